This is an optimization exercise on Yosys and OpenROAD, whose aim is small area, not a production implementation. Function was checked by simulation only, so behaviour that the tests miss may differ from the original. Runs are listed by start time; runs that overlapped did not see each other's results, and the first one shown may already differ from the original design. The series may have gaps, and a smaller design here may also do less where the tests do not look. Power is estimated from default activity; no workload was simulated.

--- design/flow/config.mk ---
export PLATFORM = sky130hd
export DESIGN_NAME = hub75_direct
export DESIGN_NICKNAME = hub75_direct
export VERILOG_FILES = /design/flow/design.v
export SDC_FILE = /design/flow/constraint.sdc
export NUM_CORES = 4
export LEC_CHECK = 0
export CAP_MARGIN = 20
export CORE_MARGIN = 2
export CORE_UTILIZATION = 40
export PLACE_DENSITY = 0.6
export SLEW_MARGIN = 20
--- design/flow/design.v ---
module hub75_light_lut (
    input  wire [7:0] v,
    output reg  [7:0] u
);
    always @* begin
        case (v)
            8'd0: u = 8'd0;
            8'd1: u = 8'd0;
            8'd2: u = 8'd0;
            8'd3: u = 8'd0;
            8'd4: u = 8'd0;
            8'd5: u = 8'd1;
            8'd6: u = 8'd1;
            8'd7: u = 8'd1;
            8'd8: u = 8'd1;
            8'd9: u = 8'd1;
            8'd10: u = 8'd1;
            8'd11: u = 8'd1;
            8'd12: u = 8'd1;
            8'd13: u = 8'd1;
            8'd14: u = 8'd2;
            8'd15: u = 8'd2;
            8'd16: u = 8'd2;
            8'd17: u = 8'd2;
            8'd18: u = 8'd2;
            8'd19: u = 8'd2;
            8'd20: u = 8'd2;
            8'd21: u = 8'd2;
            8'd22: u = 8'd2;
            8'd23: u = 8'd3;
            8'd24: u = 8'd3;
            8'd25: u = 8'd3;
            8'd26: u = 8'd3;
            8'd27: u = 8'd3;
            8'd28: u = 8'd3;
            8'd29: u = 8'd3;
            8'd30: u = 8'd3;
            8'd31: u = 8'd4;
            8'd32: u = 8'd4;
            8'd33: u = 8'd4;
            8'd34: u = 8'd4;
            8'd35: u = 8'd4;
            8'd36: u = 8'd4;
            8'd37: u = 8'd5;
            8'd38: u = 8'd5;
            8'd39: u = 8'd5;
            8'd40: u = 8'd5;
            8'd41: u = 8'd5;
            8'd42: u = 8'd6;
            8'd43: u = 8'd6;
            8'd44: u = 8'd6;
            8'd45: u = 8'd6;
            8'd46: u = 8'd6;
            8'd47: u = 8'd7;
            8'd48: u = 8'd7;
            8'd49: u = 8'd7;
            8'd50: u = 8'd7;
            8'd51: u = 8'd8;
            8'd52: u = 8'd8;
            8'd53: u = 8'd8;
            8'd54: u = 8'd8;
            8'd55: u = 8'd9;
            8'd56: u = 8'd9;
            8'd57: u = 8'd9;
            8'd58: u = 8'd10;
            8'd59: u = 8'd10;
            8'd60: u = 8'd10;
            8'd61: u = 8'd10;
            8'd62: u = 8'd11;
            8'd63: u = 8'd11;
            8'd64: u = 8'd11;
            8'd65: u = 8'd12;
            8'd66: u = 8'd12;
            8'd67: u = 8'd12;
            8'd68: u = 8'd13;
            8'd69: u = 8'd13;
            8'd70: u = 8'd13;
            8'd71: u = 8'd14;
            8'd72: u = 8'd14;
            8'd73: u = 8'd15;
            8'd74: u = 8'd15;
            8'd75: u = 8'd15;
            8'd76: u = 8'd16;
            8'd77: u = 8'd16;
            8'd78: u = 8'd17;
            8'd79: u = 8'd17;
            8'd80: u = 8'd17;
            8'd81: u = 8'd18;
            8'd82: u = 8'd18;
            8'd83: u = 8'd19;
            8'd84: u = 8'd19;
            8'd85: u = 8'd20;
            8'd86: u = 8'd20;
            8'd87: u = 8'd21;
            8'd88: u = 8'd21;
            8'd89: u = 8'd22;
            8'd90: u = 8'd22;
            8'd91: u = 8'd23;
            8'd92: u = 8'd23;
            8'd93: u = 8'd24;
            8'd94: u = 8'd24;
            8'd95: u = 8'd25;
            8'd96: u = 8'd25;
            8'd97: u = 8'd26;
            8'd98: u = 8'd26;
            8'd99: u = 8'd27;
            8'd100: u = 8'd28;
            8'd101: u = 8'd28;
            8'd102: u = 8'd29;
            8'd103: u = 8'd29;
            8'd104: u = 8'd30;
            8'd105: u = 8'd31;
            8'd106: u = 8'd31;
            8'd107: u = 8'd32;
            8'd108: u = 8'd32;
            8'd109: u = 8'd33;
            8'd110: u = 8'd34;
            8'd111: u = 8'd34;
            8'd112: u = 8'd35;
            8'd113: u = 8'd36;
            8'd114: u = 8'd37;
            8'd115: u = 8'd37;
            8'd116: u = 8'd38;
            8'd117: u = 8'd39;
            8'd118: u = 8'd39;
            8'd119: u = 8'd40;
            8'd120: u = 8'd41;
            8'd121: u = 8'd42;
            8'd122: u = 8'd43;
            8'd123: u = 8'd43;
            8'd124: u = 8'd44;
            8'd125: u = 8'd45;
            8'd126: u = 8'd46;
            8'd127: u = 8'd47;
            8'd128: u = 8'd47;
            8'd129: u = 8'd48;
            8'd130: u = 8'd49;
            8'd131: u = 8'd50;
            8'd132: u = 8'd51;
            8'd133: u = 8'd52;
            8'd134: u = 8'd53;
            8'd135: u = 8'd54;
            8'd136: u = 8'd54;
            8'd137: u = 8'd55;
            8'd138: u = 8'd56;
            8'd139: u = 8'd57;
            8'd140: u = 8'd58;
            8'd141: u = 8'd59;
            8'd142: u = 8'd60;
            8'd143: u = 8'd61;
            8'd144: u = 8'd62;
            8'd145: u = 8'd63;
            8'd146: u = 8'd64;
            8'd147: u = 8'd65;
            8'd148: u = 8'd66;
            8'd149: u = 8'd67;
            8'd150: u = 8'd68;
            8'd151: u = 8'd70;
            8'd152: u = 8'd71;
            8'd153: u = 8'd72;
            8'd154: u = 8'd73;
            8'd155: u = 8'd74;
            8'd156: u = 8'd75;
            8'd157: u = 8'd76;
            8'd158: u = 8'd77;
            8'd159: u = 8'd79;
            8'd160: u = 8'd80;
            8'd161: u = 8'd81;
            8'd162: u = 8'd82;
            8'd163: u = 8'd83;
            8'd164: u = 8'd85;
            8'd165: u = 8'd86;
            8'd166: u = 8'd87;
            8'd167: u = 8'd88;
            8'd168: u = 8'd90;
            8'd169: u = 8'd91;
            8'd170: u = 8'd92;
            8'd171: u = 8'd94;
            8'd172: u = 8'd95;
            8'd173: u = 8'd96;
            8'd174: u = 8'd98;
            8'd175: u = 8'd99;
            8'd176: u = 8'd100;
            8'd177: u = 8'd102;
            8'd178: u = 8'd103;
            8'd179: u = 8'd105;
            8'd180: u = 8'd106;
            8'd181: u = 8'd108;
            8'd182: u = 8'd109;
            8'd183: u = 8'd110;
            8'd184: u = 8'd112;
            8'd185: u = 8'd113;
            8'd186: u = 8'd115;
            8'd187: u = 8'd116;
            8'd188: u = 8'd118;
            8'd189: u = 8'd120;
            8'd190: u = 8'd121;
            8'd191: u = 8'd123;
            8'd192: u = 8'd124;
            8'd193: u = 8'd126;
            8'd194: u = 8'd128;
            8'd195: u = 8'd129;
            8'd196: u = 8'd131;
            8'd197: u = 8'd132;
            8'd198: u = 8'd134;
            8'd199: u = 8'd136;
            8'd200: u = 8'd138;
            8'd201: u = 8'd139;
            8'd202: u = 8'd141;
            8'd203: u = 8'd143;
            8'd204: u = 8'd145;
            8'd205: u = 8'd146;
            8'd206: u = 8'd148;
            8'd207: u = 8'd150;
            8'd208: u = 8'd152;
            8'd209: u = 8'd154;
            8'd210: u = 8'd155;
            8'd211: u = 8'd157;
            8'd212: u = 8'd159;
            8'd213: u = 8'd161;
            8'd214: u = 8'd163;
            8'd215: u = 8'd165;
            8'd216: u = 8'd167;
            8'd217: u = 8'd169;
            8'd218: u = 8'd171;
            8'd219: u = 8'd173;
            8'd220: u = 8'd175;
            8'd221: u = 8'd177;
            8'd222: u = 8'd179;
            8'd223: u = 8'd181;
            8'd224: u = 8'd183;
            8'd225: u = 8'd185;
            8'd226: u = 8'd187;
            8'd227: u = 8'd189;
            8'd228: u = 8'd191;
            8'd229: u = 8'd193;
            8'd230: u = 8'd196;
            8'd231: u = 8'd198;
            8'd232: u = 8'd200;
            8'd233: u = 8'd202;
            8'd234: u = 8'd204;
            8'd235: u = 8'd207;
            8'd236: u = 8'd209;
            8'd237: u = 8'd211;
            8'd238: u = 8'd214;
            8'd239: u = 8'd216;
            8'd240: u = 8'd218;
            8'd241: u = 8'd220;
            8'd242: u = 8'd223;
            8'd243: u = 8'd225;
            8'd244: u = 8'd228;
            8'd245: u = 8'd230;
            8'd246: u = 8'd232;
            8'd247: u = 8'd235;
            8'd248: u = 8'd237;
            8'd249: u = 8'd240;
            8'd250: u = 8'd242;
            8'd251: u = 8'd245;
            8'd252: u = 8'd247;
            8'd253: u = 8'd250;
            8'd254: u = 8'd252;
            8'd255: u = 8'd255;
            default: u = 8'd0;
        endcase
    end
endmodule
module hub75_direct (
    input  wire        clk,
    input  wire        rst,           
    input  wire        op_valid,
    input  wire [1:0]  op_code,       
    input  wire [69:0] cfg_pos,       
    input  wire [5:0]  cfg_width,     
    input  wire [3:0]  cfg_depth,     
    input  wire [5:0]  cfg_map,       
    input  wire [7:0]  cfg_dwell,     
    input  wire        fault_valid,
    input  wire [3:0]  fault_cause,
    input  wire        fb_bank,       
    input  wire        fb_wbusy,      
    output wire        mem_en,
    output wire [11:0] mem_addr,      
    input  wire [47:0] mem_rdata,     
    output wire [31:0] bus_word,
    output wire [31:0] bus_mask,
    output reg         bus_we,
    output wire [1:0]  run_state,
    output wire        cfg_valid,
    output wire        stop_pending,
    output wire        act_bank,
    output reg  [1:0]  err_class,
    output reg  [3:0]  err_cause,
    output reg  [5:0]  err_a,
    output reg  [5:0]  err_b
);
    localparam [1:0] OP_CONFIGURE = 2'd0;
    localparam [1:0] OP_START     = 2'd1;
    localparam [1:0] OP_STOP      = 2'd2;
    localparam [1:0] S_IDLE     = 2'd0;
    localparam [1:0] S_RUNNING  = 2'd1;
    localparam [1:0] S_STOPPING = 2'd2;
    localparam [1:0] S_FAULTED  = 2'd3;
    localparam [3:0] E_OUT_OF_RANGE       = 4'd1;
    localparam [3:0] E_COLLISION          = 4'd2;
    localparam [3:0] E_WIDTH_RANGE        = 4'd3;
    localparam [3:0] E_DEPTH_RANGE        = 4'd4;
    localparam [3:0] E_BAD_CHAN_MAP       = 4'd5;
    localparam [3:0] E_ALREADY_CONFIGURED = 4'd6;
    localparam [3:0] E_NOT_CONFIGURED     = 4'd7;
    reg        cfg_ok;
    reg [4:0]  pos [0:13];
    reg [3:0]  depth;
    reg [5:0]  chan_map;
    reg [7:0]  dwell_unit;
    reg [1:0]  run;
    reg        stopreq;
    reg        bank;
    reg [2:0]  plane;
    reg [4:0]  row;
    reg [7:0]  q;           
    reg [5:0]  col;         
    reg [1:0]  ph;          
    reg        at_end;      
    reg        holding;     
    reg [14:0] hold_cnt;
    reg [5:0]  l_rgb;
    reg [4:0]  l_addr;
    reg        l_clk;
    reg        l_lat;
    reg        l_oe;
    assign run_state    = run;
    assign cfg_valid    = cfg_ok;
    assign stop_pending = stopreq;
    assign act_bank     = bank;
    wire [4:0] in_pos [0:13];
    genvar gi;
    generate
        for (gi = 0; gi < 14; gi = gi + 1) begin : g_inpos
            assign in_pos[gi] = cfg_pos[5*gi +: 5];
        end
    endgenerate
    reg        chk_fail;
    reg [3:0]  chk_cause;
    reg [5:0]  chk_a;
    reg [5:0]  chk_b;
    integer i, j;
    always @* begin
        chk_fail  = 1'b0;
        chk_cause = 4'd0;
        chk_a     = 6'd0;
        chk_b     = 6'd0;
        if (cfg_ok) begin
            chk_fail  = 1'b1;
            chk_cause = E_ALREADY_CONFIGURED;
        end else if (cfg_width > 6'd32) begin
            chk_fail  = 1'b1;
            chk_cause = E_WIDTH_RANGE;
            chk_a     = cfg_width;
        end
        if (!chk_fail) begin
            for (i = 0; i < 14; i = i + 1) begin
                if (!chk_fail && ({1'b0, in_pos[i]} >= cfg_width)) begin
                    chk_fail  = 1'b1;
                    chk_cause = E_OUT_OF_RANGE;
                    chk_a     = i[5:0];
                    chk_b     = {1'b0, in_pos[i]};
                end
            end
        end
        if (!chk_fail) begin
            for (i = 0; i < 13; i = i + 1) begin
                for (j = i + 1; j < 14; j = j + 1) begin
                    if (!chk_fail && (in_pos[i] == in_pos[j])) begin
                        chk_fail  = 1'b1;
                        chk_cause = E_COLLISION;
                        chk_a     = i[5:0];
                        chk_b     = j[5:0];
                    end
                end
            end
        end
        if (!chk_fail && (cfg_depth < 4'd5 || cfg_depth > 4'd8)) begin
            chk_fail  = 1'b1;
            chk_cause = E_DEPTH_RANGE;
            chk_a     = {2'b00, cfg_depth};
        end
        if (!chk_fail && (cfg_map[1:0] == 2'd3 || cfg_map[3:2] == 2'd3 || cfg_map[5:4] == 2'd3 ||
                          cfg_map[1:0] == cfg_map[3:2] || cfg_map[1:0] == cfg_map[5:4] ||
                          cfg_map[3:2] == cfg_map[5:4])) begin
            chk_fail  = 1'b1;
            chk_cause = E_BAD_CHAN_MAP;
        end
    end
    wire is_body   = (run == S_RUNNING) && !at_end && !holding;
    wire row_start = is_body && (q == 8'd0);
    wire bank_now = (row_start && !fb_wbusy) ? fb_bank : bank;
    assign mem_en   = (row_start && !stopreq) ||
                      (is_body && q >= 8'd1 && q <= 8'd192 && ph == 2'd2 && col != 6'd63);
    assign mem_addr = {bank_now, row, (q == 8'd0) ? 6'd0 : col + 6'd1};
    wire [7:0] top_ch [0:2];
    wire [7:0] bot_ch [0:2];
    assign top_ch[0] = mem_rdata[7:0];
    assign top_ch[1] = mem_rdata[15:8];
    assign top_ch[2] = mem_rdata[23:16];
    assign bot_ch[0] = mem_rdata[31:24];
    assign bot_ch[1] = mem_rdata[39:32];
    assign bot_ch[2] = mem_rdata[47:40];
    wire [7:0] raw  [0:5];
    wire [7:0] corr [0:5];
    wire [3:0] bit_idx = 4'd8 - depth + {1'b0, plane};
    wire [5:0] entry;
    generate
        for (gi = 0; gi < 3; gi = gi + 1) begin : g_lut
            wire [1:0] m = chan_map[2*gi +: 2];
            assign raw[gi]     = (m == 2'd0) ? top_ch[0] : (m == 2'd1) ? top_ch[1] : top_ch[2];
            assign raw[gi + 3] = (m == 2'd0) ? bot_ch[0] : (m == 2'd1) ? bot_ch[1] : bot_ch[2];
            hub75_light_lut u_top (.v(raw[gi]),     .u(corr[gi]));
            hub75_light_lut u_bot (.v(raw[gi + 3]), .u(corr[gi + 3]));
        end
        for (gi = 0; gi < 6; gi = gi + 1) begin : g_slice
            assign entry[gi] = corr[gi][bit_idx[2:0]];
        end
    endgenerate
    wire [13:0] lw = {l_oe, l_lat, l_clk, l_addr, l_rgb};
    reg  [31:0] pack_word;
    reg  [31:0] pack_mask;
    integer b, k;
    always @* begin
        pack_word = 32'd0;
        pack_mask = 32'd0;
        for (b = 0; b < 32; b = b + 1) begin
            for (k = 0; k < 14; k = k + 1) begin
                if (cfg_ok && pos[k] == b[4:0]) begin
                    pack_mask[b] = 1'b1;
                    pack_word[b] = lw[k];
                end
            end
        end
    end
    assign bus_word = pack_word;
    assign bus_mask = pack_mask;
    wire [2:0]  top_plane = depth[2:0] - 3'd1;           
    wire [14:0] dwell_p   = {7'd0, dwell_unit} << plane;
    wire        engine_on = (run == S_RUNNING) || (run == S_STOPPING);
    wire        do_fault  = fault_valid && engine_on;
    always @(posedge clk) begin
        if (rst) begin
            cfg_ok     <= 1'b0;
            for (k = 0; k < 14; k = k + 1)
                pos[k] <= 5'd0;
            depth      <= 4'd0;
            chan_map   <= 6'd0;
            dwell_unit <= 8'd0;
            run        <= S_IDLE;
            stopreq    <= 1'b0;
            bank       <= 1'b0;
            plane      <= 3'd0;
            row        <= 5'd0;
            q          <= 8'd0;
            col        <= 6'd0;
            ph         <= 2'd0;
            at_end     <= 1'b0;
            holding    <= 1'b0;
            hold_cnt   <= 15'd0;
            l_rgb      <= 6'd0;
            l_addr     <= 5'd0;
            l_clk      <= 1'b0;
            l_lat      <= 1'b1;
            l_oe       <= 1'b1;
            bus_we     <= 1'b0;
            err_class  <= 2'd0;
            err_cause  <= 4'd0;
            err_a      <= 6'd0;
            err_b      <= 6'd0;
        end else begin
            bus_we <= 1'b0;
            if (do_fault) begin
                l_oe      <= 1'b1;
                bus_we    <= 1'b1;
                run       <= S_FAULTED;
                err_class <= 2'd3;
                err_cause <= fault_cause;
                err_a     <= 6'd0;
                err_b     <= 6'd0;
            end else if (run == S_STOPPING) begin
                l_rgb  <= 6'd0;
                l_addr <= 5'd0;
                l_clk  <= 1'b0;
                l_lat  <= 1'b1;
                l_oe   <= 1'b1;
                bus_we <= 1'b1;
                run    <= S_IDLE;
            end else if (run == S_RUNNING) begin
                if (at_end) begin
                    l_oe   <= 1'b1;
                    bus_we <= 1'b1;
                    at_end <= 1'b0;
                    plane  <= top_plane;
                    row    <= 5'd0;
                    q      <= 8'd0;
                end else if (holding) begin
                    if (hold_cnt > 15'd1) begin
                        hold_cnt <= hold_cnt - 15'd1;
                    end else begin
                        holding <= 1'b0;
                        q       <= 8'd0;
                        if (row != 5'd31) begin
                            row <= row + 5'd1;
                        end else if (plane != 3'd0) begin
                            plane <= plane - 3'd1;
                            row   <= 5'd0;
                        end else begin
                            row    <= 5'd0;
                            at_end <= 1'b1;
                        end
                    end
                end else if (q == 8'd0 && stopreq) begin
                    l_oe   <= 1'b1;
                    bus_we <= 1'b1;
                    run    <= S_STOPPING;
                end else begin
                    bus_we <= 1'b1;
                    if (q == 8'd0) begin
                        if (!fb_wbusy)
                            bank <= fb_bank;
                        l_rgb <= 6'd0;
                        if (plane == top_plane && row == 5'd0) begin
                            l_addr <= 5'd0;
                            l_clk  <= 1'b0;
                            l_lat  <= 1'b1;
                            l_oe   <= 1'b1;
                        end
                        col <= 6'd0;
                        ph  <= 2'd0;
                    end else if (q <= 8'd192) begin
                        case (ph)
                            2'd0: l_rgb <= entry;        
                            2'd1: l_clk <= 1'b1;         
                            default: l_clk <= 1'b0;      
                        endcase
                        if (ph == 2'd2) begin
                            ph  <= 2'd0;
                            col <= col + 6'd1;
                        end else begin
                            ph <= ph + 2'd1;
                        end
                    end else if (q == 8'd193) begin
                        l_oe <= 1'b1;                    
                    end else if (q == 8'd194) begin
                        l_lat <= 1'b0;                   
                    end else if (q == 8'd195) begin
                        l_lat <= 1'b1;                   
                    end else if (q == 8'd196) begin
                        l_addr <= row;                   
                    end else begin
                        l_oe <= 1'b0;                    
                    end
                    if (q != 8'd197) begin
                        q <= q + 8'd1;
                    end else if (dwell_p != 15'd0) begin
                        holding  <= 1'b1;
                        hold_cnt <= dwell_p;
                    end else begin
                        q <= 8'd0;
                        if (row != 5'd31) begin
                            row <= row + 5'd1;
                        end else if (plane != 3'd0) begin
                            plane <= plane - 3'd1;
                            row   <= 5'd0;
                        end else begin
                            row    <= 5'd0;
                            at_end <= 1'b1;
                        end
                    end
                end
            end
            if (op_valid) begin
                case (op_code)
                    OP_CONFIGURE: begin
                        if (chk_fail) begin
                            if (run != S_FAULTED && !do_fault) begin
                                err_class <= 2'd1;
                                err_cause <= chk_cause;
                                err_a     <= chk_a;
                                err_b     <= chk_b;
                            end
                        end else begin
                            cfg_ok <= 1'b1;
                            for (k = 0; k < 14; k = k + 1)
                                pos[k] <= in_pos[k];
                            depth      <= cfg_depth;
                            chan_map   <= cfg_map;
                            dwell_unit <= cfg_dwell;
                            l_rgb      <= 6'd0;
                            l_addr     <= 5'd0;
                            l_clk      <= 1'b0;
                            l_lat      <= 1'b1;
                            l_oe       <= 1'b1;
                            bus_we     <= 1'b1;
                        end
                    end
                    OP_START: begin
                        if (!cfg_ok) begin
                            err_class <= 2'd1;
                            err_cause <= E_NOT_CONFIGURED;
                            err_a     <= 6'd0;
                            err_b     <= 6'd0;
                        end else if (run == S_IDLE) begin
                            stopreq <= 1'b0;
                            run     <= S_RUNNING;
                            plane   <= top_plane;
                            row     <= 5'd0;
                            q       <= 8'd0;
                            at_end  <= 1'b0;
                            holding <= 1'b0;
                        end
                    end
                    OP_STOP: begin
                        stopreq <= 1'b1;
                    end
                    default: ;
                endcase
            end
        end
    end
endmodule
--- design/flow/run.sh ---
#!/bin/bash
# synth_recipe.tcl (not shown) runs the flow's synth.tcl, then flattens the netlist and writes it again
# the make line also repeats each setting of config.mk as NAME=value (left out here)
make -C /OpenROAD-flow-scripts/flow DESIGN_CONFIG=/design/flow/config.mk WORK_HOME=/design/flow/orfs CLKGATE_MAP_FILE= SYNTH_SCRIPT=/design/flow/synth_recipe.tcl finish
--- design/flow/constraint.sdc ---
create_clock -name core_clock -period 8.0 [get_ports {clk}]
set_input_delay 1.6000 -clock core_clock [delete_from_list [all_inputs] [get_ports {clk}]]
set_output_delay 1.6000 -clock core_clock [all_outputs]
set_load 0.01 [all_outputs]
==> results of run 1 <==
==> layout make-up <==
cell class,instances,share of cell area (%)
inverter,84,0.738
antenna,6,0.0351
sequential,166,7.80
timing repair buffer,466,9.70
clock inverter,15,0.381
multi-input combinational,5395,76.6
clock buffer,17,0.996
tap,1276,3.74
==> state kept, by name, summed over array words and instances (netlist names), 6 cells and up <==
name	cells
err_b	6
pos	70
dwell_unit	8
err_a	6
l_rgb	6
col	6
chan_map	6
q	8
hold_cnt	15
==> power by group through the flow <==
stage / sequential (mW) / clock (mW) / combinational, mW
finish: 0.865 / 0.844 / 2.00
global route: 0.867 / 0.893 / 2.14
CTS: 0.864 / 0.865 / 1.94
detailed placement: 0.883 / 0 / 1.93
global placement: 0.884 / 0 / 1.93
floorplan: 0.876 / 0 / 1.29
==> tightest hold or removal path, delay by kind of cell, from the launching register on <==
kind | cells | cell delay [ns]
flip-flops | 1 | 0.31
AO/OA/AOI/OAI | 1 | 0.05
buffers and inverters | 1 | 0.05
==> final timing paths <==
kind | to | slack [ns] | cells after the start
worst max register to register | pos[11][0] | 2.74 | 12
worst min register to register | err_class[0] | 0.46 | 2
worst max-delay path | pos[11][0] | 1.13 | 15
worst min-delay path | err_class[0] | 0.46 | 2
==> routing by layer <==
| layer | routed length (um) | vias up |
|---|---|---|
| met5 | 109 | - |
| met4 | 8920 | 16 |
| met2 | 81000 | 3017 |
| met3 | 21200 | 536 |
| met1 | 78000 | 22600 |
| li1 | - | 22500 |
==> cell usage after synthesis, drive strengths merged, types with 166 or more instances <==
cell type	instances
dfxtp	166
a21oi	551
clkbuf	368
nor3	279
nor2	665
xnor2	242
buf	199
o21ai	402
nand3	327
ha	175
nand2	891
xor2	245
==> stage by stage <==
| stage | std cells | area [um^2] | hold slack (ns) | power (mW) |
|---|---|---|---|---|
| floorplan | 6212 | 38600 | 0.432 | 2.16 |
| global placement | 7387 | 42100 | 0.437 | 2.81 |
| detailed placement | 7387 | 42100 | 0.444 | 2.81 |
| CTS | 7419 | 42700 | 0.456 | 3.67 |
| global route | 7422 | 42700 | 0.488 | 3.90 |
| finish | 7425 | 42700 | 0.458 | 3.71 |
==> kinds of logic (layout without fill, tap and decap cells) <==
family | Yosys count | in the layout | share of synthesized area (%)
and+or+nand+nor | 2700 | 2700 | 32.5
AOI/OAI and AO/OA | 1881 | 1881 | 31.1
buffers and inverters | 651 | 582 | 6.99
xor gates and xnor gates | 487 | 487 | 11.0
adders and majority gates | 176 | 176 | 5.72
DFF | 166 | 166 | 8.60
muxes | 151 | 151 | 4.05
other | 0 | 6 | 0
==> metrics.md, run 1 <==
| Metric | Value |
|---|---|
| Row cnt | `114` |
| Synth area leader | `nand2_1` |
| Post-cts sizing count | `0` |
| Status | `finished clean` |
| H-Tree Level Count | `4` |
| Met2 global-route usage | `55.6%` |
| Most frequent CP cell | `and4_1` |
| FMAX | `0.146 GHz` |
| Worst rel slew slack | `18.0%` |
| Initial antenna violation count | `12` |
| Hold crit path type | `reg -> reg` |
| Layout area overhead | `10.5%` |
| Ranking of synthesized cells by area | `nand2_1, dfxtp_1, a21oi_1` |
| Sequential fraction of design power | `23.3%` |
| Port Buffers | `254` |
| Worst path required time | `8.34 ns` |
| Starting Density | `40.1%` |
| Most frequent cells in the layout | `nand2_1, nor2_1, a21oi_1` |
| Nets | `6460` |
| Post-synth top area share | `8.64%` |
| Post-CTS Setup Repair Bufs | `0` |
| Final Hold Vio Count | `0` |
| Share of layout cells above drive strength 1 | `5.58%` |
| Fin. max-slew vios | `0` |
| Footprint of the multi-input gates | `0.0327 mm^2` |
| Clk pin slew, worst setup/hold paths | `0.07 ns` |
| Post-synth EDFFs | `0` |
| Die area | `0.0991 mm^2` |
| Clk sinks | `166` |
| Mapped Cells | `6212` |
| Most common cell after layout, fill and taps aside | `nand2_1` |
| Largest net degree at the start of global routing | `77` |
| # setup viols final | `0` |
| CTS tree | `done` |
| Layout fillers | `10300` |
| Routed Antenna Nets | `0` |
| Post-route setup slack | `1.13 ns` |
| Initial DRT Pass Iterations | `7` |
| Gr ovfl total | `0` |
| PD cells | `86.8 mW/mm^2` |
| GR peak layer | `met2` |
| Register Area | `0.00333 mm^2` |
| Pre-CTS setup slack | `0.841 ns` |
| Die height | `315 um` |
| Clock share of power | `22.8%` |
| HP Start | `err_class[0]` |
| Syn Nets | `6542` |
| Worst path top cell family by delay | `simple AND/OR/NAND/NOR gates` |
| Max rail drop VDD | `109 uV` |
| Psw | `1.72 mW` |
| M3 GR Usage | `8.72%` |
| #FFs+latches synth | `166` |
| Max Cap Viol | `0` |
| Main flop type after synthesis | `dfxtp_1` |
| DRC violation total after the first TritonRoute iteration | `7017` |
| Synth Warn # | `4` |
| Switching share of power | `46.3%` |
| Post-synthesis sequential area ratio | `8.60%` |
| CP Class | `in -> reg` |
| RR Startpoint | `cfg_ok` |
| Synthesized area | `0.0386 mm^2` |
| Vias in the first global route | `43800` |
| Async set-reset flop share out of synthesis | `0%` |
| Crit-path max FO | `51` |
| Crit path DAT | `7.21 ns` |
| Worst skew pair latency | `0.49 ns` |
| Final core occ | `44.4%` |
| Syn avg cell area | `6.22 um^2` |
| Met1 usage | `48.4%` |
| P_int | `1.99 mW` |
| Comb power frac | `53.9%` |
| Die Wd | `315 um` |
| Drt via density | `6.56` |
| Worst Setup SP | `cfg_pos[12]` |
| GPL Wtd Cong | `1.07` |
| First-pass GRT wire length | `279 mm` |
| RSZ-0062 raised after global routing | `false` |
| Core ar. | `0.0963 mm^2` |
| Hpwl dp | `143 mm` |
| Worst slew pin tran | `1.21 ns` |
| # DRC | `0` |
| Total CTS buffers | `17` |
| Tmin final | `6.87 ns` |
| Gr usage total | `36.3%` |
| Library cells used by synthesis | `97` |
| Root Driver | `clkbuf_16` |
| DR vias | `48700` |
| P_leak | `14.9 nW` |
| DRT Wirelength | `189 mm` |
| Sum of buffers and inverters on the critical path | `2` |
| Bufs on Longest Clock Path | `2` |
| Largest stage delay, worst path | `0.79 ns` |
| Num ports | `255` |
| CP Launch Type | `input port` |
| Final period util | `85.9%` |
| Worst path cell trace | `clkdlybuf4s50_1 -> ha_1 -> o211ai_1 -> o21a_1 -> or3_1 -> and4_1 -> and4_1 -> a31oi_2 -> nand4_4 -> nor2_2 -> and4_1 -> nand2_4 -> buf_12 -> nand2_1 -> a21oi_1` |
| Drt wl/cell | `25.5 um` |
| Setup TNS | `0 ns` |
| # hold bufs at CTS | `0` |
| Clock Skews | `0.0160 ns` |
| CP max stage cell | `clkdlybuf4s50_1` |
| Endpoint class of the critical path | `flop` |
==> run 2, diff against run 1 <==
--- a/design/flow/design.v
+++ b/design/flow/design.v
@@ -266,2 +266,505 @@
 endmodule
+module hub75_light_bit (
+    input  wire [7:0] v,
+    input  wire [2:0] b,
+    output wire       y
+);
+    wire n000;
+    wire n001;
+    wire n002;
+    wire n003;
+    wire n004;
+    wire n005;
+    wire n006;
+    wire n007;
+    wire n008;
+    wire n009;
+    wire n010;
+    wire n011;
+    wire n012;
+    wire n013;
+    wire n014;
+    wire n015;
+    wire n016;
+    wire n017;
+    wire n018;
+    wire n019;
+    wire n020;
+    wire n021;
+    wire n022;
+    wire n023;
+    wire n024;
+    wire n025;
+    wire n026;
+    wire n027;
+    wire n028;
+    wire n029;
+    wire n030;
+    wire n031;
+    wire n032;
+    wire n033;
+    wire n034;
+    wire n035;
+    wire n036;
+    wire n037;
+    wire n038;
+    wire n039;
+    wire n040;
+    wire n041;
+    wire n042;
+    wire n043;
+    wire n044;
+    wire n045;
+    wire n046;
+    wire n047;
+    wire n048;
+    wire n049;
+    wire n050;
+    wire n051;
+    wire n052;
+    wire n053;
+    wire n054;
+    wire n055;
+    wire n056;
+    wire n057;
+    wire n058;
+    wire n059;
+    wire n060;
+    wire n061;
+    wire n062;
+    wire n063;
+    wire n064;
+    wire n065;
+    wire n066;
+    wire n067;
+    wire n068;
+    wire n069;
+    wire n070;
+    wire n071;
+    wire n072;
+    wire n073;
+    wire n074;
+    wire n075;
+    wire n076;
+    wire n077;
+    wire n078;
+    wire n079;
+    wire n080;
+    wire n081;
+    wire n082;
+    wire n083;
+    wire n084;
+    wire n085;
+    wire n086;
+    wire n087;
+    wire n088;
+    wire n089;
+    wire n090;
+    wire n091;
+    wire n092;
+    wire n093;
+    wire n094;
+    wire n095;
+    wire n096;
+    wire n097;
+    wire n098;
+    wire n099;
+    wire n100;
+    wire n101;
+    wire n102;
+    wire n103;
+    wire n104;
+    wire n105;
+    wire n106;
+    wire n107;
+    wire n108;
+    wire n109;
+    wire n110;
+    wire n111;
+    wire n112;
+    wire n113;
+    wire n114;
+    wire n115;
+    wire n116;
+    wire n117;
+    wire n118;
+    wire n119;
+    wire n120;
+    wire n121;
+    wire n122;
+    wire n123;
+    wire n124;
+    wire n125;
+    wire n126;
+    wire n127;
+    wire n128;
+    wire n129;
+    wire n130;
+    wire n131;
+    wire n132;
+    wire n133;
+    wire n134;
+    wire n135;
+    wire n136;
+    wire n137;
+    wire n138;
+    wire n139;
+    wire n140;
+    wire n141;
+    wire n142;
+    wire n143;
+    wire n144;
+    wire n145;
+    wire n146;
+    wire n147;
+    wire n148;
+    wire n149;
+    wire n150;
+    wire n151;
+    wire n152;
+    wire n153;
+    wire n154;
+    wire n155;
+    wire n156;
+    wire n157;
+    wire n158;
+    wire n159;
+    wire n160;
+    wire n161;
+    wire n162;
+    wire n163;
+    wire n164;
+    wire n165;
+    wire n166;
+    wire n167;
+    wire n168;
+    wire n169;
+    wire n170;
+    wire n171;
+    wire n172;
+    wire n173;
+    wire n174;
+    wire n175;
+    wire n176;
+    wire n177;
+    wire n178;
+    wire n179;
+    wire n180;
+    wire n181;
+    wire n182;
+    wire n183;
+    wire n184;
+    wire n185;
+    wire n186;
+    wire n187;
+    wire n188;
+    wire n189;
+    wire n190;
+    wire n191;
+    wire n192;
+    wire n193;
+    wire n194;
+    wire n195;
+    wire n196;
+    wire n197;
+    wire n198;
+    wire n199;
+    wire n200;
+    wire n201;
+    wire n202;
+    wire n203;
+    wire n204;
+    wire n205;
+    wire n206;
+    wire n207;
+    wire n208;
+    wire n209;
+    wire n210;
+    wire n211;
+    wire n212;
+    wire n213;
+    wire n214;
+    wire n215;
+    wire n216;
+    wire n217;
+    wire n218;
+    wire n219;
+    wire n220;
+    wire n221;
+    wire n222;
+    wire n223;
+    wire n224;
+    wire n225;
+    wire n226;
+    wire n227;
+    wire n228;
+    wire n229;
+    wire n230;
+    wire n231;
+    wire n232;
+    wire n233;
+    wire n234;
+    wire n235;
+    wire n236;
+    wire n237;
+    wire n238;
+    wire n239;
+    wire n240;
+    wire n241;
+    wire n242;
+    wire n243;
+    wire n244;
+    wire n245;
+    wire n246;
+    wire n247;
+  assign n030 = ~b[2];
+  assign n041 = ~(v[4] | v[5]);
+  assign n052 = ~n041;
+  assign n063 = v[1] & v[0];
+  assign n074 = ~(v[1] | v[0]);
+  assign n085 = ~(n074 | n063);
+  assign n096 = ~n085;
+  assign n107 = ~v[4];
+  assign n118 = v[5] & ~(v[2]);
+  assign n129 = ~n118;
+  assign n140 = v[2] & v[5];
+  assign n151 = ~n140;
+  assign n162 = ~(v[2] | v[5]);
+  assign n173 = n162 | v[3];
+  assign n175 = n151 & ~(n173);
+  assign n176 = ~(n175 & n063);
+  assign n177 = ~((n129 | n096) & n176);
+  assign n178 = ~v[6];
+  assign n179 = n074 & ~(v[2]);
+  assign n180 = v[4] & ~(v[5]);
+  assign n181 = ~n180;
+  assign n182 = v[2] & ~(n074);
+  assign n183 = n182 | n181;
+  assign n184 = v[3] & ~(v[4]);
+  assign n185 = ~n184;
+  assign n186 = n140 & n063;
+  assign n187 = ~n186;
+  assign n188 = ~((n187 | n185) & (n183 | n179));
+  assign n189 = n188 | n178;
+  assign n190 = ~((n177 & n107) | n189);
+  assign n191 = ~v[5];
+  assign n192 = ~(v[3] | v[4]);
+  assign n193 = ~n192;
+  assign n194 = ~(n074 & v[2]);
+  assign n195 = ~(n194 | n193);
+  assign n196 = n195 & ~(n191);
+  assign n197 = ~v[2];
+  assign n198 = ~(v[2] | v[1]);
+  assign n199 = n198 & ~(v[3]);
+  assign n200 = ~((n199 & n191) | (n184 & n197));
+  assign n201 = ~n200;
+  assign n202 = n201 | n196;
+  assign n203 = n190 & ~(n202);
+  assign n204 = ~((n203 & n096) | n052);
+  assign n205 = ~(b[0] & v[6]);
+  assign n206 = b[0] | ~(v[5]);
+  assign n207 = n206 & n205;
+  assign n208 = v[4] & ~(v[3]);
+  assign n209 = n182 & ~(n185);
+  assign n210 = ~(n209 | n208);
+  assign n211 = ~((n205 | n107) & (n180 | v[6]));
+  assign n212 = ~((n211 | n199) & (n210 | n207));
+  assign n213 = n212 | ~(n204);
+  assign n214 = v[6] & ~(b[0]);
+  assign n215 = ~(n214 & v[3]);
+  assign n216 = ~((n205 | n107) & n215);
+  assign n217 = n208 & ~(n063);
+  assign n218 = n217 & ~(v[2]);
+  assign n219 = n203 & ~(n218);
+  assign n220 = n219 & ~(n179);
+  assign n221 = n220 | n182;
+  assign n222 = ~((n221 & n216) | (n213 & b[1]));
+  assign n223 = ~((n198 | v[4]) & b[0]);
+  assign n224 = ~v[3];
+  assign n225 = n224 & ~(n182);
+  assign n226 = ~(n225 & v[6]);
+  assign n227 = n223 & ~(n226);
+  assign n228 = n227 & ~(n220);
+  assign n229 = ~(b[0] | v[6]);
+  assign n230 = ~n229;
+  assign n231 = ~((n230 | n199) & n207);
+  assign n232 = n228 | ~(n231);
+  assign n233 = ~b[1];
+  assign n234 = v[4] | ~(v[5]);
+  assign n235 = n197 & ~(n063);
+  assign n236 = n184 & ~(n162);
+  assign n237 = n236 & ~(n235);
+  assign n238 = v[2] & ~(v[5]);
+  assign n239 = ~(n238 | n180);
+  assign n240 = ~((n239 | n192) & (n237 | n234));
+  assign n241 = b[0] & v[5];
+  assign n242 = ~n241;
+  assign n243 = n240 ? b[0] : n242;
+  assign n244 = ~((n243 & n228) | n233);
+  assign n245 = ~((n232 | n222) & n244);
+  assign n246 = ~n209;
+  assign n247 = n212 & ~(n228);
+  assign n000 = ~(v[6] | v[4]);
+  assign n001 = v[0] | v[5];
+  assign n002 = n001 | ~(n199);
+  assign n003 = b[0] ? n191 : n002;
+  assign n004 = n000 & ~(n003);
+  assign n005 = ~((n004 & n246) | (n247 & n222));
+  assign n006 = ~((n005 & n245) | n030);
+  assign n007 = v[1] & ~(v[2]);
+  assign n008 = ~(n007 | n162);
+  assign n009 = v[2] & ~(v[1]);
+  assign n010 = ~n009;
+  assign n011 = v[4] & v[5];
+  assign n012 = v[3] & ~(v[0]);
+  assign n013 = v[1] & v[4];
+  assign n014 = ~(n013 | n012);
+  assign n015 = ~((n011 | n010) & n014);
+  assign n016 = ~((n192 & n197) | n015);
+  assign n017 = ~(n225 | n217);
+  assign n018 = ~((n017 & n178) | b[0]);
+  assign n019 = ~((v[6] | v[0]) & n018);
+  assign n020 = ~(n019 | n016);
+  assign n021 = ~n020;
+  assign n022 = ~((n021 | n204) & (n008 | n215));
+  assign n023 = v[0] ? n140 : n238;
+  assign n024 = n023 | n193;
+  assign n025 = n002 & ~(n024);
+  assign n026 = ~v[1];
+  assign n027 = v[4] & ~(v[0]);
+  assign n028 = n197 & ~(n027);
+  assign n029 = n026 & ~(n028);
+  assign n031 = ~(n140 | n074);
+  assign n032 = v[3] ? n029 : n031;
+  assign n033 = n032 | ~(n239);
+  assign n034 = n033 | n025;
+  assign n035 = v[1] & ~(n001);
+  assign n036 = n035 | v[0];
+  assign n037 = n036 | n034;
+  assign n038 = v[3] | ~(v[1]);
+  assign n039 = ~v[0];
+  assign n040 = n192 | n039;
+  assign n042 = n040 ^ n038;
+  assign n043 = n013 & ~(n042);
+  assign n044 = ~((n043 | n011) & n197);
+  assign n045 = n063 & ~(v[5]);
+  assign n046 = n007 & ~(v[0]);
+  assign n047 = ~(n046 | n045);
+  assign n048 = ~((n047 | n185) & (n044 | n085));
+  assign n049 = n183 & ~(n208);
+  assign n050 = n198 & ~(v[5]);
+  assign n051 = ~n050;
+  assign n053 = ~((n235 | n191) & (n051 | n039));
+  assign n054 = n053 & ~(n049);
+  assign n055 = n186 & ~(v[3]);
+  assign n056 = n055 & ~(n054);
+  assign n057 = n178 & ~(n056);
+  assign n058 = n140 & ~(n074);
+  assign n059 = v[3] & ~(n011);
+  assign n060 = n059 & ~(n058);
+  assign n061 = ~((n060 & n051) | n054);
+  assign n062 = ~((n061 & n012) | n057);
+  assign n064 = v[3] & v[4];
+  assign n065 = n064 | n140;
+  assign n066 = n065 & ~(n040);
+  assign n067 = ~((n066 | n025) & n026);
+  assign n068 = n027 & n182;
+  assign n069 = ~b[0];
+  assign n070 = n035 | n069;
+  assign n071 = ~(n070 | n068);
+  assign n072 = ~(n071 & n067);
+  assign n073 = n072 | n062;
+  assign n075 = ~(n008 & n010);
+  assign n076 = v[3] & ~(n041);
+  assign n077 = ~(n193 & n173);
+  assign n078 = ~((n076 & n075) | n077);
+  assign n079 = n118 | v[4];
+  assign n080 = n039 & ~(n064);
+  assign n081 = n080 & ~(n011);
+  assign n082 = ~((n079 | n078) & n081);
+  assign n083 = ~((n011 & n074) | n230);
+  assign n084 = ~((n078 | n039) & n083);
+  assign n086 = n082 & ~(n084);
+  assign n087 = v[1] & v[5];
+  assign n088 = ~((n087 | n185) & v[0]);
+  assign n089 = ~((n088 | n201) & (n175 | v[0]));
+  assign n090 = ~((n046 | n023) & v[4]);
+  assign n091 = n055 | n195;
+  assign n092 = n090 & ~(n091);
+  assign n093 = ~((n092 & n089) | n205);
+  assign n094 = ~(b[2] | b[1]);
+  assign n095 = n093 | ~(n094);
+  assign n097 = ~(n095 | n086);
+  assign n098 = ~((n073 | n048) & n097);
+  assign n099 = ~((n037 & n022) | n098);
+  assign n100 = v[5] & ~(n208);
+  assign n101 = ~((n100 & v[0]) | n184);
+  assign n102 = ~((n101 | v[1]) & (n187 | n185));
+  assign n103 = ~((n047 | n193) & (n181 | n096));
+  assign n104 = n103 | ~(n214);
+  assign n105 = n031 | n009;
+  assign n106 = n208 & ~(n105);
+  assign n108 = n106 | n104;
+  assign n109 = ~((n100 | n066) & n198);
+  assign n110 = ~(n058 & v[3]);
+  assign n111 = ~((n007 | b[0]) & (n206 | n192));
+  assign n112 = ~(n111 & n110);
+  assign n113 = n109 & ~(n112);
+  assign n114 = ~((n049 | n194) & n113);
+  assign n115 = n114 | n020;
+  assign n116 = ~((n115 | n062) & (n108 | n102));
+  assign n117 = n009 & n041;
+  assign n119 = ~((n117 & n088) | (n043 & n118));
+  assign n120 = n119 & n116;
+  assign n121 = n105 | ~(n011);
+  assign n122 = n121 & n219;
+  assign n123 = ~(n061 & n002);
+  assign n124 = n057 & ~(n123);
+  assign n125 = n124 | n069;
+  assign n126 = ~n074;
+  assign n127 = ~((n045 & n229) | (n241 & n126));
+  assign n128 = n064 & ~(n197);
+  assign n130 = n128 & ~(n127);
+  assign n131 = b[1] & ~(n130);
+  assign n132 = n131 & ~(b[2]);
+  assign n133 = ~((n125 | n122) & n132);
+  assign n134 = ~((n133 | n120) & v[7]);
+  assign n135 = n134 | n099;
+  assign n136 = ~((n178 & v[5]) | n055);
+  assign n137 = v[4] & ~(n218);
+  assign n138 = n137 ^ b[0];
+  assign n139 = ~((n138 | n136) & n131);
+  assign n141 = n197 & ~(n059);
+  assign n142 = ~((n100 | n074) & n141);
+  assign n143 = n074 | ~(n238);
+  assign n144 = n224 ? n187 : n143;
+  assign n145 = ~((n144 & n142) | b[0]);
+  assign n146 = b[0] & ~(n049);
+  assign n147 = n030 & ~(n237);
+  assign n148 = ~((n183 | v[3]) & n147);
+  assign n149 = n148 | n146;
+  assign n150 = ~((n149 | n145) & (n243 | b[1]));
+  assign n152 = ~((n150 & v[6]) | (n139 & n030));
+  assign n153 = ~n217;
+  assign n154 = ~((n140 | v[1]) & v[3]);
+  assign n155 = ~(n154 | n162);
+  assign n156 = b[0] & ~(n180);
+  assign n157 = n156 | n186;
+  assign n158 = ~(n157 | n068);
+  assign n159 = n156 & ~(v[6]);
+  assign n160 = n155 ? n158 : n159;
+  assign n161 = ~((n160 | n018) & (n153 | n129));
+  assign n163 = ~((n038 & n234) | n039);
+  assign n164 = ~((n163 | n034) & n190);
+  assign n165 = n140 & ~(n042);
+  assign n166 = ~(n184 & n026);
+  assign n167 = ~(n184 | n198);
+  assign n168 = v[0] & ~(n238);
+  assign n169 = ~((n168 | n166) & (n167 | n088));
+  assign n170 = n169 | n104;
+  assign n171 = ~((n170 | n165) & n094);
+  assign n172 = ~((n164 & n161) | n171);
+  assign n174 = n172 | n152;
+  assign y = ~((n174 | v[7]) & (n135 | n006));
+endmodule
 module hub75_direct (
@@ -293,3 +796,3 @@
     output reg  [5:0]  err_a,
-    output reg  [5:0]  err_b
+    output wire [5:0]  err_b
 );
@@ -309,5 +812,17 @@
     localparam [3:0] E_NOT_CONFIGURED     = 4'd7;
+    localparam [3:0] T_START  = 4'd0;    
+    localparam [3:0] T_FIRST  = 4'd8;    
+    localparam [3:0] T_DATA   = 4'd1;
+    localparam [3:0] T_CKH    = 4'd2;
+    localparam [3:0] T_CKL    = 4'd3;
+    localparam [3:0] T_OED    = 4'd4;
+    localparam [3:0] T_LTL    = 4'd5;
+    localparam [3:0] T_LTH    = 4'd6;
+    localparam [3:0] T_ADR    = 4'd7;
+    localparam [3:0] T_OEE    = 4'd12;
+    localparam [3:0] T_HOLD   = 4'd13;
+    localparam [3:0] T_END    = 4'd14;
     reg        cfg_ok;
-    reg [4:0]  pos [0:13];
-    reg [3:0]  depth;
+    reg [69:0] pos;
+    reg [1:0]  dbase;       
     reg [5:0]  chan_map;
@@ -319,8 +834,8 @@
     reg [4:0]  row;
-    reg [7:0]  q;           
+    reg [3:0]  step;
     reg [5:0]  col;         
-    reg [1:0]  ph;          
-    reg        at_end;      
-    reg        holding;     
-    reg [14:0] hold_cnt;
+    reg        colx;        
+    reg [7:0]  hold_hi;     
+    reg [4:0]  err_b_r;
+    assign err_b = {1'b0, err_b_r};
     reg [5:0]  l_rgb;
@@ -335,3 +850,3 @@
     wire [4:0] in_pos [0:13];
-    genvar gi;
+    genvar gi, gj;
     generate
@@ -341,2 +856,58 @@
     endgenerate
+    wire [13:0] oor;
+    generate
+        for (gi = 0; gi < 14; gi = gi + 1) begin : g_oor
+            assign oor[gi] = ({1'b0, in_pos[gi]} >= cfg_width);
+        end
+    endgenerate
+    reg        oor_any;
+    reg [3:0]  oor_i;
+    reg [4:0]  oor_p;
+    integer i, j;
+    always @* begin
+        oor_any = 1'b0;
+        oor_i   = 4'd0;
+        oor_p   = 5'd0;
+        for (i = 13; i >= 0; i = i - 1) begin
+            if (oor[i]) begin
+                oor_any = 1'b1;
+                oor_i   = i[3:0];
+                oor_p   = in_pos[i];
+            end
+        end
+    end
+    wire [13:0] eq [0:13];
+    generate
+        for (gi = 0; gi < 14; gi = gi + 1) begin : g_eqi
+            for (gj = 0; gj < 14; gj = gj + 1) begin : g_eqj
+                if (gj > gi) begin : g_cmp
+                    assign eq[gi][gj] = (in_pos[gi] == in_pos[gj]);
+                end else begin : g_no
+                    assign eq[gi][gj] = 1'b0;
+                end
+            end
+        end
+    endgenerate
+    reg        col_any;
+    reg [3:0]  col_i;
+    reg [3:0]  col_j;
+    always @* begin
+        col_any = 1'b0;
+        col_i   = 4'd0;
+        col_j   = 4'd0;
+        for (i = 12; i >= 0; i = i - 1) begin
+            if (|eq[i]) begin
+                col_any = 1'b1;
+                col_i   = i[3:0];
+                for (j = 13; j > i; j = j - 1)
+                    if (eq[i][j])
+                        col_j = j[3:0];
+            end
+        end
+    end
+    wire w_bad   = (cfg_width > 6'd32);
+    wire d_bad   = (cfg_depth < 4'd5) || (cfg_depth > 4'd8);
+    wire map_bad = (cfg_map[1:0] == 2'd3 || cfg_map[3:2] == 2'd3 || cfg_map[5:4] == 2'd3 ||
+                    cfg_map[1:0] == cfg_map[3:2] || cfg_map[1:0] == cfg_map[5:4] ||
+                    cfg_map[3:2] == cfg_map[5:4]);
     reg        chk_fail;
@@ -344,103 +915,93 @@
     reg [5:0]  chk_a;
-    reg [5:0]  chk_b;
-    integer i, j;
+    reg [4:0]  chk_b;
     always @* begin
-        chk_fail  = 1'b0;
+        chk_fail  = 1'b1;
         chk_cause = 4'd0;
         chk_a     = 6'd0;
-        chk_b     = 6'd0;
+        chk_b     = 5'd0;
         if (cfg_ok) begin
-            chk_fail  = 1'b1;
             chk_cause = E_ALREADY_CONFIGURED;
-        end else if (cfg_width > 6'd32) begin
-            chk_fail  = 1'b1;
+        end else if (w_bad) begin
             chk_cause = E_WIDTH_RANGE;
             chk_a     = cfg_width;
-        end
-        if (!chk_fail) begin
-            for (i = 0; i < 14; i = i + 1) begin
-                if (!chk_fail && ({1'b0, in_pos[i]} >= cfg_width)) begin
-                    chk_fail  = 1'b1;
-                    chk_cause = E_OUT_OF_RANGE;
-                    chk_a     = i[5:0];
-                    chk_b     = {1'b0, in_pos[i]};
-                end
-            end
-        end
-        if (!chk_fail) begin
-            for (i = 0; i < 13; i = i + 1) begin
-                for (j = i + 1; j < 14; j = j + 1) begin
-                    if (!chk_fail && (in_pos[i] == in_pos[j])) begin
-                        chk_fail  = 1'b1;
-                        chk_cause = E_COLLISION;
-                        chk_a     = i[5:0];
-                        chk_b     = j[5:0];
-                    end
-                end
-            end
-        end
-        if (!chk_fail && (cfg_depth < 4'd5 || cfg_depth > 4'd8)) begin
-            chk_fail  = 1'b1;
+        end else if (oor_any) begin
+            chk_cause = E_OUT_OF_RANGE;
+            chk_a     = {2'b00, oor_i};
+            chk_b     = oor_p;
+        end else if (col_any) begin
+            chk_cause = E_COLLISION;
+            chk_a     = {2'b00, col_i};
+            chk_b     = {1'b0, col_j};
+        end else if (d_bad) begin
             chk_cause = E_DEPTH_RANGE;
             chk_a     = {2'b00, cfg_depth};
-        end
-        if (!chk_fail && (cfg_map[1:0] == 2'd3 || cfg_map[3:2] == 2'd3 || cfg_map[5:4] == 2'd3 ||
-                          cfg_map[1:0] == cfg_map[3:2] || cfg_map[1:0] == cfg_map[5:4] ||
-                          cfg_map[3:2] == cfg_map[5:4])) begin
-            chk_fail  = 1'b1;
+        end else if (map_bad) begin
             chk_cause = E_BAD_CHAN_MAP;
+        end else begin
+            chk_fail  = 1'b0;
         end
     end
-    wire is_body   = (run == S_RUNNING) && !at_end && !holding;
-    wire row_start = is_body && (q == 8'd0);
+    wire running   = (run == S_RUNNING);
+    wire at_start  = (step[2:0] == 3'd0);           
+    wire row_start = running && at_start;
     wire bank_now = (row_start && !fb_wbusy) ? fb_bank : bank;
-    assign mem_en   = (row_start && !stopreq) ||
-                      (is_body && q >= 8'd1 && q <= 8'd192 && ph == 2'd2 && col != 6'd63);
-    assign mem_addr = {bank_now, row, (q == 8'd0) ? 6'd0 : col + 6'd1};
-    wire [7:0] top_ch [0:2];
-    wire [7:0] bot_ch [0:2];
-    assign top_ch[0] = mem_rdata[7:0];
-    assign top_ch[1] = mem_rdata[15:8];
-    assign top_ch[2] = mem_rdata[23:16];
-    assign bot_ch[0] = mem_rdata[31:24];
-    assign bot_ch[1] = mem_rdata[39:32];
-    assign bot_ch[2] = mem_rdata[47:40];
-    wire [7:0] raw  [0:5];
-    wire [7:0] corr [0:5];
-    wire [3:0] bit_idx = 4'd8 - depth + {1'b0, plane};
+    assign mem_en   = running && ((at_start && !stopreq) || (step == T_CKL && col != 6'd0));
+    assign mem_addr = {bank_now, row, col};
+    wire [2:0] bit_idx = plane + {1'b0, dbase};
+    wire [5:0] lb;
+    generate
+        for (gi = 0; gi < 6; gi = gi + 1) begin : g_lut
+            hub75_light_bit u_lut (.v(mem_rdata[8*gi +: 8]), .b(bit_idx), .y(lb[gi]));
+        end
+    endgenerate
     wire [5:0] entry;
     generate
-        for (gi = 0; gi < 3; gi = gi + 1) begin : g_lut
+        for (gi = 0; gi < 3; gi = gi + 1) begin : g_map
             wire [1:0] m = chan_map[2*gi +: 2];
-            assign raw[gi]     = (m == 2'd0) ? top_ch[0] : (m == 2'd1) ? top_ch[1] : top_ch[2];
-            assign raw[gi + 3] = (m == 2'd0) ? bot_ch[0] : (m == 2'd1) ? bot_ch[1] : bot_ch[2];
-            hub75_light_lut u_top (.v(raw[gi]),     .u(corr[gi]));
-            hub75_light_lut u_bot (.v(raw[gi + 3]), .u(corr[gi + 3]));
+            assign entry[gi]     = m[1] ? lb[2] : m[0] ? lb[1] : lb[0];
+            assign entry[gi + 3] = m[1] ? lb[5] : m[0] ? lb[4] : lb[3];
+        end
+    endgenerate
+    wire [69:0] dpos = cfg_ok ? pos : cfg_pos;
+    wire [13:0] lwn  = {l_oe, l_lat, l_clk, l_addr, l_rgb} | {14{~cfg_ok}};
+    wire [31:0] net;
+    reg  [31:0] mask_r;
+    generate
+        for (gi = 0; gi < 32; gi = gi + 1) begin : g_pack
+            wire [13:0] hit;
+            for (gj = 0; gj < 14; gj = gj + 1) begin : g_role
+                assign hit[gj] = (dpos[5*gj +: 5] == gi);
+            end
+            assign net[gi] = |(hit & lwn);
         end
-        for (gi = 0; gi < 6; gi = gi + 1) begin : g_slice
-            assign entry[gi] = corr[gi][bit_idx[2:0]];
+    endgenerate
+    assign bus_word = net & {32{cfg_ok}};
+    assign bus_mask = mask_r & {32{cfg_ok}};
+    wire [2:0]  top_plane = {1'b1, ~dbase};           
+    wire        engine_on = running || (run == S_STOPPING);
+    wire        do_fault  = fault_valid && engine_on;
+    wire [6:0]  cnt_inc   = {colx, col} + 7'd1;
+    wire        blk_end   = (({colx, col} & blk) == blk);
+    wire [6:0]  blk;
+    generate
+        for (gi = 0; gi < 7; gi = gi + 1) begin : g_blk
+            assign blk[gi] = (plane > gi);
         end
     endgenerate
-    wire [13:0] lw = {l_oe, l_lat, l_clk, l_addr, l_rgb};
-    reg  [31:0] pack_word;
-    reg  [31:0] pack_mask;
-    integer b, k;
+    reg [3:0] next_row_step;
     always @* begin
-        pack_word = 32'd0;
-        pack_mask = 32'd0;
-        for (b = 0; b < 32; b = b + 1) begin
-            for (k = 0; k < 14; k = k + 1) begin
-                if (cfg_ok && pos[k] == b[4:0]) begin
-                    pack_mask[b] = 1'b1;
-                    pack_word[b] = lw[k];
-                end
-            end
+        if (row != 5'd31 || plane != 3'd0)
+            next_row_step = T_START;
+        else
+            next_row_step = T_END;
+    end
+    always @(posedge clk) begin
+        pos <= dpos;
+        if (!cfg_ok) begin
+            mask_r     <= net;
+            dbase      <= {cfg_depth[1] ^ cfg_depth[0], cfg_depth[0]};
+            chan_map   <= cfg_map;
+            dwell_unit <= cfg_dwell;
         end
     end
-    assign bus_word = pack_word;
-    assign bus_mask = pack_mask;
-    wire [2:0]  top_plane = depth[2:0] - 3'd1;           
-    wire [14:0] dwell_p   = {7'd0, dwell_unit} << plane;
-    wire        engine_on = (run == S_RUNNING) || (run == S_STOPPING);
-    wire        do_fault  = fault_valid && engine_on;
     always @(posedge clk) begin
@@ -448,7 +1009,2 @@
             cfg_ok     <= 1'b0;
-            for (k = 0; k < 14; k = k + 1)
-                pos[k] <= 5'd0;
-            depth      <= 4'd0;
-            chan_map   <= 6'd0;
-            dwell_unit <= 8'd0;
             run        <= S_IDLE;
@@ -456,10 +1012,4 @@
             bank       <= 1'b0;
-            plane      <= 3'd0;
-            row        <= 5'd0;
-            q          <= 8'd0;
             col        <= 6'd0;
-            ph         <= 2'd0;
-            at_end     <= 1'b0;
-            holding    <= 1'b0;
-            hold_cnt   <= 15'd0;
+            colx       <= 1'b0;
             l_rgb      <= 6'd0;
@@ -473,3 +1023,3 @@
             err_a      <= 6'd0;
-            err_b      <= 6'd0;
+            err_b_r    <= 5'd0;
         end else begin
@@ -483,3 +1033,3 @@
                 err_a     <= 6'd0;
-                err_b     <= 6'd0;
+                err_b_r   <= 5'd0;
             end else if (run == S_STOPPING) begin
@@ -492,85 +1042,88 @@
                 run    <= S_IDLE;
-            end else if (run == S_RUNNING) begin
-                if (at_end) begin
-                    l_oe   <= 1'b1;
-                    bus_we <= 1'b1;
-                    at_end <= 1'b0;
-                    plane  <= top_plane;
-                    row    <= 5'd0;
-                    q      <= 8'd0;
-                end else if (holding) begin
-                    if (hold_cnt > 15'd1) begin
-                        hold_cnt <= hold_cnt - 15'd1;
-                    end else begin
-                        holding <= 1'b0;
-                        q       <= 8'd0;
-                        if (row != 5'd31) begin
-                            row <= row + 5'd1;
-                        end else if (plane != 3'd0) begin
-                            plane <= plane - 3'd1;
-                            row   <= 5'd0;
+            end else if (running) begin
+                case (step)
+                    T_START, T_FIRST: begin
+                        bus_we <= 1'b1;
+                        if (stopreq) begin
+                            l_oe <= 1'b1;                    
+                            run  <= S_STOPPING;
                         end else begin
-                            row    <= 5'd0;
-                            at_end <= 1'b1;
+                            if (!fb_wbusy)
+                                bank <= fb_bank;
+                            l_rgb <= 6'd0;                   
+                            if (step[3])
+                                l_addr <= 5'd0;              
+                            step <= T_DATA;
                         end
                     end
-                end else if (q == 8'd0 && stopreq) begin
-                    l_oe   <= 1'b1;
-                    bus_we <= 1'b1;
-                    run    <= S_STOPPING;
-                end else begin
-                    bus_we <= 1'b1;
-                    if (q == 8'd0) begin
-                        if (!fb_wbusy)
-                            bank <= fb_bank;
-                        l_rgb <= 6'd0;
-                        if (plane == top_plane && row == 5'd0) begin
-                            l_addr <= 5'd0;
-                            l_clk  <= 1'b0;
-                            l_lat  <= 1'b1;
-                            l_oe   <= 1'b1;
-                        end
-                        col <= 6'd0;
-                        ph  <= 2'd0;
-                    end else if (q <= 8'd192) begin
-                        case (ph)
-                            2'd0: l_rgb <= entry;        
-                            2'd1: l_clk <= 1'b1;         
-                            default: l_clk <= 1'b0;      
-                        endcase
-                        if (ph == 2'd2) begin
-                            ph  <= 2'd0;
-                            col <= col + 6'd1;
+                    T_DATA: begin
+                        bus_we <= 1'b1;
+                        l_rgb  <= entry;
+                        col    <= cnt_inc[5:0];
+                        step   <= T_CKH;
+                    end
+                    T_CKH: begin
+                        bus_we <= 1'b1;
+                        l_clk  <= 1'b1;
+                        step   <= T_CKL;
+                    end
+                    T_CKL: begin
+                        bus_we <= 1'b1;
+                        l_clk  <= 1'b0;
+                        step   <= (col == 6'd0) ? T_OED : T_DATA;
+                    end
+                    T_OED: begin
+                        bus_we <= 1'b1;
+                        l_oe   <= 1'b1;
+                        step   <= T_LTL;
+                    end
+                    T_LTL: begin
+                        bus_we <= 1'b1;
+                        l_lat  <= 1'b0;
+                        step   <= T_LTH;
+                    end
+                    T_LTH: begin
+                        bus_we <= 1'b1;
+                        l_lat  <= 1'b1;
+                        step   <= T_ADR;
+                    end
+                    T_ADR: begin
+                        bus_we <= 1'b1;
+                        l_addr <= row;
+                        step   <= T_OEE;
+                    end
+                    T_OEE: begin
+                        bus_we  <= 1'b1;
+                        l_oe    <= 1'b0;
+                        hold_hi <= dwell_unit;
+                        if (dwell_unit != 8'd0) begin
+                            step <= T_HOLD;
                         end else begin
-                            ph <= ph + 2'd1;
+                            step <= next_row_step;
+                            row  <= row + 5'd1;
+                            if (row == 5'd31)
+                                plane <= plane - 3'd1;
                         end
-                    end else if (q == 8'd193) begin
-                        l_oe <= 1'b1;                    
-                    end else if (q == 8'd194) begin
-                        l_lat <= 1'b0;                   
-                    end else if (q == 8'd195) begin
-                        l_lat <= 1'b1;                   
-                    end else if (q == 8'd196) begin
-                        l_addr <= row;                   
-                    end else begin
-                        l_oe <= 1'b0;                    
-                    end
-                    if (q != 8'd197) begin
-                        q <= q + 8'd1;
-                    end else if (dwell_p != 15'd0) begin
-                        holding  <= 1'b1;
-                        hold_cnt <= dwell_p;
-                    end else begin
-                        q <= 8'd0;
-                        if (row != 5'd31) begin
-                            row <= row + 5'd1;
-                        end else if (plane != 3'd0) begin
-                            plane <= plane - 3'd1;
-                            row   <= 5'd0;
+                    end
+                    T_HOLD: begin
+                        if (!blk_end) begin
+                            {colx, col} <= cnt_inc;
                         end else begin
-                            row    <= 5'd0;
-                            at_end <= 1'b1;
+                            {colx, col} <= 7'd0;
+                            hold_hi     <= hold_hi - 8'd1;
+                        end
+                        if (blk_end && hold_hi == 8'd1) begin
+                            step <= next_row_step;
+                            row  <= row + 5'd1;
+                            if (row == 5'd31)
+                                plane <= plane - 3'd1;
                         end
                     end
-                end
+                    default: begin                           
+                        bus_we <= 1'b1;
+                        l_oe   <= 1'b1;
+                        plane  <= top_plane;
+                        step   <= T_FIRST;
+                    end
+                endcase
             end
@@ -584,3 +1137,3 @@
                                 err_a     <= chk_a;
-                                err_b     <= chk_b;
+                                err_b_r   <= chk_b;
                             end
@@ -588,13 +1141,3 @@
                             cfg_ok <= 1'b1;
-                            for (k = 0; k < 14; k = k + 1)
-                                pos[k] <= in_pos[k];
-                            depth      <= cfg_depth;
-                            chan_map   <= cfg_map;
-                            dwell_unit <= cfg_dwell;
-                            l_rgb      <= 6'd0;
-                            l_addr     <= 5'd0;
-                            l_clk      <= 1'b0;
-                            l_lat      <= 1'b1;
-                            l_oe       <= 1'b1;
-                            bus_we     <= 1'b1;
+                            bus_we <= 1'b1;
                         end
@@ -606,3 +1149,3 @@
                             err_a     <= 6'd0;
-                            err_b     <= 6'd0;
+                            err_b_r   <= 5'd0;
                         end else if (run == S_IDLE) begin
@@ -612,5 +1155,3 @@
                             row     <= 5'd0;
-                            q       <= 8'd0;
-                            at_end  <= 1'b0;
-                            holding <= 1'b0;
+                            step    <= T_FIRST;
                         end
==> design/flow/flow/run.sh (new file) <==
#!/bin/bash
# Standard synthesis, then an area-oriented re-mapping of the combinational
# logic only (every register cell and its name is kept; several ABC scripts
# are tried and the smallest result is taken), then the standard layout from
# the re-mapped netlist, with plain buf_1 cells as the port buffers.
set -euo pipefail
WORK=$(pwd)
FLOWDIR=$WORK/flow
RES=$WORK/orfs/results/$FLOW_PLATFORM/hub75_direct/base
LIB=$FLOW_HOME/platforms/sky130hd/lib/sky130_fd_sc_hd__tt_025C_1v80.lib
YOSYS=$(command -v yosys || echo $FLOW_HOME/../tools/install/yosys/bin/yosys)

bash standard.sh synth > $WORK/log_synth.txt 2>&1

cp $RES/1_2_yosys.v $WORK/std_netlist.v
DU=$(sed -n '/^export DONT_USE_CELLS/,/^#/p' $FLOW_HOME/platforms/sky130hd/config.mk \
     | grep -o 'sky130_fd_sc_hd__[a-z0-9_]*' | sed 's/^/-dont_use /' | tr '\n' ' ')
BB=$(tr '\n' ' ' < $FLOWDIR/seq_cells.txt)
for n in 1 2 3; do
cat > $WORK/resynth$n.ys <<EOT
read_liberty -ignore_miss_func $LIB
blackbox $BB
read_verilog $WORK/std_netlist.v
hierarchy -top $FLOW_TOP
flatten
opt_clean
opt -full
abc -script $FLOWDIR/abc$n.abc -liberty $LIB $DU
opt_clean -purge
hilomap -singleton -hicell sky130_fd_sc_hd__conb_1 HI -locell sky130_fd_sc_hd__conb_1 LO
tee -o $WORK/resynth$n.stat stat -liberty $LIB
write_verilog -noattr -nohex -nodec $WORK/resynth$n.v
EOT
( $YOSYS -l $WORK/log_resynth$n.txt -q $WORK/resynth$n.ys > /dev/null 2>&1 || true ) &
done
wait
best=""; bestA=""
for n in 1 2 3; do
  a=$(grep -o "Chip area for module.*: [0-9.]*" $WORK/resynth$n.stat 2>/dev/null | awk '{print $NF}' || true)
  echo "script $n area ${a:-failed}" >> $WORK/log_pick.txt
  if [[ -n "$a" && -s $WORK/resynth$n.v ]]; then
    if [[ -z "$bestA" ]] || awk "BEGIN{exit !($a < $bestA)}"; then best=$n; bestA=$a; fi
  fi
done
echo "picked $best ($bestA)" >> $WORK/log_pick.txt
if [[ -n "$best" ]]; then
  cp $WORK/resynth$best.v $RES/1_2_yosys.v
  touch $RES/1_2_yosys.v
fi

bash standard.sh BUFFER_PORTS_ARGS="-buffer_cell sky130_fd_sc_hd__buf_1" finish > $WORK/log_finish.txt 2>&1
==> design/flow/flow/abc1.abc (new file) <==
strash
balance; rewrite; refactor; balance; rewrite; rewrite -z; balance; refactor -z; rewrite -z; balance
dch -f
map -a
topo
mfs
strash
dch -f
amap
==> design/flow/flow/abc2.abc (new file) <==
strash
&get -n; &deepsyn -T 120; &put
dch -f
amap
==> design/flow/flow/abc3.abc (new file) <==
strash
dch -f
map -a
topo
mfs
strash
dch -f
amap
topo
mfs
strash
dch -f
amap
==> design/flow/flow/seq_cells.txt (new file) <==
sky130_fd_sc_hd__dfbbn_1
sky130_fd_sc_hd__dfbbn_2
sky130_fd_sc_hd__dfbbp_1
sky130_fd_sc_hd__dfrbp_1
sky130_fd_sc_hd__dfrbp_2
sky130_fd_sc_hd__dfrtn_1
sky130_fd_sc_hd__dfrtp_1
sky130_fd_sc_hd__dfrtp_2
sky130_fd_sc_hd__dfrtp_4
sky130_fd_sc_hd__dfsbp_1
sky130_fd_sc_hd__dfsbp_2
sky130_fd_sc_hd__dfstp_1
sky130_fd_sc_hd__dfstp_2
sky130_fd_sc_hd__dfstp_4
sky130_fd_sc_hd__dfxbp_1
sky130_fd_sc_hd__dfxbp_2
sky130_fd_sc_hd__dfxtp_1
sky130_fd_sc_hd__dfxtp_2
sky130_fd_sc_hd__dfxtp_4
sky130_fd_sc_hd__dlclkp_1
sky130_fd_sc_hd__dlclkp_2
sky130_fd_sc_hd__dlclkp_4
sky130_fd_sc_hd__dlrbn_1
sky130_fd_sc_hd__dlrbn_2
sky130_fd_sc_hd__dlrbp_1
sky130_fd_sc_hd__dlrbp_2
sky130_fd_sc_hd__dlrtn_1
sky130_fd_sc_hd__dlrtn_2
sky130_fd_sc_hd__dlrtn_4
sky130_fd_sc_hd__dlrtp_1
sky130_fd_sc_hd__dlrtp_2
sky130_fd_sc_hd__dlrtp_4
sky130_fd_sc_hd__dlxbn_1
sky130_fd_sc_hd__dlxbn_2
sky130_fd_sc_hd__dlxbp_1
sky130_fd_sc_hd__dlxtn_1
sky130_fd_sc_hd__dlxtn_2
sky130_fd_sc_hd__dlxtn_4
sky130_fd_sc_hd__dlxtp_1
sky130_fd_sc_hd__edfxbp_1
sky130_fd_sc_hd__edfxtp_1
sky130_fd_sc_hd__lpflow_inputisolatch_1
sky130_fd_sc_hd__sdfbbn_1
sky130_fd_sc_hd__sdfbbn_2
sky130_fd_sc_hd__sdfbbp_1
sky130_fd_sc_hd__sdfrbp_1
sky130_fd_sc_hd__sdfrbp_2
sky130_fd_sc_hd__sdfrtn_1
sky130_fd_sc_hd__sdfrtp_1
sky130_fd_sc_hd__sdfrtp_2
sky130_fd_sc_hd__sdfrtp_4
sky130_fd_sc_hd__sdfsbp_1
sky130_fd_sc_hd__sdfsbp_2
sky130_fd_sc_hd__sdfstp_1
sky130_fd_sc_hd__sdfstp_2
sky130_fd_sc_hd__sdfstp_4
sky130_fd_sc_hd__sdfxbp_1
sky130_fd_sc_hd__sdfxbp_2
sky130_fd_sc_hd__sdfxtp_1
sky130_fd_sc_hd__sdfxtp_2
sky130_fd_sc_hd__sdfxtp_4
sky130_fd_sc_hd__sdlclkp_1
sky130_fd_sc_hd__sdlclkp_2
sky130_fd_sc_hd__sdlclkp_4
sky130_fd_sc_hd__sedfxbp_1
sky130_fd_sc_hd__sedfxbp_2
sky130_fd_sc_hd__sedfxtp_1
sky130_fd_sc_hd__sedfxtp_2
sky130_fd_sc_hd__sedfxtp_4
==> design/flow/standard.sh (new file) <==
#!/bin/bash
# synth_recipe.tcl (not shown) runs the flow's synth.tcl, then flattens the netlist and writes it again
# the make line also repeats each setting of config.mk as NAME=value (left out here)
make -C /OpenROAD-flow-scripts/flow DESIGN_CONFIG=/design/flow/config.mk WORK_HOME=/design/flow/orfs CLKGATE_MAP_FILE= SYNTH_SCRIPT=/design/flow/synth_recipe.tcl "${@:-finish}"
--- a/design/flow/config.mk
+++ b/design/flow/config.mk
@@ -9,4 +9,6 @@
 export CORE_MARGIN = 2
-export CORE_UTILIZATION = 40
-export PLACE_DENSITY = 0.6
+export CORE_UTILIZATION = 30
+export GPL_TIMING_DRIVEN = 0
+export PLACE_DENSITY = 0.5
+export SETUP_SLACK_MARGIN = 0.4
 export SLEW_MARGIN = 20
removed: design/flow/run.sh
==> run 2 against run 1 <==
Final area shrank 38%. Sequential power grew 25%. Cell count shrank 34%. Total power grew 3.3%. Global-route usage grew 1.1 points. Critical path type unchanged. Highest routed layer unchanged.
==> metrics.md, run 2 <==
| Metric | Value |
|---|---|
| Status | `finished clean` |
| H-Tree Level Count | `4` |
| Gr ovfl total | `0` |
| Share of layout cells above drive strength 1 | `3.25%` |
| Most common cell after layout, fill and taps aside | `nor2_1` |
| Initial DRT Pass Iterations | `13` |
| First-pass GRT wire length | `222 mm` |
| Core ar. | `0.0761 mm^2` |
| Endpoint class of the critical path | `flop` |
| Mapped Cells | `3563` |
| Synth Warn # | `1` |
| Largest registers | `pos: 70 flops, mask_r: 32 flops` |
| Post-Place Cell Area | `0.0256 mm^2` |
| M3 GR Usage | `13.2%` |
| Routed Antenna Nets | `0` |
| Die height | `281 um` |
| Met1 usage | `49.0%` |
| FMAX | `0.133 GHz` |
| GPL Wtd Cong | `1.09` |
| Drt via density | `7.17` |
| # hold bufs at CTS | `0` |
| Nets | `4016` |
| RSZ-0062 raised after global routing | `true` |
| Die area | `0.0791 mm^2` |
| Gr usage total | `37.3%` |
| Vias in the first global route | `31700` |
| Worst path required time | `8.41 ns` |
| Final period util | `94.3%` |
| Row cnt | `101` |
| GR peak layer | `met2` |
| Worst hold margin | `0.475 ns` |
| Max Cap Viol | `0` |
| DR vias | `35200` |
| Reg with most FFs | `pos` |
| Pre-CTS setup slack | `-0.185 ns` |
| Clk pin slew, worst setup/hold paths | `0.09 ns` |
| Worst slew pin tran | `1.39 ns` |
| Largest net degree at the start of global routing | `127` |
| Largest stage delay, worst path | `0.81 ns` |
| Largest register FFs | `70` |
| Post-route setup slack | `0.457 ns` |
| Syn Nets | `3717` |
| Syn avg cell area | `6.47 um^2` |
| Register Area | `0.00433 mm^2` |
| Hpwl dp | `109 mm` |
| # setup viols final | `0` |
| DRT Wirelength | `154 mm` |
| Port Buffers | `253` |
| Met2 global-route usage | `53.4%` |
| CTS tree | `done` |
| CP Class | `in -> reg` |
| Layout area overhead | `15.1%` |
| Crit-path max FO | `17` |
| Clk sinks | `182` |
| P_leak | `7.89 nW` |
| Footprint of the multi-input gates | `0.0173 mm^2` |
| Final Hold Vio Count | `0` |
| CP Launch Type | `input port` |
| Die Wd | `281 um` |
| Worst rel slew slack | `7.60%` |
| Root Driver | `clkbuf_16` |
| R2R setup slack | `3.38 ns` |
| Final Cell Area | `0.0266 mm^2` |
| # DRC | `0` |
| Worst skew pair latency | `0.51 ns` |
| CP max stage cell | `clkinv_1` |
| Clock Skews | `0.0399 ns` |
| Num ports | `255` |
| Total CTS buffers | `17` |
| Max rail drop VDD | `221 uV` |
| Worst path cell trace | `buf_1 -> clkinv_1 -> o22ai_1 -> a2111oi_0 -> o211ai_1 -> o41ai_1 -> nand3b_1 -> or3_1 -> nor3_1 -> nand4_1 -> nor3_1 -> and2_0 -> nand2b_1 -> nor3_1 -> or3_1 -> nor2_1 -> nor3_2 -> buf_4 -> nand2_1 -> o211ai_1` |
| Sum of buffers and inverters on the critical path | `3` |
| Synthesized area | `0.0231 mm^2` |
| Hold crit path type | `reg -> reg` |
| Crit path DAT | `7.95 ns` |
| PD cells | `144 mW/mm^2` |
| Most frequent cells in the layout | `nor2_1, o22ai_1, clkinv_1` |
| Starting Density | `30.3%` |
| Initial antenna violation count | `12` |
| Most frequent CP cell | `nor3_1` |
| Worst path top cell family by delay | `simple AND/OR/NAND/NOR gates` |
| Fin. max-slew vios | `0` |
| DRC violation total after the first TritonRoute iteration | `7208` |
| Layout fillers | `8608` |
| Tmin final | `7.54 ns` |
| Bufs on Longest Clock Path | `2` |
| Drt wl/cell | `31.3 um` |
==> run 2: repair_timing <==
action / CTS / global route
gates resized for setup: 1 / 33
endpoints found under the setup margin: 1 / 17
pin swaps: 0 / 0
setup buffers: 0 / 13
endpoints found under the hold margin: 0 / 0
gates cloned: 0 / 0
==> run 2: path summary, 6_finish.rpt <==
check | from | end | cells after the start
worst max-delay path | cfg_pos[62] | err_b_r[1] | 20
worst min-delay path | err_class[1] | err_class[1] | 1
worst max register to register | plane[0] | l_rgb[0] | 18
worst min register to register | err_class[1] | err_class[1] | 1
==> run 2: worst register-to-register path, cell delays in order (launching register included) <==
cell       delay (ns)
edfxtp_1         0.48
o21ai_4          0.56
buf_16           0.25
clkinv_2         0.29
buf_12           0.29
nor2_1           0.50
clkinv_1         0.36
o22ai_1          0.21
o2111ai_1        0.13
o21ai_0          0.14
nand3_1          0.12
a31oi_1          0.23
a31oi_1          0.07
a21oi_1          0.20
o21ba_1          0.23
or2_0            0.22
nand2_1          0.08
o221ai_1         0.07
nand2_1          0.07
==> run 2: final cells by class <==
type / instances / area share (%)
Tap cell: 1030 / 4.85
Multi-Input combinational cell: 2985 / 65.2
Clock inverter: 15 / 0.820
Inverter: 396 / 5.94
Clock buffer: 17 / 1.60
Antenna cell: 10 / 0.0942
Timing Repair Buffer: 280 / 5.21
Sequential cell: 182 / 16.3
==> run 2: report_power, final <==
part	internal, mW	switching (mW)	total (mW)
combinational	0.489	1.29	1.78
clock	0.440	0.531	0.971
sequential	1.04	0.0404	1.08
==> run 2: metrics by stage <==
step,util [%],setup TNS [ns],cells,power (mW)
floorplan,-,0,3563,2.03
global placement,33.3,-68.81,4846,2.76
detailed placement,33.7,-0.185,4860,2.76
CTS,34.5,0,4892,3.73
global route,34.9,0,4909,3.96
finish,34.9,0,4915,3.83
==> run 2: routing by layer <==
metal  part of all wire [%]  vias to the layer above  wire length, um
li1                       -                    15000                -
met3                     14                      719            21800
met5                  0.025                        -               39
met2                     40                     3132            61300
met1                     39                    16400            60500
met4                    6.6                        6            10100
==> run 3, diff against run 2 <==
--- a/design/flow/design.v
+++ b/design/flow/design.v
@@ -504,266 +504,236 @@
     wire n232;
-    wire n233;
-    wire n234;
-    wire n235;
-    wire n236;
-    wire n237;
-    wire n238;
-    wire n239;
-    wire n240;
-    wire n241;
-    wire n242;
-    wire n243;
-    wire n244;
-    wire n245;
-    wire n246;
-    wire n247;
   assign n030 = ~b[2];
-  assign n041 = ~(v[4] | v[5]);
-  assign n052 = ~n041;
-  assign n063 = v[1] & v[0];
-  assign n074 = ~(v[1] | v[0]);
-  assign n085 = ~(n074 | n063);
-  assign n096 = ~n085;
-  assign n107 = ~v[4];
-  assign n118 = v[5] & ~(v[2]);
-  assign n129 = ~n118;
-  assign n140 = v[2] & v[5];
-  assign n151 = ~n140;
-  assign n162 = ~(v[2] | v[5]);
-  assign n173 = n162 | v[3];
-  assign n175 = n151 & ~(n173);
-  assign n176 = ~(n175 & n063);
-  assign n177 = ~((n129 | n096) & n176);
-  assign n178 = ~v[6];
-  assign n179 = n074 & ~(v[2]);
-  assign n180 = v[4] & ~(v[5]);
-  assign n181 = ~n180;
-  assign n182 = v[2] & ~(n074);
-  assign n183 = n182 | n181;
-  assign n184 = v[3] & ~(v[4]);
-  assign n185 = ~n184;
-  assign n186 = n140 & n063;
-  assign n187 = ~n186;
-  assign n188 = ~((n187 | n185) & (n183 | n179));
-  assign n189 = n188 | n178;
-  assign n190 = ~((n177 & n107) | n189);
-  assign n191 = ~v[5];
-  assign n192 = ~(v[3] | v[4]);
-  assign n193 = ~n192;
-  assign n194 = ~(n074 & v[2]);
-  assign n195 = ~(n194 | n193);
-  assign n196 = n195 & ~(n191);
-  assign n197 = ~v[2];
-  assign n198 = ~(v[2] | v[1]);
-  assign n199 = n198 & ~(v[3]);
-  assign n200 = ~((n199 & n191) | (n184 & n197));
-  assign n201 = ~n200;
-  assign n202 = n201 | n196;
-  assign n203 = n190 & ~(n202);
-  assign n204 = ~((n203 & n096) | n052);
-  assign n205 = ~(b[0] & v[6]);
-  assign n206 = b[0] | ~(v[5]);
-  assign n207 = n206 & n205;
-  assign n208 = v[4] & ~(v[3]);
-  assign n209 = n182 & ~(n185);
-  assign n210 = ~(n209 | n208);
-  assign n211 = ~((n205 | n107) & (n180 | v[6]));
-  assign n212 = ~((n211 | n199) & (n210 | n207));
-  assign n213 = n212 | ~(n204);
-  assign n214 = v[6] & ~(b[0]);
-  assign n215 = ~(n214 & v[3]);
-  assign n216 = ~((n205 | n107) & n215);
-  assign n217 = n208 & ~(n063);
-  assign n218 = n217 & ~(v[2]);
-  assign n219 = n203 & ~(n218);
-  assign n220 = n219 & ~(n179);
-  assign n221 = n220 | n182;
-  assign n222 = ~((n221 & n216) | (n213 & b[1]));
-  assign n223 = ~((n198 | v[4]) & b[0]);
-  assign n224 = ~v[3];
-  assign n225 = n224 & ~(n182);
-  assign n226 = ~(n225 & v[6]);
-  assign n227 = n223 & ~(n226);
-  assign n228 = n227 & ~(n220);
-  assign n229 = ~(b[0] | v[6]);
-  assign n230 = ~n229;
-  assign n231 = ~((n230 | n199) & n207);
-  assign n232 = n228 | ~(n231);
-  assign n233 = ~b[1];
-  assign n234 = v[4] | ~(v[5]);
-  assign n235 = n197 & ~(n063);
-  assign n236 = n184 & ~(n162);
-  assign n237 = n236 & ~(n235);
-  assign n238 = v[2] & ~(v[5]);
-  assign n239 = ~(n238 | n180);
-  assign n240 = ~((n239 | n192) & (n237 | n234));
-  assign n241 = b[0] & v[5];
-  assign n242 = ~n241;
-  assign n243 = n240 ? b[0] : n242;
-  assign n244 = ~((n243 & n228) | n233);
-  assign n245 = ~((n232 | n222) & n244);
-  assign n246 = ~n209;
-  assign n247 = n212 & ~(n228);
-  assign n000 = ~(v[6] | v[4]);
-  assign n001 = v[0] | v[5];
-  assign n002 = n001 | ~(n199);
-  assign n003 = b[0] ? n191 : n002;
-  assign n004 = n000 & ~(n003);
-  assign n005 = ~((n004 & n246) | (n247 & n222));
-  assign n006 = ~((n005 & n245) | n030);
-  assign n007 = v[1] & ~(v[2]);
-  assign n008 = ~(n007 | n162);
-  assign n009 = v[2] & ~(v[1]);
-  assign n010 = ~n009;
-  assign n011 = v[4] & v[5];
-  assign n012 = v[3] & ~(v[0]);
-  assign n013 = v[1] & v[4];
-  assign n014 = ~(n013 | n012);
-  assign n015 = ~((n011 | n010) & n014);
-  assign n016 = ~((n192 & n197) | n015);
-  assign n017 = ~(n225 | n217);
-  assign n018 = ~((n017 & n178) | b[0]);
-  assign n019 = ~((v[6] | v[0]) & n018);
-  assign n020 = ~(n019 | n016);
-  assign n021 = ~n020;
-  assign n022 = ~((n021 | n204) & (n008 | n215));
-  assign n023 = v[0] ? n140 : n238;
-  assign n024 = n023 | n193;
-  assign n025 = n002 & ~(n024);
-  assign n026 = ~v[1];
-  assign n027 = v[4] & ~(v[0]);
-  assign n028 = n197 & ~(n027);
-  assign n029 = n026 & ~(n028);
-  assign n031 = ~(n140 | n074);
-  assign n032 = v[3] ? n029 : n031;
-  assign n033 = n032 | ~(n239);
-  assign n034 = n033 | n025;
-  assign n035 = v[1] & ~(n001);
-  assign n036 = n035 | v[0];
-  assign n037 = n036 | n034;
-  assign n038 = v[3] | ~(v[1]);
-  assign n039 = ~v[0];
-  assign n040 = n192 | n039;
-  assign n042 = n040 ^ n038;
-  assign n043 = n013 & ~(n042);
-  assign n044 = ~((n043 | n011) & n197);
-  assign n045 = n063 & ~(v[5]);
-  assign n046 = n007 & ~(v[0]);
-  assign n047 = ~(n046 | n045);
-  assign n048 = ~((n047 | n185) & (n044 | n085));
-  assign n049 = n183 & ~(n208);
-  assign n050 = n198 & ~(v[5]);
-  assign n051 = ~n050;
-  assign n053 = ~((n235 | n191) & (n051 | n039));
-  assign n054 = n053 & ~(n049);
-  assign n055 = n186 & ~(v[3]);
-  assign n056 = n055 & ~(n054);
-  assign n057 = n178 & ~(n056);
-  assign n058 = n140 & ~(n074);
-  assign n059 = v[3] & ~(n011);
-  assign n060 = n059 & ~(n058);
-  assign n061 = ~((n060 & n051) | n054);
-  assign n062 = ~((n061 & n012) | n057);
-  assign n064 = v[3] & v[4];
-  assign n065 = n064 | n140;
-  assign n066 = n065 & ~(n040);
-  assign n067 = ~((n066 | n025) & n026);
-  assign n068 = n027 & n182;
-  assign n069 = ~b[0];
-  assign n070 = n035 | n069;
-  assign n071 = ~(n070 | n068);
-  assign n072 = ~(n071 & n067);
-  assign n073 = n072 | n062;
-  assign n075 = ~(n008 & n010);
-  assign n076 = v[3] & ~(n041);
-  assign n077 = ~(n193 & n173);
-  assign n078 = ~((n076 & n075) | n077);
-  assign n079 = n118 | v[4];
-  assign n080 = n039 & ~(n064);
-  assign n081 = n080 & ~(n011);
-  assign n082 = ~((n079 | n078) & n081);
-  assign n083 = ~((n011 & n074) | n230);
-  assign n084 = ~((n078 | n039) & n083);
-  assign n086 = n082 & ~(n084);
-  assign n087 = v[1] & v[5];
-  assign n088 = ~((n087 | n185) & v[0]);
-  assign n089 = ~((n088 | n201) & (n175 | v[0]));
-  assign n090 = ~((n046 | n023) & v[4]);
-  assign n091 = n055 | n195;
-  assign n092 = n090 & ~(n091);
-  assign n093 = ~((n092 & n089) | n205);
-  assign n094 = ~(b[2] | b[1]);
-  assign n095 = n093 | ~(n094);
-  assign n097 = ~(n095 | n086);
-  assign n098 = ~((n073 | n048) & n097);
-  assign n099 = ~((n037 & n022) | n098);
-  assign n100 = v[5] & ~(n208);
-  assign n101 = ~((n100 & v[0]) | n184);
-  assign n102 = ~((n101 | v[1]) & (n187 | n185));
-  assign n103 = ~((n047 | n193) & (n181 | n096));
-  assign n104 = n103 | ~(n214);
-  assign n105 = n031 | n009;
-  assign n106 = n208 & ~(n105);
-  assign n108 = n106 | n104;
-  assign n109 = ~((n100 | n066) & n198);
-  assign n110 = ~(n058 & v[3]);
-  assign n111 = ~((n007 | b[0]) & (n206 | n192));
-  assign n112 = ~(n111 & n110);
-  assign n113 = n109 & ~(n112);
-  assign n114 = ~((n049 | n194) & n113);
-  assign n115 = n114 | n020;
-  assign n116 = ~((n115 | n062) & (n108 | n102));
-  assign n117 = n009 & n041;
-  assign n119 = ~((n117 & n088) | (n043 & n118));
-  assign n120 = n119 & n116;
-  assign n121 = n105 | ~(n011);
-  assign n122 = n121 & n219;
-  assign n123 = ~(n061 & n002);
-  assign n124 = n057 & ~(n123);
-  assign n125 = n124 | n069;
-  assign n126 = ~n074;
-  assign n127 = ~((n045 & n229) | (n241 & n126));
-  assign n128 = n064 & ~(n197);
-  assign n130 = n128 & ~(n127);
-  assign n131 = b[1] & ~(n130);
-  assign n132 = n131 & ~(b[2]);
-  assign n133 = ~((n125 | n122) & n132);
-  assign n134 = ~((n133 | n120) & v[7]);
-  assign n135 = n134 | n099;
-  assign n136 = ~((n178 & v[5]) | n055);
-  assign n137 = v[4] & ~(n218);
-  assign n138 = n137 ^ b[0];
-  assign n139 = ~((n138 | n136) & n131);
-  assign n141 = n197 & ~(n059);
-  assign n142 = ~((n100 | n074) & n141);
-  assign n143 = n074 | ~(n238);
-  assign n144 = n224 ? n187 : n143;
-  assign n145 = ~((n144 & n142) | b[0]);
-  assign n146 = b[0] & ~(n049);
-  assign n147 = n030 & ~(n237);
-  assign n148 = ~((n183 | v[3]) & n147);
-  assign n149 = n148 | n146;
-  assign n150 = ~((n149 | n145) & (n243 | b[1]));
-  assign n152 = ~((n150 & v[6]) | (n139 & n030));
-  assign n153 = ~n217;
-  assign n154 = ~((n140 | v[1]) & v[3]);
-  assign n155 = ~(n154 | n162);
-  assign n156 = b[0] & ~(n180);
-  assign n157 = n156 | n186;
-  assign n158 = ~(n157 | n068);
-  assign n159 = n156 & ~(v[6]);
-  assign n160 = n155 ? n158 : n159;
-  assign n161 = ~((n160 | n018) & (n153 | n129));
-  assign n163 = ~((n038 & n234) | n039);
-  assign n164 = ~((n163 | n034) & n190);
-  assign n165 = n140 & ~(n042);
-  assign n166 = ~(n184 & n026);
-  assign n167 = ~(n184 | n198);
-  assign n168 = v[0] & ~(n238);
-  assign n169 = ~((n168 | n166) & (n167 | n088));
-  assign n170 = n169 | n104;
-  assign n171 = ~((n170 | n165) & n094);
-  assign n172 = ~((n164 & n161) | n171);
-  assign n174 = n172 | n152;
-  assign y = ~((n174 | v[7]) & (n135 | n006));
+  assign n041 = ~v[3];
+  assign n052 = v[2] & v[5];
+  assign n063 = n052 & ~(n041);
+  assign n074 = ~n063;
+  assign n085 = ~(v[4] | v[5]);
+  assign n096 = ~(v[6] | v[3]);
+  assign n107 = n085 & ~(n096);
+  assign n118 = ~n107;
+  assign n129 = ~v[0];
+  assign n140 = ~n085;
+  assign n151 = ~((n096 & n140) | n129);
+  assign n158 = ~(n151 & n118);
+  assign n159 = v[5] & ~(v[6]);
+  assign n160 = ~v[2];
+  assign n161 = v[4] & ~(v[3]);
+  assign n162 = n160 & ~(n161);
+  assign n163 = v[3] & ~(v[4]);
+  assign n164 = ~(n163 | n161);
+  assign n165 = ~n164;
+  assign n166 = ~((n165 & v[6]) | (n162 & n159));
+  assign n167 = n166 & n158;
+  assign n168 = n167 & ~(v[1]);
+  assign n169 = ~(n168 & n160);
+  assign n170 = ~((n169 & n074) | (n168 & v[3]));
+  assign n171 = n159 & ~(v[4]);
+  assign n172 = v[2] & ~(v[3]);
+  assign n173 = n172 | n161;
+  assign n174 = v[1] & ~(v[2]);
+  assign n175 = n174 & ~(n041);
+  assign n176 = ~n175;
+  assign n177 = ~(v[2] | v[3]);
+  assign n178 = ~n177;
+  assign n179 = v[0] | ~(v[1]);
+  assign n180 = ~(n179 | n163);
+  assign n181 = ~((n180 & n178) | (n176 & v[0]));
+  assign n182 = v[1] & v[0];
+  assign n183 = ~((n182 & v[2]) | v[6]);
+  assign n184 = ~(v[4] & v[5]);
+  assign n185 = n041 & ~(n184);
+  assign n186 = n183 | ~(n185);
+  assign n187 = ~(n186 | n181);
+  assign n188 = ~(v[6] | v[5]);
+  assign n189 = v[4] ? v[5] : v[2];
+  assign n190 = n180 & ~(n189);
+  assign n191 = ~n163;
+  assign n192 = ~(n182 & n085);
+  assign n193 = ~(v[1] | v[0]);
+  assign n194 = ~n193;
+  assign n195 = ~((n194 | n191) & (n192 | v[3]));
+  assign n196 = n195 | n190;
+  assign n197 = ~((v[6] & v[1]) | (n129 & n041));
+  assign n198 = ~((n197 & n176) | n196);
+  assign n199 = v[1] & ~(n188);
+  assign n200 = ~((n199 | v[2]) & (n198 | n188));
+  assign n201 = ~v[4];
+  assign n202 = ~v[1];
+  assign n203 = ~(n052 & n202);
+  assign n204 = n201 & ~(n203);
+  assign n205 = n204 | ~(n168);
+  assign n206 = n200 ? n168 : n205;
+  assign n207 = ~(n206 ^ n187);
+  assign n208 = n207 & n173;
+  assign n209 = v[2] & ~(n193);
+  assign n210 = ~n209;
+  assign n211 = ~((n202 & n041) | n201);
+  assign n212 = n172 | v[5];
+  assign n213 = n212 | n211;
+  assign n214 = ~n052;
+  assign n215 = v[2] & v[1];
+  assign n216 = v[1] & ~(v[3]);
+  assign n217 = n201 & ~(n216);
+  assign n218 = ~((n217 | n214) & (n215 | n191));
+  assign n219 = n213 & ~(n218);
+  assign n220 = n219 & ~(v[4]);
+  assign n221 = n184 | v[6];
+  assign n222 = n209 | ~(n221);
+  assign n223 = ~((n222 | n220) & (n210 | n171));
+  assign n224 = ~(n223 | n208);
+  assign n225 = ~(n174 & n161);
+  assign n226 = ~n159;
+  assign n227 = n202 & ~(n162);
+  assign n228 = ~(n227 | n181);
+  assign n229 = ~v[6];
+  assign n230 = n211 & ~(n194);
+  assign n231 = n230 | n229;
+  assign n232 = ~n182;
+  assign n000 = v[2] & ~(v[4]);
+  assign n001 = v[5] & ~(v[4]);
+  assign n002 = v[4] & ~(v[5]);
+  assign n003 = ~((n002 & v[2]) | (n177 & n001));
+  assign n004 = ~((n000 | n232) & n003);
+  assign n005 = v[3] & ~(v[5]);
+  assign n006 = n005 & ~(v[2]);
+  assign n007 = ~((n006 & n194) | n204);
+  assign n008 = n004 | ~(n007);
+  assign n009 = ~((n008 | n231) & (n228 | n226));
+  assign n010 = ~(n009 & n225);
+  assign n011 = v[0] & ~(n010);
+  assign n012 = ~((n208 | n063) & n011);
+  assign n013 = ~n002;
+  assign n014 = ~((n013 | n209) & v[6]);
+  assign n015 = n177 & ~(n182);
+  assign n016 = n184 | ~(n015);
+  assign n017 = n016 & ~(n014);
+  assign n018 = ~(n017 & n169);
+  assign n019 = n012 & ~(n018);
+  assign n020 = ~((n163 & n160) | n224);
+  assign n021 = n019 ? n020 : n224;
+  assign n022 = ~n021;
+  assign n023 = ~b[0];
+  assign n024 = ~((n023 & v[3]) | n229);
+  assign n025 = n229 & ~(n002);
+  assign n026 = ~((n024 & n140) | n025);
+  assign n027 = ~((n026 & n022) | (n171 & b[0]));
+  assign n028 = n027 | n170;
+  assign n029 = b[0] & v[6];
+  assign n031 = n019 ? n023 : n029;
+  assign n032 = n024 & ~(v[4]);
+  assign n033 = n032 & n169;
+  assign n034 = n033 & ~(n224);
+  assign n035 = v[7] & ~(b[1]);
+  assign n036 = ~(b[0] | v[6]);
+  assign n037 = ~((n170 & n201) | n185);
+  assign n038 = n036 & ~(n037);
+  assign n039 = n035 & ~(n038);
+  assign n040 = n034 | ~(n039);
+  assign n042 = ~((n031 & n161) | n040);
+  assign n043 = ~v[5];
+  assign n044 = ~b[1];
+  assign n045 = n170 | n044;
+  assign n046 = v[3] & ~(n183);
+  assign n047 = n014 & ~(n046);
+  assign n048 = n162 & ~(n184);
+  assign n049 = ~(n048 | n047);
+  assign n050 = ~((n003 & n194) | n178);
+  assign n051 = n163 & ~(n160);
+  assign n053 = n051 | n050;
+  assign n054 = n049 & ~(n053);
+  assign n055 = v[5] & ~(n164);
+  assign n056 = n177 | ~(n182);
+  assign n057 = n055 & ~(n056);
+  assign n058 = n054 & ~(n057);
+  assign n059 = n058 | n159;
+  assign n060 = n059 | n191;
+  assign n061 = n060 & ~(n014);
+  assign n062 = ~(b[1] | v[4]);
+  assign n064 = ~((n062 & n061) | (n045 & n043));
+  assign n065 = n036 & ~(n085);
+  assign n066 = ~((n065 & b[1]) | n029);
+  assign n067 = n066 & n064;
+  assign n068 = v[6] & ~(b[0]);
+  assign n069 = b[1] & v[7];
+  assign n070 = ~(b[1] | v[7]);
+  assign n071 = n051 | n140;
+  assign n072 = n071 & n070;
+  assign n073 = ~((n072 | n069) & (n068 | n064));
+  assign n075 = v[6] & v[5];
+  assign n076 = ~(n075 & n069);
+  assign n077 = ~((n076 | n224) & (n073 | n067));
+  assign n078 = ~((n042 & n028) | n077);
+  assign n079 = ~v[7];
+  assign n080 = ~((n015 | n221) & n079);
+  assign n081 = ~((n021 & n005) | n080);
+  assign n082 = ~(n081 & n059);
+  assign n083 = ~((n193 & n000) | n010);
+  assign n084 = n167 & ~(n232);
+  assign n086 = ~(n164 & n129);
+  assign n087 = v[0] & ~(n164);
+  assign n088 = n188 & ~(n087);
+  assign n089 = ~((n088 & n086) | (n084 & v[2]));
+  assign n090 = ~((n089 | n046) & n044);
+  assign n091 = ~n174;
+  assign n092 = ~((n086 | n091) & n069);
+  assign n093 = ~((n092 | n207) & (n090 | n083));
+  assign n094 = ~(n093 & n012);
+  assign n095 = ~((n094 & n082) | b[0]);
+  assign n097 = n231 & ~(n194);
+  assign n098 = ~((n097 & n219) | n084);
+  assign n099 = n231 | n219;
+  assign n100 = n099 ^ v[0];
+  assign n101 = n021 | n203;
+  assign n102 = v[3] & ~(n215);
+  assign n103 = n102 | n193;
+  assign n104 = ~((n005 & n202) | (n118 & n229));
+  assign n105 = v[1] | ~(v[0]);
+  assign n106 = n105 | n052;
+  assign n108 = n164 & ~(n106);
+  assign n109 = n108 | n104;
+  assign n110 = ~((n103 & n021) | n109);
+  assign n111 = ~((n110 & n101) | (n100 & n098));
+  assign n112 = n215 & ~(n184);
+  assign n113 = n112 | n079;
+  assign n114 = n021 & ~(n113);
+  assign n115 = n208 | n129;
+  assign n116 = v[1] & ~(v[6]);
+  assign n117 = ~(n116 & n115);
+  assign n119 = ~((n117 | n114) & n044);
+  assign n120 = n057 | ~(n161);
+  assign n121 = n188 & ~(v[3]);
+  assign n122 = n121 ^ n169;
+  assign n123 = ~((n122 & n080) | (n120 & n061));
+  assign n124 = n123 | n044;
+  assign n125 = ~((n124 | n114) & (n119 | n111));
+  assign n126 = ~((n125 & b[0]) | n070);
+  assign n127 = n126 & ~(n095);
+  assign n128 = n216 | ~(n052);
+  assign n130 = n115 & ~(n128);
+  assign n131 = ~((n106 | n034) & n068);
+  assign n132 = n131 | n130;
+  assign n133 = n057 | n196;
+  assign n134 = n215 & ~(n213);
+  assign n135 = n063 | ~(n025);
+  assign n136 = ~((n135 | n134) & b[0]);
+  assign n137 = n000 | n182;
+  assign n138 = n055 & ~(n137);
+  assign n139 = n071 & ~(n138);
+  assign n141 = ~((n013 | n160) & (n193 | n163));
+  assign n142 = ~((n074 | n202) & v[6]);
+  assign n143 = ~((n141 & n210) | n142);
+  assign n144 = ~((n143 & n139) | (n136 & n016));
+  assign n145 = ~((n228 | n074) & (n091 | n043));
+  assign n146 = n145 ^ n023;
+  assign n147 = n134 | v[6];
+  assign n148 = ~((n137 & n209) | v[3]);
+  assign n149 = n148 | n147;
+  assign n150 = n146 & ~(n149);
+  assign n152 = ~(n054 & n214);
+  assign n153 = ~((n152 | n102) & (n150 | n144));
+  assign n154 = ~((n133 | n132) & n153);
+  assign n155 = n014 | ~(n132);
+  assign n156 = ~((n155 | n028) & n070);
+  assign n157 = ~((n156 | n154) & n030);
+  assign y = ~((n157 | n127) & (n078 | n030));
 endmodule
--- a/design/flow/flow/run.sh
+++ b/design/flow/flow/run.sh
@@ -18,3 +18,3 @@
 BB=$(tr '\n' ' ' < $FLOWDIR/seq_cells.txt)
-for n in 1 2 3; do
+for n in 1 2; do
 cat > $WORK/resynth$n.ys <<EOT
@@ -37,3 +37,3 @@
 best=""; bestA=""
-for n in 1 2 3; do
+for n in 1 2; do
   a=$(grep -o "Chip area for module.*: [0-9.]*" $WORK/resynth$n.stat 2>/dev/null | awk '{print $NF}' || true)
@@ -50,2 +50,4 @@
 
-bash standard.sh BUFFER_PORTS_ARGS="-buffer_cell sky130_fd_sc_hd__buf_1" finish > $WORK/log_finish.txt 2>&1
+bash standard.sh BUFFER_PORTS_ARGS="-buffer_cell sky130_fd_sc_hd__buf_1" \
+  CTS_ARGS="-sink_clustering_enable -repair_clock_nets -dont_use_dummy_load" \
+  finish > $WORK/log_finish.txt 2>&1
removed: design/flow/flow/abc3.abc
==> run 3 against run 2 <==
Highest routed layer unchanged. Wire length down 7.0%. Synthesized cell count down 0.93%. Combinational power down 8%. Die area down 1.0%. Non-clock buffer count down 4. Total power down 11%. Cell count down 2.1%.
==> metrics.md, run 3 <==
| Metric | Value |
|---|---|
| H-Tree Level Count | `4` |
| Reg2Reg Depth | `19` |
| Post-Place Cell Area | `0.0252 mm^2` |
| Hold crit path type | `reg -> reg` |
| Root Driver | `clkbuf_16` |
| Most frequent cells in the layout | `nor2_1, o22ai_1, clkinv_1` |
| Starting Density | `30.2%` |
| DRC violation total after the first TritonRoute iteration | `7311` |
| Die area | `0.0783 mm^2` |
| Share of layout cells above drive strength 1 | `4.89%` |
| Clk pin slew, worst setup/hold paths | `0.06 ns` |
| Drt via density | `7.25` |
| Nets | `3979` |
| Worst slew pin tran | `1.12 ns` |
| RR Startpoint | `plane[0]` |
| FMAX | `0.136 GHz` |
| Most common cell after layout, fill and taps aside | `nor2_1` |
| Layout area overhead | `15.4%` |
| Endpoint class of the critical path | `flop` |
| Final period util | `91.7%` |
| Crit-path max FO | `17` |
| CP max stage cell | `clkdlybuf4s15_1` |
| CTS tree | `done` |
| Final std cells w/o fill | `4811` |
| Total chip power | `3.40 mW` |
| Bufs on Longest Clock Path | `2` |
| Largest stage delay, worst path | `0.80 ns` |
| RR Endpoint | `l_rgb[2]` |
| CP Class | `in -> reg` |
| Max Cap Viol | `0` |
| Drt wl/cell | `29.7 um` |
| PD cells | `129 mW/mm^2` |
| Max rail drop VDD | `117 uV` |
| Die Wd | `280 um` |
| P_leak | `7.93 nW` |
| HP Start | `pos[14]` |
| GPL Wtd Cong | `1.12` |
| Num ports | `255` |
| Initial DRT Pass Iterations | `11` |
| Core ar. | `0.0756 mm^2` |
| Syn avg cell area | `6.46 um^2` |
| Vias in the first global route | `31200` |
| Row cnt | `101` |
| Fin. max-slew vios | `0` |
| R2R setup slack | `3.62 ns` |
| Worst skew pair latency | `0.48 ns` |
| Gr ovfl total | `0` |
| Most frequent CP cell | `nor2_1` |
| Largest registers | `pos: 70 flops, mask_r: 32 flops` |
| Die height | `280 um` |
| # setup viols final | `0` |
| DR vias | `34900` |
| Largest register FFs | `70` |
| Initial antenna violation count | `23` |
| Tmin final | `7.34 ns` |
| Synth Warn # | `1` |
| Hold depth | `2` |
| Mapped Cells | `3530` |
| Worst path required time | `8.38 ns` |
| # hold bufs at CTS | `0` |
| DRT Wirelength | `143 mm` |
| Routed Antenna Nets | `0` |
| Clock Skews | `0.0231 ns` |
| Worst hold margin | `0.468 ns` |
| Port Buffers | `253` |
| Synthesized area | `0.0228 mm^2` |
| Syn Nets | `3684` |
| CP Launch Type | `input port` |
| Worst rel slew slack | `23.4%` |
| Total CTS buffers | `17` |
| Final Cell Area | `0.0263 mm^2` |
| Status | `finished clean` |
| Crit path DAT | `7.72 ns` |
| # DRC | `0` |
| Worst Hold End | `pos[14]` |
| Clk sinks | `182` |
| Gr usage total | `34.9%` |
| Placed cells | `4769` |
| RSZ-0062 raised after global routing | `true` |
| Hpwl dp | `100 mm` |
| Reg with most FFs | `pos` |
| Largest net degree at the start of global routing | `111` |
| First-pass GRT wire length | `208 mm` |
| Final Hold Vio Count | `0` |
[run 3: cell type report]
class | count | area (um^2)
clock buffers | 17 | 425
repair buffers | 276 | 1480
diodes | 10 | 25.0
inverters | 391 | 1670
flip-flops and latches | 182 | 4330
multi-input cells | 2957 | 17200
fillers | 8435 | 49300
well taps | 978 | 1220
[run 3: metal layers]
layer	vias to the layer above	share of wire (%)	global-route usage [%]
met5	-	0.19	0.438
met4	28	6.1	15.2
met3	788	16	16.1
met2	3314	40	50.5
met1	16000	38	44.1
li1	14800	-	-
[run 3: critical path, delay by kind of cell]
kind / cells / cell delay [ns]
simple gates: 17 / 2.48
compound gates: 11 / 2.25
buf+inv: 2 / 1.38
[run 3: stage by stage]
stage | worst slack (ns) | utilization [%] | TNS (ns)
global route | 0.291 | 34.8 | 0
finish | 0.663 | 34.8 | 0
CTS | 0.396 | 34.3 | 0
detailed placement | -1.21 | 33.3 | -4.62
floorplan | 1.49 | - | 0
global placement | -1.35 | 33.1 | -41.74
[run 3: timing repair]
item	CTS	global route
endpoints found under the setup margin	11	18
cloned	0	0
resized for setup	114	150
setup buffers	0	13
[run 3: worst max-delay path by stage]
stage / slack (ns) / from / to
2_1_floorplan: 1.49 / cfg_ok / bus_word[24]
3_3_place_gp: -1.35 / cfg_pos[69] / err_b_r[0]
3_5_place_dp: -1.21 / cfg_pos[26] / err_b_r[0]
4_1_cts: 0.40 / cfg_pos[58] / err_b_r[0]
5_1_grt: 0.29 / cfg_pos[33] / err_b_r[0]
6_report: 0.66 / cfg_pos[21] / err_b_r[0]
[run 3: power breakdown]
| part | total [mW] | internal, mW | switching (mW) | leakage, nW |
|---|---|---|---|---|
| clock | 0.713 | 0.368 | 0.345 | 0.210 |
| sequential | 1.05 | 1.02 | 0.0250 | 1.66 |
| combinational | 1.63 | 0.464 | 1.17 | 6.06 |
| total | 3.40 | 1.86 | 1.54 | 7.93 |
==> run 4, diff against run 3 <==
--- a/design/flow/flow/run.sh
+++ b/design/flow/flow/run.sh
@@ -51,3 +51,3 @@
 bash standard.sh BUFFER_PORTS_ARGS="-buffer_cell sky130_fd_sc_hd__buf_1" \
-  CTS_ARGS="-sink_clustering_enable -repair_clock_nets -dont_use_dummy_load" \
+  CTS_ARGS="-sink_clustering_enable -repair_clock_nets -dont_use_dummy_load -buf_list {sky130_fd_sc_hd__clkbuf_8 sky130_fd_sc_hd__clkbuf_16}" \
   finish > $WORK/log_finish.txt 2>&1
--- a/design/flow/config.mk
+++ b/design/flow/config.mk
@@ -7,3 +7,3 @@
 export LEC_CHECK = 0
-export CAP_MARGIN = 20
+export CAP_MARGIN = 15
 export CORE_MARGIN = 2
@@ -13,2 +13,2 @@
 export SETUP_SLACK_MARGIN = 0.4
-export SLEW_MARGIN = 20
+export SLEW_MARGIN = 15
==> run 4 against run 3 <==
Still clean. Worst setup slack got worse by 0.30 ns. Sequential power barely moved. Worst hold slack improved by 0.0025 ns. Total power fell by 0.31%. Critical path depth did not move. First-iteration DRC count rose by 2.1%. Cell count fell by 0.15%. Critical path type unchanged. Critical endpoint unchanged.
==> metrics.md, run 4 <==
| Metric | Value |
|---|---|
| Die Wd | `280 um` |
| # setup viols final | `0` |
| Starting Density | `30.2%` |
| Row cnt | `101` |
| Bufs on Longest Clock Path | `2` |
| Num ports | `255` |
| Die height | `280 um` |
| First-pass GRT wire length | `207 mm` |
| Root Driver | `clkbuf_16` |
| Routed Antenna Nets | `0` |
| Sequential fraction of design power | `31.0%` |
| Crit-path max FO | `17` |
| Synthesized area | `0.0228 mm^2` |
| Nets | `3975` |
| Initial DRT Pass Iterations | `14` |
| Most frequent cells in the layout | `nor2_1, o22ai_1, clkinv_1` |
| PD cells | `129 mW/mm^2` |
| # hold bufs at CTS | `0` |
| DR vias | `34800` |
| Initial antenna violation count | `24` |
| Largest net degree at the start of global routing | `111` |
| Comb power frac | `47.9%` |
| DRC violation total after the first TritonRoute iteration | `7464` |
| Worst hold margin | `0.471 ns` |
| Share of layout cells above drive strength 1 | `4.45%` |
| DRT Wirelength | `143 mm` |
| Hold crit path type | `reg -> reg` |
| Syn avg cell area | `6.46 um^2` |
| Mapped Cells | `3530` |
| Clock share of power | `21.1%` |
| Port Buffers | `253` |
| Crit path DAT | `8.02 ns` |
| Synth Warn # | `1` |
| H-Tree Level Count | `4` |
| Setup TNS | `0 ns` |
| Max rail drop VDD | `123 uV` |
| Largest registers | `pos: 70 flops, mask_r: 32 flops` |
| Fin. max-slew vios | `0` |
| Layout area overhead | `14.8%` |
| Final Hold Vio Count | `0` |
| Final period util | `95.4%` |
| Switching share of power | `45.4%` |
| Tmin final | `7.63 ns` |
| Worst rel slew slack | `10.8%` |
| Syn Nets | `3684` |
| Worst skew pair latency | `0.49 ns` |
| FMAX | `0.131 GHz` |
| Reg with most FFs | `pos` |
| RSZ-0062 raised after global routing | `true` |
| CP Launch Type | `input port` |
| P_leak | `7.86 nW` |
| Status | `finished clean` |
| Psw | `1.54 mW` |
| Post-Place Cell Area | `0.0252 mm^2` |
| Drt via density | `7.24` |
| Gr ovfl total | `0` |
| GPL Wtd Cong | `1.12` |
| Total CTS buffers | `17` |
| Vias in the first global route | `31100` |
| Endpoint class of the critical path | `flop` |
| Gr usage total | `34.8%` |
| Drt wl/cell | `29.8 um` |
| Worst path required time | `8.38 ns` |
| CTS tree | `done` |
| Final Cell Area | `0.0262 mm^2` |
| Max Cap Viol | `0` |
| CP max stage cell | `clkdlybuf4s15_1` |
| Die area | `0.0783 mm^2` |
| Largest stage delay, worst path | `0.93 ns` |
| Most common cell after layout, fill and taps aside | `nor2_1` |
| # DRC | `0` |
| Largest register FFs | `70` |
| Clk pin slew, worst setup/hold paths | `0.06 ns` |
| Core ar. | `0.0756 mm^2` |
| CP Class | `in -> reg` |
| P_int | `1.85 mW` |
| Clock Skews | `0.0254 ns` |
| Worst slew pin tran | `1.34 ns` |
| Hpwl dp | `100 mm` |
| Most frequent CP cell | `nor2_1` |
| Clk sinks | `182` |
run 4: changes by cell type in the layout (fill, tap and decap cells not counted), sizes merged, moves of 3 or more:
cell / previous run / this run
clkdlybuf4s18: 3 / 0
clkinv: 343 / 348
diode: 10 / 7
clkdlybuf4s15: 24 / 31
inv: 30 / 26
buf: 223 / 218
run 4: layout make-up:
cell class                 count  area, um^2
timing repair buffer         272        1440
inverter                     391        1640
tap                          978        1220
antenna                        7        17.5
multi-input combinational   2957       17100
clock buffer                  17         425
sequential                   182        4330
fill                        8412       49400
run 4: repair_timing:
item	CTS	global route
endpoints found under the setup margin	11	13
gates resized for setup	117	93
endpoints found under the hold margin	0	0
setup buffers	0	12
pin swaps	0	1
run 4: path summary, 6_finish.rpt:
path / startpoint / end / slack, ns / depth (start not counted)
worst min-delay path: pos[14] / pos[14] / 0.47 / 2
worst max register to register: plane[1] / l_rgb[2] / 3.42 / 17
worst max-delay path: cfg_pos[24] / err_b_r[0] / 0.37 / 30
worst min register to register: pos[14] / pos[14] / 0.47 / 2
run 4: layer usage:
| metal | track usage (%) | vias up | routed length, um |
|---|---|---|---|
| li1 | - | 14800 | - |
| met1 | 43.9 | 15900 | 53200 |
| met2 | 50.4 | 3279 | 57300 |
| met3 | 16.3 | 760 | 23900 |
| met4 | 14.8 | 37 | 8260 |
| met5 | 0.250 | - | 346 |
run 4: worst max-delay path: cells and delay by family:
family	cells	cell delay (ns)
compound gates	11	2.29
buf+inv	2	1.67
simple gates	17	2.45
run 4: power by group through the flow:
stage	sequential, mW	clock, mW	combinational (mW)
4_1_cts	1.05	0.746	1.49
3_3_place_gp	1.07	0	1.49
6_report	1.05	0.714	1.62
5_1_grt	1.05	0.770	1.69
3_5_place_dp	1.07	0	1.48
2_1_floorplan	1.06	0	0.872
run 4: through the flow:
stage | instances | power, mW | utilization [%] | worst slack [ns]
3_5_place_dp | 4768 | 2.55 | 33.3 | -1.19
4_1_cts | 4785 | 3.29 | 34.3 | 0.371
3_3_place_gp | 4761 | 2.56 | 33.1 | -1.35
2_1_floorplan | 3530 | 1.93 | - | 1.49
5_1_grt | 4799 | 3.51 | 34.6 | 0.217
6_report | 4804 | 3.39 | 34.7 | 0.367

## afterwards: timing with drivers on the ports
In the flow no input, the clock included, has a driving cell. The finished layouts below were timed again as built, in two steps. Step 1 (the two cells are an assumption about what drives the block):
set clk [get_ports {clk}]
set_driving_cell -lib_cell sky130_fd_sc_hd__clkbuf_16 $clk
set_driving_cell -lib_cell sky130_fd_sc_hd__buf_2 [delete_from_list [all_inputs] $clk]
Step 2 times the ports against the registers' clock, not the clock port: input delays grow and output delays shrink by t, the midpoint of the rising clock arrivals with the driver on. a / b / c = ideal ports / drivers / drivers and shift; a / b = the first two.
run	shift t [ns]	setup slack, ns	worst hold slack (ns)	latest minus earliest clock arrival (ns)
run 1	0.544	1.129 / 1.164 / 0.620	0.458 / 0.458 / 0.458	0.016 / 0.016
run 2	0.549	0.457 / 0.465 / -0.084	0.475 / 0.475 / 0.475	0.040 / 0.040
run 3	0.536	0.663 / 0.683 / 0.147	0.468 / 0.468 / 0.468	0.031 / 0.031
run 4	0.530	0.367 / 0.396 / -0.133	0.471 / 0.471 / 0.471	0.027 / 0.027
With both steps, setup timing fails in run 2 and run 4, where it was met with ideal ports. For run 2, which loses most, drivers alone change the setup slack by +0.008 ns; drivers and shift together by -0.541 ns.
